This design comes from an exercise in tuning for small area on the open sky130 flow, not from production work.
Function was checked by simulation only, so behaviour that the tests miss may differ from the original.
The runs stand in the order in which they began. Some may have run side by side, so a run need not build on the results above it, and the first need not be the original design.
Some runs may be left out. An edit can pass the tests and still lose a function that they never use.
The clock cells of run 11 come from the design's own scripts or RTL, not from TritonCTS.
The flow treats the clock pin as an ideal source. Dropping or thinning the clock tree relies on that and would not hold on a real chip.
Power and IR drop assume default switching activity.

File: design/flow/config.mk
export PLATFORM = sky130hd
export DESIGN_NAME = etu_da
export DESIGN_NICKNAME = etu_da
export VERILOG_FILES = /design/flow/design.v
export SDC_FILE = /design/flow/constraint.sdc
export NUM_CORES = 4
export LEC_CHECK = 0
export CAP_MARGIN = 20
export CORE_MARGIN = 2
export CORE_UTILIZATION = 40
export SLEW_MARGIN = 20
File: design/flow/constraint.sdc
create_clock -name core_clock -period 6.0 [get_ports {clk}]
set_input_delay 1.2000 -clock core_clock [delete_from_list [all_inputs] [get_ports {clk}]]
set_output_delay 1.2000 -clock core_clock [all_outputs]
set_load 0.01 [all_outputs]
File: design/flow/design.v
module etu_da (
    input  wire        clk,
    input  wire        rst,           
    input  wire        op_valid,
    input  wire [31:0] op_word,
    output reg         resp_valid,
    output reg  [2:0]  resp_status,
    output reg  [15:0] resp_data,
    output reg         diag_valid,
    output reg  [1:0]  diag_loop,
    output reg  [7:0]  diag_state,
    output wire        trig,
    output wire [15:0] motor_out,
    output wire [15:0] steer_out,
    output wire        frozen,
    output wire        irq
);
    localparam [7:0]  PHASE_SEED        = 8'd1;
    localparam [15:0] PW_INIT           = 16'd0;
    localparam [15:0] MOTOR_FWD         = 16'd100;
    localparam [15:0] STEER_DEFLECT     = 16'd100;
    localparam [15:0] STEER_NEUTRAL     = 16'd0;
    localparam [15:0] AVOID_MOTOR_CLOSE = 16'd0;
    localparam [15:0] AVOID_MOTOR_CLEAR = 16'd0;
    localparam [15:0] THRESHOLD         = 16'd150;
    localparam [15:0] PERIOD_ECHO       = 16'd50;
    localparam [15:0] PERIOD_CAR        = 16'd10;
    localparam [15:0] PERIOD_MOTOR      = 16'd1;
    localparam [15:0] PERIOD_STEER      = 16'd1;
    localparam [15:0] WDT_TIMEOUT       = 16'd2;
    localparam [1:0] L_ECHO = 2'd0, L_CAR = 2'd1, L_MOTOR = 2'd2, L_STEER = 2'd3;
    localparam [7:0] S_INIT = 8'd0, S_DRIVING = 8'd1, S_STOPPED = 8'd2, S_AVOID = 8'd3;
    localparam [2:0] ST_OK         = 3'd0;
    localparam [2:0] ST_RESERVED   = 3'd1;
    localparam [2:0] ST_BADINDEX   = 3'd2;
    localparam [2:0] ST_CONTRACT   = 3'd3;
    localparam [2:0] ST_RANGE      = 3'd4;
    localparam [2:0] ST_NOTENABLED = 3'd5;
    reg [7:0]  edge_phase;      
    reg [15:0] pulse_width;     
    reg [7:0]  drive_cmd;       
    reg [15:0] motor_sp;        
    reg [15:0] steer_sp;        
    reg [7:0]  st_echo, st_car, st_motor, st_steer;
    reg [15:0] wake_echo, wake_car, wake_motor, wake_steer;
    reg [15:0] tcnt;
    reg        es;
    reg        capie;
    reg        capf;
    reg        armed;
    reg        trig_r;
    reg        echo_in;
    reg        fatal_f;
    reg        wdt_armed;
    reg [15:0] wdt_cnt;
    reg [15:0] motor_out_r;
    reg [15:0] steer_out_r;
    wire ie = 1'b1;
    assign trig      = trig_r;
    assign motor_out = motor_out_r;
    assign steer_out = steer_out_r;
    assign frozen    = fatal_f;
    assign irq       = capf & capie & ie;
    wire [3:0]  cls = op_word[31:28];
    wire [3:0]  op  = op_word[27:24];
    wire [3:0]  idx = op_word[23:20];
    wire [3:0]  rsv = op_word[19:16];
    wire [15:0] imm = op_word[15:0];
    wire idx_z = (idx == 4'd0);
    wire rsv_z = (rsv == 4'd0);
    wire imm_z = (imm == 16'd0);
    wire is_reset    = (cls == 4'd0)  && (op == 4'd0);
    wire is_tick     = (cls == 4'd0)  && (op == 4'd1);
    wire is_edge     = (cls == 4'd0)  && (op == 4'd2);
    wire is_quantum  = (cls == 4'd0)  && (op == 4'd3);
    wire is_get      = (cls == 4'd1)  && (op == 4'd0);
    wire is_put      = (cls == 4'd1)  && (op == 4'd1);
    wire is_get_isr  = (cls == 4'd1)  && (op == 4'd2);
    wire is_put_isr  = (cls == 4'd1)  && (op == 4'd3);
    wire is_dispatch = (cls == 4'd2)  && (op == 4'd0);
    wire is_step     = (cls == 4'd2)  && (op == 4'd1);
    wire is_capture  = (cls == 4'd3)  && (op == 4'd0);
    wire is_setst    = (cls == 4'd15) && (op == 4'd0);
    reg reserved;
    always @* begin
        if (is_reset || is_quantum || is_dispatch || is_capture)
            reserved = !(idx_z && rsv_z && imm_z);
        else if (is_tick || is_edge)
            reserved = !(idx_z && rsv_z);
        else if (is_get || is_get_isr || is_step)
            reserved = !(rsv_z && imm_z);
        else if (is_put || is_put_isr || is_setst)
            reserved = !rsv_z;
        else
            reserved = 1'b1;
    end
    wire cell_op   = is_get || is_put || is_get_isr || is_put_isr;
    wire bad_index = (cell_op && (idx >= 4'd5)) || ((is_step || is_setst) && (idx >= 4'd4));
    wire contract  = is_get_isr || is_put_isr;
    wire u8_cell   = (idx == 4'd0) || (idx == 4'd2);
    wire range_err = (is_put && u8_cell && (imm[15:8] != 8'd0)) ||
                     (is_edge && (imm[15:1] != 15'd0)) ||
                     (is_setst && (imm[15:8] != 8'd0));
    wire cap_en    = capf && capie && ie;
    wire not_en    = (is_capture && !cap_en) || (is_step && fatal_f);
    reg [2:0] status;
    always @* begin
        if (reserved)       status = ST_RESERVED;
        else if (bad_index) status = ST_BADINDEX;
        else if (contract)  status = ST_CONTRACT;
        else if (range_err) status = ST_RANGE;
        else if (not_en)    status = ST_NOTENABLED;
        else                status = ST_OK;
    end
    wire do_op = op_valid && (status == ST_OK);
    reg       run_loop;       
    reg [1:0] run_id;
    always @* begin
        run_loop = 1'b0;
        run_id   = L_ECHO;
        if (do_op && is_step) begin
            run_loop = 1'b1;
            run_id   = idx[1:0];
        end else if (do_op && is_dispatch && !fatal_f) begin
            if (wake_motor == 16'd0) begin
                run_loop = 1'b1; run_id = L_MOTOR;
            end else if (wake_steer == 16'd0) begin
                run_loop = 1'b1; run_id = L_STEER;
            end else if (wake_car == 16'd0) begin
                run_loop = 1'b1; run_id = L_CAR;
            end else if (wake_echo == 16'd0) begin
                run_loop = 1'b1; run_id = L_ECHO;
            end
        end
    end
    reg [7:0] run_state;
    always @* begin
        case (run_id)
            L_ECHO:  run_state = st_echo;
            L_CAR:   run_state = st_car;
            L_MOTOR: run_state = st_motor;
            default: run_state = st_steer;
        endcase
    end
    reg recognised;
    always @* begin
        case (run_id)
            L_CAR:   recognised = (run_state <= 8'd3);
            default: recognised = (run_state <= 8'd1);
        endcase
    end
    wire take_fatal = run_loop && !recognised;
    wire run_ok     = run_loop && recognised;
    wire run_echo  = run_ok && (run_id == L_ECHO);
    wire run_car   = run_ok && (run_id == L_CAR);
    wire run_motor = run_ok && (run_id == L_MOTOR);
    wire run_steer = run_ok && (run_id == L_STEER);
    reg [7:0] car_next;
    always @* begin
        case (st_car)
            S_INIT:    car_next = S_STOPPED;
            S_STOPPED: car_next = (drive_cmd == 8'd1) ? S_DRIVING :
                                  (drive_cmd == 8'd2) ? S_AVOID : S_STOPPED;
            S_DRIVING: car_next = (drive_cmd == 8'd0) ? S_STOPPED : S_DRIVING;
            default:   car_next = (drive_cmd == 8'd0) ? S_STOPPED : S_AVOID;
        endcase
    end
    wire obstacle_close = (pulse_width < THRESHOLD);
    reg [15:0] car_motor_sp, car_steer_sp;
    always @* begin
        case (car_next)
            S_DRIVING: begin
                car_motor_sp = MOTOR_FWD;
                car_steer_sp = STEER_NEUTRAL;
            end
            S_AVOID: begin
                if (obstacle_close) begin
                    car_motor_sp = AVOID_MOTOR_CLOSE;
                    car_steer_sp = STEER_DEFLECT;
                end else begin
                    car_motor_sp = AVOID_MOTOR_CLEAR;
                    car_steer_sp = STEER_NEUTRAL;
                end
            end
            default: begin
                car_motor_sp = 16'd0;
                car_steer_sp = STEER_NEUTRAL;
            end
        endcase
    end
    reg [15:0] get_data;
    always @* begin
        case (idx)
            4'd0:    get_data = {8'd0, edge_phase};
            4'd1:    get_data = pulse_width;
            4'd2:    get_data = {8'd0, drive_cmd};
            4'd3:    get_data = motor_sp;
            default: get_data = steer_sp;
        endcase
    end
    wire [15:0] wdt_dec    = (wdt_cnt != 16'd0) ? (wdt_cnt - 16'd1) : 16'd0;
    wire        wdt_expire = do_op && is_quantum && wdt_armed && (wdt_dec == 16'd0);
    wire soft_reset = rst || (do_op && is_reset) || wdt_expire;
    always @(posedge clk) begin
        if (soft_reset) begin
            edge_phase  <= 8'd0;
            pulse_width <= PW_INIT;
            drive_cmd   <= 8'd0;
            motor_sp    <= 16'd0;
            steer_sp    <= 16'd0;
            st_echo     <= 8'd0;
            st_car      <= 8'd0;
            st_motor    <= 8'd0;
            st_steer    <= 8'd0;
            wake_echo   <= 16'd0;
            wake_car    <= 16'd0;
            wake_motor  <= 16'd0;
            wake_steer  <= 16'd0;
            tcnt        <= 16'd0;
            es          <= 1'b0;
            capie       <= 1'b0;
            capf        <= 1'b0;
            armed       <= 1'b0;
            trig_r      <= 1'b0;
            fatal_f     <= 1'b0;
            wdt_armed   <= 1'b0;
            wdt_cnt     <= 16'd0;
            motor_out_r <= 16'd0;
            steer_out_r <= 16'd0;
            if (rst)
                echo_in <= 1'b0;
        end else if (do_op) begin
            if (is_tick && armed)
                tcnt <= tcnt + imm;
            if (is_edge) begin
                echo_in <= imm[0];
                if ((!echo_in && imm[0] && es) || (echo_in && !imm[0] && !es))
                    capf <= 1'b1;
            end
            if (is_quantum) begin
                if (wake_echo  != 16'd0) wake_echo  <= wake_echo  - 16'd1;
                if (wake_car   != 16'd0) wake_car   <= wake_car   - 16'd1;
                if (wake_motor != 16'd0) wake_motor <= wake_motor - 16'd1;
                if (wake_steer != 16'd0) wake_steer <= wake_steer - 16'd1;
                if (wdt_armed)
                    wdt_cnt <= wdt_dec;
            end
            if (is_put) begin
                case (idx)
                    4'd0:    edge_phase  <= imm[7:0];
                    4'd1:    pulse_width <= imm;
                    4'd2:    drive_cmd   <= imm[7:0];
                    4'd3:    motor_sp    <= imm;
                    default: steer_sp    <= imm;
                endcase
            end
            if (is_capture) begin
                capf <= 1'b0;
                if (edge_phase == 8'd0) begin
                    es         <= 1'b0;
                    tcnt       <= 16'd0;
                    edge_phase <= 8'd1;
                end else begin
                    es          <= 1'b1;
                    pulse_width <= tcnt;
                    edge_phase  <= 8'd0;
                end
            end
            if (is_setst) begin
                case (idx[1:0])
                    L_ECHO:  st_echo  <= imm[7:0];
                    L_CAR:   st_car   <= imm[7:0];
                    L_MOTOR: st_motor <= imm[7:0];
                    default: st_steer <= imm[7:0];
                endcase
            end
            if (run_echo) begin
                if (st_echo == 8'd0) begin
                    es         <= 1'b1;
                    capf       <= 1'b0;
                    edge_phase <= PHASE_SEED;
                    trig_r     <= 1'b1;
                    capie      <= 1'b1;
                    armed      <= 1'b1;
                    st_echo    <= 8'd1;
                end else begin
                    trig_r     <= ~trig_r;
                end
                wake_echo <= PERIOD_ECHO;
            end
            if (run_car) begin
                st_car    <= car_next;
                motor_sp  <= car_motor_sp;
                steer_sp  <= car_steer_sp;
                wake_car  <= PERIOD_CAR;
            end
            if (run_motor) begin
                if (st_motor == 8'd0)
                    st_motor <= 8'd1;
                else
                    motor_out_r <= motor_sp;
                wake_motor <= PERIOD_MOTOR;
            end
            if (run_steer) begin
                if (st_steer == 8'd0)
                    st_steer <= 8'd1;
                else
                    steer_out_r <= steer_sp;
                wake_steer <= PERIOD_STEER;
            end
            if (take_fatal) begin
                wdt_armed <= 1'b1;
                wdt_cnt   <= WDT_TIMEOUT;
                fatal_f   <= 1'b1;
            end
        end
    end
    always @(posedge clk) begin
        if (rst) begin
            resp_valid  <= 1'b0;
            resp_status <= ST_OK;
            resp_data   <= 16'd0;
            diag_valid  <= 1'b0;
            diag_loop   <= 2'd0;
            diag_state  <= 8'd0;
        end else begin
            resp_valid  <= op_valid;
            resp_status <= op_valid ? status : ST_OK;
            resp_data   <= (do_op && is_get) ? get_data : 16'd0;
            diag_valid  <= take_fatal;
            diag_loop   <= take_fatal ? run_id : 2'd0;
            diag_state  <= take_fatal ? run_state : 8'd0;
        end
    end
endmodule
File: design/flow/run.sh
#!/bin/bash
# synth_recipe.tcl (not shown) runs the flow's synth.tcl, then flattens the netlist and writes it again
# the make line also repeats each setting of config.mk as NAME=value (left out here)
make -C /OpenROAD-flow-scripts/flow DESIGN_CONFIG=/design/flow/config.mk WORK_HOME=/design/flow/orfs CLKGATE_MAP_FILE= SYNTH_SCRIPT=/design/flow/synth_recipe.tcl finish
==> results of run 1 <==
cell families after synthesis:
kind of cell | Yosys count | share of synthesized area
flops | 261 | 0.401
xor+xnor | 71 | 0.0477
buf+inv | 125 | 0.0405
compound gates | 328 | 0.170
simple gates | 662 | 0.242
fa+ha+maj | 22 | 0.0217
mux | 88 | 0.0765
path summary, 6_finish.rpt:
| check | from | endpoint | slack (ns) |
|---|---|---|---|
| min reg2reg | steer_out_r[15] | steer_out_r[15] | 0.45 |
| max | op_word[9] | steer_out_r[13] | 0.80 |
| min | steer_out_r[15] | steer_out_r[15] | 0.45 |
| max reg2reg | wake_car[0] | steer_out_r[13] | 1.41 |
through the flow:
stage	hold slack, ns	cells	cell area (sq um)	utilization	setup slack (ns)
after global placement	0.447	2051	14600	0.452	0.481
after detailed placement	0.447	2051	14600	0.452	0.329
final	0.454	2104	15600	0.484	0.803
after floorplan	0.432	1557	13000	-	1.62
after global routing	0.478	2104	15600	0.484	0.404
after CTS	0.458	2104	15600	0.484	0.900
area by class of cell:
cell class                 count  area [sq um]
fill                        3102         16600
multi-input combinational   1171          7320
sequential                   261          5240
timing repair buffer         147          1380
clock buffer                  40           827
tap                          442           553
clock inverter                13           215
inverter                      30           113
power groups by stage:
stage               combinational (mW)  sequential, mW  clock, mW
floorplan                       0.0735            1.77          0
global placement                 0.143            1.77          0
detailed placement               0.145            1.77          0
CTS                              0.145            1.74       1.97
global route                     0.156            1.73       2.04
finish                           0.146            1.74       1.94
cells in the mapped netlist, drive strengths merged (3+ instances only):
master  instances
dfxtp         260
nand2         199
nor2          187
a21oi          95
mux2i          66
nand3          64
nor3           55
clkbuf         50
o21ai          49
buf            45
nor4           38
xnor2          36
xor2           35
a22oi          30
inv            30
a211oi         29
or3            24
a31oi          23
ha             21
or4            18
nand4          16
mux2           14
o22ai          14
o31ai          12
nand2b         11
and2           10
and3           10
o211ai         10
o21a            9
mux4            8
nor3b           7
a21boi          6
a21o            6
nand3b          6
a31o            5
o31a            5
a311oi          4
nor4b           4
o21bai          4
a211o           3
a22o            3
nand4b          3
o41ai           3
or2             3
routing by layer:
layer,routed length (um),GRT usage,vias to the layer above
met5,0,0,-
met3,2360,0.0383,70
met2,16200,0.335,351
met4,897,0.0578,0
li1,-,-,5784
met1,19000,0.327,5692
state kept, by name, summed over array words and instances (netlist names), 2 cells and up:
name / flops
wake_motor: 16
pulse_width: 16
wake_car: 16
wake_steer: 16
resp_data: 16
drive_cmd: 8
st_steer: 8
diag_state: 8
wake_echo: 16
tcnt: 16
st_echo: 8
diag_loop: 2
edge_phase: 8
motor_out_r: 16
st_motor: 8
wdt_cnt: 16
steer_sp: 16
steer_out_r: 16
motor_sp: 16
st_car: 8
resp_status: 3
critical path, stage by stage:
cell	delay [ns]
clkdlybuf4s50_1	0.51
nor4_1	0.39
nand2_1	0.25
or4_1	0.52
a21oi_1	0.31
o2111a_2	0.45
nand2_2	0.21
o311ai_2	0.38
nand4_1	0.43
nor3b_2	0.42
buf_4	0.35
mux2i_1	0.23
==> metrics.md, run 1 <==
| Metric | Value |
|---|---|
| Status | finished clean |
| Skew final | 0.0136 ns |
| Clk Tree Root Cell | clkbuf_16 |
| Fmax | 192 MHz |
| Hpwl dp | 27900 um |
| Synth warnings | 1 |
| Worst Path Required | 6.49 ns |
| Clk slew on worst S/H paths | 0.06 ns |
| Setup Buffers After CTS | 0 |
| Internal Power | 2.97 mW |
| Sequential fraction of the synthesis area | 0.401 |
| Initial Util | 0.404 |
| DR DRC count | 0 |
| Final Hold Viols | 0 |
| VDD IR-drop max | 0.000233 V |
| Fin. max-slew vios | 0 |
| Initial antenna violation count | 0 |
| Async SR Flop Fraction | 0 |
| Clk Latency, worst-skew pair | 0.57 ns |
| Synth Instances | 1557 |
| Clk pwr share | 0.507 |
| Antenna cell count | 0 |
| CTS buffer count | 29 |
| Syn Nets | 1614 |
| Main flop type after synthesis | dfxtp_1 |
| Slew HR | 0.330 |
| H-tree Lvls | 1 |
| Post-route minimum period | 5.20 ns |
| First-pass GRT wire length | 61200 um |
| Total power | 3.82 mW |
| Critical Path AT | 5.69 ns |
| Number of synthesized flops with an enable pin | 1 |
| # port buffers | 100 |
| Total wire length after detailed routing | 38400 um |
| Seq pwr share | 0.454 |
| Slew @ Worst Pin | 0.997 ns |
| Mapped cell area | 0.0130 sq mm |
| Cell taking the most area after synthesis | dfxtp_1 |
| Mapped Avg Cell Area | 8.38 sq um |
| #FFs+latches synth | 261 |
| CTS Buffer Depth | 3 |
| Antenna viol nets, final | 0 |
| Total die area | 0.0341 sq mm |
| Resized Gates After CTS | 0 |
| Final Setup Violations | 0 |
| Comb power frac | 0.038 |
| Core Region | 0.0323 sq mm |
| Setup TNS | 0 ns |
| Yosys cell types | 83 |
| CP Launch Type | primary input |
| Switching power | 0.850 mW |
| Gr usage total | 0.222 |
| Crit path kind | primary input to flip-flop |
| Layout area overhead | 19.9% |
| Synth top area share | 0.399 |
| Setup crit end kind | flip-flop |
| Most frequent cells in the layout | dfxtp_1, nand2_1, nor2_1, clkdlybuf4s50_1, a21oi_1 |
| Vias/cell | 5.65 |
| Die Span X | 185 um |
| Via count | 11900 |
| Period utilization | 0.866 |
| Grt total ovfl | 0 |
| Ranking of synthesized cells by area | dfxtp_1, nand2_1, nor2_1 |
| Clock Sinks | 261 |
| WL per Instance | 18.3 um |
| Hold depth | 2 |
| Sw Ratio | 0.223 |
| Leakage | 5.62 nW |
| Rows | 66 |
| PD cells | 244 mW/mm^2 |
| TritonCTS clock tree | done |
| Vias in the first global route | 11100 |
| Starting DRT DRC Count | 950 |
| Die Span Y | 185 um |
| # IOs | 101 |
| Most common cell after layout, fill and taps aside | dfxtp_1 |
| DRT Pass-1 Iters | 5 |
| Hold WC Path Type | flip-flop to flip-flop |
| Gpl congestion | 0.897 |
| Largest net degree at the start of global routing | 81 |
| Crit path max fanout | 16 |
| Hold-fix buffers, CTS | 0 |
| Fraction of layout cells with a size suffix above 1 | 0.0933 |
| Unrepaired setup endpoints after global routing | false |
| Fin nets | 1697 |
| Max-cap violations | 0 |
| Worst Reg-to-Reg Cells | 13 |
==> run 2: changes to the inputs <==
==> design/flow/design.v (replaced) <==
module etu_da (
    input  wire        clk,
    input  wire        rst,           
    input  wire        op_valid,
    input  wire [31:0] op_word,
    output reg         resp_valid,
    output reg  [2:0]  resp_status,
    output wire [15:0] resp_data,
    output reg         diag_valid,
    output wire [1:0]  diag_loop,
    output wire [7:0]  diag_state,
    output wire        trig,
    output wire [15:0] motor_out,
    output wire [15:0] steer_out,
    output wire        frozen,
    output wire        irq
);
    localparam [2:0] ST_OK         = 3'd0;
    localparam [2:0] ST_RESERVED   = 3'd1;
    localparam [2:0] ST_BADINDEX   = 3'd2;
    localparam [2:0] ST_CONTRACT   = 3'd3;
    localparam [2:0] ST_RANGE      = 3'd4;
    localparam [2:0] ST_NOTENABLED = 3'd5;
    reg [7:0]  edge_phase;      
    reg [15:0] pulse_width;     
    reg [7:0]  drive_cmd;       
    reg [15:0] motor_sp;        
    reg [15:0] steer_sp;        
    reg [7:0]  st_echo, st_car, st_motor, st_steer;
    reg [5:0]  wake_echo;       
    reg [3:0]  wake_car;        
    reg        wake_motor;      
    reg        wake_steer;      
    reg [15:0] tcnt;
    reg        es;
    reg        armed;           
    reg        capf;
    reg        trig_r;
    reg        echo_in;
    reg        fatal_f;         
    reg        wdt_one;         
    reg [15:0] motor_out_r;
    reg [15:0] steer_out_r;
    reg [2:0]  rsel;            
    reg [1:0]  dloop;           
    assign trig      = trig_r;
    assign motor_out = motor_out_r;
    assign steer_out = steer_out_r;
    assign frozen    = fatal_f;
    assign irq       = capf & armed;
    wire [3:0]  cls = op_word[31:28];
    wire [3:0]  op  = op_word[27:24];
    wire [3:0]  idx = op_word[23:20];
    wire [3:0]  rsv = op_word[19:16];
    wire [15:0] imm = op_word[15:0];
    wire idx_z = (idx == 4'd0);
    wire rsv_z = (rsv == 4'd0);
    wire imm_z = (imm == 16'd0);
    wire is_reset    = (cls == 4'd0)  && (op == 4'd0);
    wire is_tick     = (cls == 4'd0)  && (op == 4'd1);
    wire is_edge     = (cls == 4'd0)  && (op == 4'd2);
    wire is_quantum  = (cls == 4'd0)  && (op == 4'd3);
    wire is_get      = (cls == 4'd1)  && (op == 4'd0);
    wire is_put      = (cls == 4'd1)  && (op == 4'd1);
    wire is_get_isr  = (cls == 4'd1)  && (op == 4'd2);
    wire is_put_isr  = (cls == 4'd1)  && (op == 4'd3);
    wire is_dispatch = (cls == 4'd2)  && (op == 4'd0);
    wire is_step     = (cls == 4'd2)  && (op == 4'd1);
    wire is_capture  = (cls == 4'd3)  && (op == 4'd0);
    wire is_setst    = (cls == 4'd15) && (op == 4'd0);
    reg reserved;
    always @* begin
        if (is_reset || is_quantum || is_dispatch || is_capture)
            reserved = !(idx_z && rsv_z && imm_z);
        else if (is_tick || is_edge)
            reserved = !(idx_z && rsv_z);
        else if (is_get || is_get_isr || is_step)
            reserved = !(rsv_z && imm_z);
        else if (is_put || is_put_isr || is_setst)
            reserved = !rsv_z;
        else
            reserved = 1'b1;
    end
    wire cell_op   = is_get || is_put || is_get_isr || is_put_isr;
    wire bad_index = (cell_op && (idx >= 4'd5)) || ((is_step || is_setst) && (idx[3:2] != 2'd0));
    wire contract  = is_get_isr || is_put_isr;
    wire u8_cell   = (idx == 4'd0) || (idx == 4'd2);
    wire hi_nz     = (imm[15:8] != 8'd0);
    wire range_err = (is_put && u8_cell && hi_nz) ||
                     (is_edge && (hi_nz || imm[7:1] != 7'd0)) ||
                     (is_setst && hi_nz);
    wire not_en    = (is_capture && !(capf && armed)) || (is_step && fatal_f);
    reg [2:0] status;
    always @* begin
        if (reserved)       status = ST_RESERVED;
        else if (bad_index) status = ST_BADINDEX;
        else if (contract)  status = ST_CONTRACT;
        else if (range_err) status = ST_RANGE;
        else if (not_en)    status = ST_NOTENABLED;
        else                status = ST_OK;
    end
    wire do_op = op_valid && (status == ST_OK);
    wire wz_echo = (wake_echo == 6'd0);
    wire wz_car  = (wake_car == 4'd0);
    reg       run_loop;
    reg [1:0] run_id;
    always @* begin
        run_loop = 1'b0;
        run_id   = 2'd0;
        if (is_step) begin
            run_loop = 1'b1;
            run_id   = idx[1:0];
        end else if (is_dispatch && !fatal_f) begin
            if (!wake_motor) begin
                run_loop = 1'b1; run_id = 2'd2;
            end else if (!wake_steer) begin
                run_loop = 1'b1; run_id = 2'd3;
            end else if (wz_car) begin
                run_loop = 1'b1; run_id = 2'd1;
            end else if (wz_echo) begin
                run_loop = 1'b1; run_id = 2'd0;
            end
        end
    end
    wire [1:0] st_sel = fatal_f ? dloop : run_id;
    reg  [7:0] run_state;
    always @* begin
        case (st_sel)
            2'd0:    run_state = st_echo;
            2'd1:    run_state = st_car;
            2'd2:    run_state = st_motor;
            default: run_state = st_steer;
        endcase
    end
    wire recognised = (run_state[7:2] == 6'd0) && (run_state[1] == 1'b0 || run_id == 2'd1);
    wire run_go     = do_op && run_loop;
    wire take_fatal = run_go && !recognised;
    wire run_ok     = run_go && recognised;
    wire run_echo  = run_ok && (run_id == 2'd0);
    wire run_car   = run_ok && (run_id == 2'd1);
    wire run_motor = run_ok && (run_id == 2'd2);
    wire run_steer = run_ok && (run_id == 2'd3);
    assign diag_loop  = dloop;
    assign diag_state = run_state;
    wire cmd0 = (drive_cmd == 8'd0);
    wire cmd1 = (drive_cmd == 8'd1);
    wire cmd2 = (drive_cmd == 8'd2);
    reg [1:0] car_next;
    always @* begin
        case (st_car[1:0])
            2'd0:    car_next = 2'd2;
            2'd2:    car_next = cmd1 ? 2'd1 : cmd2 ? 2'd3 : 2'd2;
            2'd1:    car_next = cmd0 ? 2'd2 : 2'd1;
            default: car_next = cmd0 ? 2'd2 : 2'd3;
        endcase
    end
    wire car_fwd   = (car_next == 2'd1);
    wire car_steer = (car_next == 2'd3) && (pulse_width < 16'd150);
    reg [15:0] get_data;
    always @* begin
        case (rsel)
            3'd0:    get_data = {8'd0, edge_phase};
            3'd1:    get_data = pulse_width;
            3'd2:    get_data = {8'd0, drive_cmd};
            3'd3:    get_data = motor_sp;
            3'd4:    get_data = steer_sp;
            default: get_data = 16'd0;
        endcase
    end
    assign resp_data = get_data;
    wire wdt_expire = do_op && is_quantum && fatal_f && wdt_one;
    wire soft_reset = rst || (do_op && is_reset) || wdt_expire;
    always @(posedge clk) begin
        if (soft_reset) begin
            edge_phase  <= 8'd0;
            pulse_width <= 16'd0;
            drive_cmd   <= 8'd0;
            motor_sp    <= 16'd0;
            steer_sp    <= 16'd0;
            st_echo     <= 8'd0;
            st_car      <= 8'd0;
            st_motor    <= 8'd0;
            st_steer    <= 8'd0;
            wake_echo   <= 6'd0;
            wake_car    <= 4'd0;
            wake_motor  <= 1'b0;
            wake_steer  <= 1'b0;
            tcnt        <= 16'd0;
            es          <= 1'b0;
            armed       <= 1'b0;
            capf        <= 1'b0;
            trig_r      <= 1'b0;
            fatal_f     <= 1'b0;
            wdt_one     <= 1'b0;
            motor_out_r <= 16'd0;
            steer_out_r <= 16'd0;
            if (rst)
                echo_in <= 1'b0;
        end else if (do_op) begin
            if (is_tick && armed)
                tcnt <= tcnt + imm;
            if (is_edge) begin
                echo_in <= imm[0];
                if ((echo_in != imm[0]) && (imm[0] == es))
                    capf <= 1'b1;
            end
            if (is_quantum) begin
                if (!wz_echo)  wake_echo <= wake_echo - 6'd1;
                if (!wz_car)   wake_car  <= wake_car - 4'd1;
                wake_motor <= 1'b0;
                wake_steer <= 1'b0;
                if (fatal_f)   wdt_one   <= 1'b1;
            end
            if (is_put) begin
                case (idx[2:0])
                    3'd0:    edge_phase  <= imm[7:0];
                    3'd1:    pulse_width <= imm;
                    3'd2:    drive_cmd   <= imm[7:0];
                    3'd3:    motor_sp    <= imm;
                    default: steer_sp    <= imm;
                endcase
            end
            if (is_capture) begin
                capf <= 1'b0;
                if (edge_phase == 8'd0) begin
                    es         <= 1'b0;
                    tcnt       <= 16'd0;
                    edge_phase <= 8'd1;
                end else begin
                    es          <= 1'b1;
                    pulse_width <= tcnt;
                    edge_phase  <= 8'd0;
                end
            end
            if (is_setst) begin
                case (idx[1:0])
                    2'd0:    st_echo  <= imm[7:0];
                    2'd1:    st_car   <= imm[7:0];
                    2'd2:    st_motor <= imm[7:0];
                    default: st_steer <= imm[7:0];
                endcase
            end
            if (run_echo) begin
                if (!st_echo[0]) begin
                    es         <= 1'b1;
                    capf       <= 1'b0;
                    edge_phase <= 8'd1;
                    trig_r     <= 1'b1;
                    armed      <= 1'b1;
                    st_echo    <= 8'd1;
                end else begin
                    trig_r     <= ~trig_r;
                end
                wake_echo <= 6'd50;
            end
            if (run_car) begin
                st_car   <= {6'd0, car_next};
                motor_sp <= car_fwd ? 16'd100 : 16'd0;
                steer_sp <= car_steer ? 16'd100 : 16'd0;
                wake_car <= 4'd10;
            end
            if (run_motor) begin
                if (!st_motor[0])
                    st_motor <= 8'd1;
                else
                    motor_out_r <= motor_sp;
                wake_motor <= 1'b1;
            end
            if (run_steer) begin
                if (!st_steer[0])
                    st_steer <= 8'd1;
                else
                    steer_out_r <= steer_sp;
                wake_steer <= 1'b1;
            end
            if (take_fatal) begin
                fatal_f <= 1'b1;
                wdt_one <= 1'b0;
            end
        end
    end
    always @(posedge clk) begin
        if (rst) begin
            resp_valid  <= 1'b0;
            resp_status <= ST_OK;
            diag_valid  <= 1'b0;
            rsel        <= 3'd7;
        end else begin
            resp_valid  <= op_valid;
            resp_status <= op_valid ? status : ST_OK;
            diag_valid  <= take_fatal;
            rsel        <= (do_op && is_get) ? idx[2:0] : 3'd7;
        end
        if (take_fatal)
            dloop <= run_id;
    end
endmodule
==> run 2 against run 1 <==
Net effect:
- wire length shrank 28%
- core utilization grew 1.4 points
- die area shrank 31%
- largest cell class unchanged
- register-to-register slack better by 0.56 ns
- via count is 30% lower
- clock skew is 0.0036 ns lower
- largest power group unchanged
==> metrics.md, run 2 <==
| Metric | Value |
|---|---|
| Status | finished clean |
| Leakage | 4.07 nW |
| Flop2flop setup slack | 1.97 ns |
| Setup TNS | 0 ns |
| Filler cell count | 2166 |
| Setup crit end kind | primary output |
| Placed cell area | 0.0103 sq mm |
| Fin. max-slew vios | 0 |
| Comb power frac | 0.053 |
| Total wire length after detailed routing | 27800 um |
| Vias in the first global route | 7913 |
| Setup Buffers After CTS | 0 |
| Slew HR | 0.436 |
| Fraction of layout cells with a size suffix above 1 | 0.0801 |
| Most common cell in the netlist | dfxtp_1 |
| Die Span X | 154 um |
| Final core utilization | 0.499 |
| Largest net degree at the start of global routing | 55 |
| Initial antenna violation count | 0 |
| Clk Latency, worst-skew pair | 0.44 ns |
| Yosys cell types | 85 |
| Ranking of synthesized cells by area | dfxtp_1, mux2i_1, a21oi_1 |
| Synth Instances | 1090 |
| Period utilization | 0.902 |
| Crit path buf inv count | 2 |
| Met3 usage in global routing | 0.0355 |
| Clock Sinks | 173 |
| Synth top area share | 0.380 |
| Synth warnings | 1 |
| Most used routing layer | met2 |
| Skew final | 0.0100 ns |
| Hold-fix buffers, CTS | 0 |
| Rows | 54 |
| CTS Buffer Depth | 2 |
| PD cells | 223 mW/mm^2 |
| Async SR Flop Fraction | 0 |
| Switching power | 0.568 mW |
| DRT Pass-1 Iters | 5 |
| Gpl congestion | 0.900 |
| Seq pwr share | 0.473 |
| Antenna cell count | 0 |
| Worst Path Required | 4.80 ns |
| Sequential fraction of the synthesis area | 0.390 |
| Final Setup Violations | 0 |
| # IOs | 101 |
| Max-cap violations | 0 |
| Clk pwr share | 0.474 |
| Gr usage total | 0.235 |
| Layout area overhead | 22.0% |
| Area of the multi-input gates | 0.00507 sq mm |
| Total power | 2.44 mW |
| Mapped cell area | 0.00895 sq mm |
| Critical Path AT | 4.21 ns |
| Sw Ratio | 0.233 |
| Hpwl dp | 20200 um |
| # port buffers | 100 |
| Slew @ Worst Pin | 0.840 ns |
| Crit path kind | primary input to primary output |
| CP Launch Type | primary input |
| Via count | 8363 |
| CP max stage delay | 0.66 ns |
| Core Region | 0.0219 sq mm |
| CTS buffer count | 17 |
| Die Span Y | 154 um |
| Grt total ovfl | 0 |
| Final instance area | 0.0109 sq mm |
| Initial Util | 0.409 |
| Vias/cell | 5.70 |
| Resized Gates After CTS | 0 |
| H-tree Lvls | 4 |
| Clk Tree Root Cell | clkbuf_16 |
| VDD IR-drop max | 0.000144 V |
| Critical-path cell list | clkdlybuf4s50_1 > nor4_4 > o211ai_1 > a22o_1 > o211ai_1 > clkdlybuf4s50_1 |
| Met2 GRT Util | 0.362 |
| Antenna viol nets, final | 0 |
| #FFs+latches synth | 173 |
| Critical Path Slowest Stage Cell | clkdlybuf4s50_1 |
| Unrepaired setup endpoints after global routing | false |
| Setup slack after layout | 0.588 ns |
| WL per Instance | 19.0 um |
| Syn Nets | 1145 |
| Main flop type after synthesis | dfxtp_1 |
| Hold WC Path Type | flip-flop to flip-flop |
| Top Family by Delay on Critical Path | buffers and inverters |
| Pre-CTS setup slack | 0.637 ns |
| TritonCTS clock tree | done |
| Reg area | 0.00349 sq mm |
| M1 GR Usage | 0.344 |
| Mapped Avg Cell Area | 8.21 sq um |
| Clk slew on worst S/H paths | 0.07 ns |
| First-pass GRT wire length | 44400 um |
| Number of synthesized flops with an enable pin | 3 |
| Fmax | 185 MHz |
| Most common cell after layout, fill and taps aside | dfxtp_1 |
| Post-route minimum period | 5.41 ns |
| Most frequent cells in the layout | dfxtp_1, nand2_1, nor2_1, a21oi_1, clkdlybuf4s50_1 |
| Internal Power | 1.87 mW |
| Total die area | 0.0236 sq mm |
| Cell taking the most area after synthesis | dfxtp_1 |
| Final Hold Viols | 0 |
| DR DRC count | 0 |
| Starting DRT DRC Count | 674 |
| Synth top cells by count | dfxtp_1, nand2_1, nor2_1 |
| Crit path max fanout | 17 |
| Fin nets | 1229 |
[run 2: cell type report]
class                   instances  area share
flip-flops and latches        173       0.320
multi-input cells             822       0.464
clock inverters                12      0.0149
clock buffers                  19      0.0406
repair buffers                140       0.121
well taps                     280      0.0321
inverters                      20     0.00688
[run 2: metal layers]
metal  wire length (um)  up-vias
li1                   -     4131
met1              13400     3937
met2              12500      261
met3               1520       34
met4                445        0
met5                  0        -
[run 2: final timing paths]
path,cells past startpoint,end,startpoint
worst max-delay path,6,diag_state[4],op_word[25]
worst min-delay path,2,st_steer[5],st_steer[5]
worst max register to register,12,motor_sp[6],wake_car[0]
worst min register to register,2,st_steer[5],st_steer[5]
[run 2: power by group through the flow]
| stage | sequential, mW | clock (mW) | combinational [mW] |
|---|---|---|---|
| finish | 1.15 | 1.16 | 0.129 |
| global route | 1.15 | 1.21 | 0.138 |
| CTS | 1.15 | 1.17 | 0.128 |
| detailed placement | 1.18 | 0 | 0.127 |
| global placement | 1.18 | 0 | 0.127 |
| floorplan | 1.18 | 0 | 0.0612 |
[run 2: kinds of logic (layout without fill, tap and decap cells)]
logic type / after synthesis / in the layout / synth area share
AND/OR/NAND/NOR: 422 / 422 / 0.230
flip-flops: 173 / 173 / 0.390
AO/OA/AOI/OAI: 285 / 285 / 0.198
multiplexers: 76 / 76 / 0.0882
adder cells (fa/ha/maj): 20 / 20 / 0.0288
XOR/XNOR: 19 / 19 / 0.0186
buffers and inverters: 95 / 191 / 0.0459
[run 2: tightest hold or removal path: stages, from the launching register on]
cell and delay [ns]:
dfxtp_1 0.31, nand2_1 0.05, a21oi_1 0.05
[run 2: through the flow]
stage | cells | hold WS, ns
after floorplan | 1090 | 0.431
after global placement | 1435 | 0.447
after detailed placement | 1435 | 0.452
after CTS | 1466 | 0.462
after global routing | 1466 | 0.480
final | 1466 | 0.460
==> run 3: changes to the inputs <==
--- a/design/flow/design.v
+++ b/design/flow/design.v
@@ -133,7 +133,7 @@
         endcase
     end
     wire recognised = (run_state[7:2] == 6'd0) && (run_state[1] == 1'b0 || run_id == 2'd1);
-    wire run_go     = do_op && run_loop;
+    wire run_go     = do_op && !rst && run_loop;
     wire take_fatal = run_go && !recognised;
     wire run_ok     = run_go && recognised;
     wire run_echo  = run_ok && (run_id == 2'd0);
@@ -168,130 +168,94 @@
         endcase
     end
     assign resp_data = get_data;
-    wire wdt_expire = do_op && is_quantum && fatal_f && wdt_one;
+    wire ok         = do_op && !rst;
+    wire quantum_ok = ok && is_quantum;
+    wire wdt_expire = quantum_ok && fatal_f && wdt_one;
     wire soft_reset = rst || (do_op && is_reset) || wdt_expire;
+    wire nr         = !soft_reset;
+    wire q_ok       = quantum_ok && !wdt_expire;
+    wire put0 = ok && is_put && (idx[2:0] == 3'd0);
+    wire put1 = ok && is_put && (idx[2:0] == 3'd1);
+    wire put2 = ok && is_put && (idx[2:0] == 3'd2);
+    wire put3 = ok && is_put && (idx[2:0] == 3'd3);
+    wire put4 = ok && is_put && idx[2];
+    wire set0 = ok && is_setst && (idx[1:0] == 2'd0);
+    wire set1 = ok && is_setst && (idx[1:0] == 2'd1);
+    wire set2 = ok && is_setst && (idx[1:0] == 2'd2);
+    wire set3 = ok && is_setst && (idx[1:0] == 2'd3);
+    wire ep_z     = (edge_phase == 8'd0);
+    wire cap      = ok && is_capture;
+    wire cap_rise = cap && ep_z;
+    wire cap_fall = cap && !ep_z;
+    wire tick_l   = ok && is_tick && armed;
+    wire edge_l   = ok && is_edge;
+    wire run_echo_ok  = !rst && run_echo;
+    wire run_car_ok   = !rst && run_car;
+    wire run_motor_ok = !rst && run_motor;
+    wire run_steer_ok = !rst && run_steer;
+    wire echo0  = run_echo_ok && !st_echo[0];
+    wire echo1  = run_echo_ok && st_echo[0];
+    wire motor0 = run_motor_ok && !st_motor[0];
+    wire motor1 = run_motor_ok && st_motor[0];
+    wire steer0 = run_steer_ok && !st_steer[0];
+    wire steer1 = run_steer_ok && st_steer[0];
+    wire h_ep  = nr && !(put0 || cap || echo0);
+    wire h_pw  = nr && !(put1 || cap_fall);
+    wire h_dc  = nr && !put2;
+    wire h_msp = nr && !(put3 || run_car_ok);
+    wire h_ssp = nr && !(put4 || run_car_ok);
+    wire h_se  = nr && !(set0 || echo0);
+    wire h_sc  = nr && !(set1 || run_car_ok);
+    wire h_sm  = nr && !(set2 || motor0);
+    wire h_ss  = nr && !(set3 || steer0);
+    wire we_dec = q_ok && !wz_echo;
+    wire wc_dec = q_ok && !wz_car;
+    wire h_we  = nr && !(we_dec || run_echo_ok);
+    wire h_wc  = nr && !(wc_dec || run_car_ok);
+    wire h_tc  = nr && !(tick_l || cap_rise);
+    wire h_mo  = nr && !motor1;
+    wire h_so  = nr && !steer1;
+    wire [15:0] tsum = tcnt + imm;
+    wire [15:0] msp_car = car_fwd   ? 16'd100 : 16'd0;
+    wire [15:0] ssp_car = car_steer ? 16'd100 : 16'd0;
+    wire capf_set = edge_l && (echo_in != imm[0]) && (imm[0] == es);
     always @(posedge clk) begin
-        if (soft_reset) begin
-            edge_phase  <= 8'd0;
-            pulse_width <= 16'd0;
-            drive_cmd   <= 8'd0;
-            motor_sp    <= 16'd0;
-            steer_sp    <= 16'd0;
-            st_echo     <= 8'd0;
-            st_car      <= 8'd0;
-            st_motor    <= 8'd0;
-            st_steer    <= 8'd0;
-            wake_echo   <= 6'd0;
-            wake_car    <= 4'd0;
-            wake_motor  <= 1'b0;
-            wake_steer  <= 1'b0;
-            tcnt        <= 16'd0;
-            es          <= 1'b0;
-            armed       <= 1'b0;
-            capf        <= 1'b0;
-            trig_r      <= 1'b0;
-            fatal_f     <= 1'b0;
-            wdt_one     <= 1'b0;
-            motor_out_r <= 16'd0;
-            steer_out_r <= 16'd0;
-            if (rst)
-                echo_in <= 1'b0;
-        end else if (do_op) begin
-            if (is_tick && armed)
-                tcnt <= tcnt + imm;
-            if (is_edge) begin
-                echo_in <= imm[0];
-                if ((echo_in != imm[0]) && (imm[0] == es))
-                    capf <= 1'b1;
-            end
-            if (is_quantum) begin
-                if (!wz_echo)  wake_echo <= wake_echo - 6'd1;
-                if (!wz_car)   wake_car  <= wake_car - 4'd1;
-                wake_motor <= 1'b0;
-                wake_steer <= 1'b0;
-                if (fatal_f)   wdt_one   <= 1'b1;
-            end
-            if (is_put) begin
-                case (idx[2:0])
-                    3'd0:    edge_phase  <= imm[7:0];
-                    3'd1:    pulse_width <= imm;
-                    3'd2:    drive_cmd   <= imm[7:0];
-                    3'd3:    motor_sp    <= imm;
-                    default: steer_sp    <= imm;
-                endcase
-            end
-            if (is_capture) begin
-                capf <= 1'b0;
-                if (edge_phase == 8'd0) begin
-                    es         <= 1'b0;
-                    tcnt       <= 16'd0;
-                    edge_phase <= 8'd1;
-                end else begin
-                    es          <= 1'b1;
-                    pulse_width <= tcnt;
-                    edge_phase  <= 8'd0;
-                end
-            end
-            if (is_setst) begin
-                case (idx[1:0])
-                    2'd0:    st_echo  <= imm[7:0];
-                    2'd1:    st_car   <= imm[7:0];
-                    2'd2:    st_motor <= imm[7:0];
-                    default: st_steer <= imm[7:0];
-                endcase
-            end
-            if (run_echo) begin
-                if (!st_echo[0]) begin
-                    es         <= 1'b1;
-                    capf       <= 1'b0;
-                    edge_phase <= 8'd1;
-                    trig_r     <= 1'b1;
-                    armed      <= 1'b1;
-                    st_echo    <= 8'd1;
-                end else begin
-                    trig_r     <= ~trig_r;
-                end
-                wake_echo <= 6'd50;
-            end
-            if (run_car) begin
-                st_car   <= {6'd0, car_next};
-                motor_sp <= car_fwd ? 16'd100 : 16'd0;
-                steer_sp <= car_steer ? 16'd100 : 16'd0;
-                wake_car <= 4'd10;
-            end
-            if (run_motor) begin
-                if (!st_motor[0])
-                    st_motor <= 8'd1;
-                else
-                    motor_out_r <= motor_sp;
-                wake_motor <= 1'b1;
-            end
-            if (run_steer) begin
-                if (!st_steer[0])
-                    st_steer <= 8'd1;
-                else
-                    steer_out_r <= steer_sp;
-                wake_steer <= 1'b1;
-            end
-            if (take_fatal) begin
-                fatal_f <= 1'b1;
-                wdt_one <= 1'b0;
-            end
-        end
+        edge_phase  <= ({8{h_ep}} & edge_phase) | ({8{put0}} & imm[7:0]) |
+                       {7'd0, cap_rise || echo0};
+        pulse_width <= ({16{h_pw}} & pulse_width) | ({16{put1}} & imm) |
+                       ({16{cap_fall}} & tcnt);
+        drive_cmd   <= ({8{h_dc}} & drive_cmd) | ({8{put2}} & imm[7:0]);
+        motor_sp    <= ({16{h_msp}} & motor_sp) | ({16{put3}} & imm) |
+                       ({16{run_car_ok}} & msp_car);
+        steer_sp    <= ({16{h_ssp}} & steer_sp) | ({16{put4}} & imm) |
+                       ({16{run_car_ok}} & ssp_car);
+        st_echo     <= ({8{h_se}} & st_echo) | ({8{set0}} & imm[7:0]) | {7'd0, echo0};
+        st_car      <= ({8{h_sc}} & st_car) | ({8{set1}} & imm[7:0]) |
+                       ({8{run_car_ok}} & {6'd0, car_next});
+        st_motor    <= ({8{h_sm}} & st_motor) | ({8{set2}} & imm[7:0]) | {7'd0, motor0};
+        st_steer    <= ({8{h_ss}} & st_steer) | ({8{set3}} & imm[7:0]) | {7'd0, steer0};
+        wake_echo   <= ({6{h_we}} & wake_echo) | ({6{we_dec}} & (wake_echo - 6'd1)) |
+                       ({6{run_echo_ok}} & 6'd50);
+        wake_car    <= ({4{h_wc}} & wake_car) | ({4{wc_dec}} & (wake_car - 4'd1)) |
+                       ({4{run_car_ok}} & 4'd10);
+        wake_motor  <= (nr && !q_ok && wake_motor) || run_motor_ok;
+        wake_steer  <= (nr && !q_ok && wake_steer) || run_steer_ok;
+        tcnt        <= ({16{h_tc}} & tcnt) | ({16{tick_l}} & tsum);
+        es          <= (nr && !(cap || echo0) && es) || cap_fall || echo0;
+        armed       <= (nr && armed) || echo0;
+        capf        <= (nr && !(cap || echo0) && capf) || capf_set;
+        trig_r      <= (nr && !(echo0 || echo1) && trig_r) || echo0 || (echo1 && !trig_r);
+        echo_in     <= (!rst && !edge_l && echo_in) || (edge_l && imm[0]);
+        fatal_f     <= (nr && fatal_f) || take_fatal;
+        wdt_one     <= nr && (wdt_one || (q_ok && fatal_f));
+        motor_out_r <= ({16{h_mo}} & motor_out_r) | ({16{motor1}} & motor_sp);
+        steer_out_r <= ({16{h_so}} & steer_out_r) | ({16{steer1}} & steer_sp);
     end
     always @(posedge clk) begin
-        if (rst) begin
-            resp_valid  <= 1'b0;
-            resp_status <= ST_OK;
-            diag_valid  <= 1'b0;
-            rsel        <= 3'd7;
-        end else begin
-            resp_valid  <= op_valid;
-            resp_status <= op_valid ? status : ST_OK;
-            diag_valid  <= take_fatal;
-            rsel        <= (do_op && is_get) ? idx[2:0] : 3'd7;
-        end
-        if (take_fatal)
-            dloop <= run_id;
+        resp_valid  <= op_valid && !rst;
+        resp_status <= status;
+        diag_valid  <= take_fatal && !rst;
+        rsel        <= (is_get && status == ST_OK) ? idx[2:0] : 3'd7;
+        dloop       <= run_id;
     end
 endmodule
==> design/flow/config.mk (replaced) <==
export PLATFORM = sky130hd
export DESIGN_NAME = etu_da
export DESIGN_NICKNAME = etu_da
export VERILOG_FILES = /design/flow/design.v
export SDC_FILE = /design/flow/constraint.sdc
export NUM_CORES = 4
export LEC_CHECK = 0
export ABC_AREA = 1
export CAP_MARGIN = 0
export CORE_MARGIN = 2
export CORE_UTILIZATION = 60
export GPL_TIMING_DRIVEN = 0
export PLACE_DENSITY = 0.7
export SLEW_MARGIN = 0
==> run 3 against run 2 <==
Net effect:
- sequential share of layout area increased by 1.4 points
- critical path type unchanged
- sequential power about the same
- critical endpoint is now diag_state[7]
- core utilization increased by 25 points
- sequential cell count unchanged
- register-to-register slack improved by 1.1 ns
- clock power decreased by 7%
- area after synthesis decreased by 4.3%
- first-iteration DRC count increased by 66%
- power decreased by 3.7%
- largest power group is now sequential cells
- critical path depth increased by 7
- clock skew about the same
==> metrics.md, run 3 <==
| Metric | Value |
|---|---|
| Number of synthesized flops with an enable pin | 0 |
| Antenna viol nets, final | 0 |
| Hold-fix buffers, CTS | 0 |
| Total power | 2.35 mW |
| Total wire length after detailed routing | 25600 um |
| CTS buffer count | 17 |
| Syn Nets | 1243 |
| Async SR Flop Fraction | 0 |
| Post-synthesis mux area share | 0 |
| WL per Instance | 17.0 um |
| First-pass GRT wire length | 40300 um |
| H-tree Lvls | 4 |
| #FFs+latches synth | 173 |
| Gpl congestion | 0.972 |
| Leakage | 4.33 nW |
| Resized Gates After CTS | 0 |
| Status | finished clean |
| Synth Instances | 1189 |
| Skew final | 0.0103 ns |
| Most common cell after layout, fill and taps aside | nand2_1 |
| Crit path max fanout | 8 |
| Max-cap violations | 0 |
| Compound-cell area share of the yosys netlist | 0.101 |
| VDD IR-drop max | 0.000199 V |
| Clk slew on worst S/H paths | 0.06 ns |
| Fmax | 205 MHz |
| CP Launch Type | primary input |
| Largest net degree at the start of global routing | 17 |
| Sequential fraction of the synthesis area | 0.404 |
| Slew @ Worst Pin | 0.908 ns |
| DR DRC count | 0 |
| Adder-cell share of the synthesized area | 0.0286 |
| Xor/xnor cell area share of the yosys netlist | 0.0153 |
| DRT Pass-1 Iters | 5 |
| Gr usage total | 0.344 |
| Clk Latency, worst-skew pair | 0.44 ns |
| Synth top cells by count | nand2_1, dfxtp_1, nand3_1 |
| Most frequent cells in the layout | nand2_1, dfxtp_1, nand3_1, clkdlybuf4s50_1, nand4_1 |
| Mapped Avg Cell Area | 7.20 sq um |
| Worst Path Required | 4.80 ns |
| Final Hold Viols | 0 |
| Vias in the first global route | 7843 |
| Grt total ovfl | 0 |
| Synth top area share | 0.404 |
| Most common cell in the netlist | nand2_1 |
| Hold WC Path Type | flip-flop to flip-flop |
| Period utilization | 0.815 |
| Fraction of layout cells with a size suffix above 1 | 0.0833 |
| Fin. max-slew vios | 0 |
| Die Span Y | 123 um |
| Yosys cell types | 49 |
| Setup crit end kind | primary output |
| Setup TNS | 0 ns |
| Via count | 8826 |
| Unrepaired setup endpoints after global routing | false |
| CTS Buffer Depth | 2 |
| Post-route minimum period | 4.89 ns |
| # IOs | 101 |
| Final Setup Violations | 0 |
| Main flop type after synthesis | dfxtp_1 |
| Core Region | 0.0139 sq mm |
| # port buffers | 100 |
| Initial Util | 0.615 |
| PD cells | 226 mW/mm^2 |
| Die Span X | 123 um |
| Ranking of synthesized cells by area | dfxtp_1, nand2_1, nand3_1 |
| Fin nets | 1362 |
| Crit path kind | primary input to primary output |
| Slew HR | 0.390 |
| Main combinational cell family by area after synthesis | simple AND/OR/NAND/NOR gates |
| TritonCTS clock tree | done |
| Starting DRT DRC Count | 1120 |
| Vias/cell | 5.88 |
| Total die area | 0.0152 sq mm |
| Cell taking the most area after synthesis | dfxtp_1 |
| Mapped cell area | 0.00856 sq mm |
| Antenna cell count | 0 |
| Critical Path AT | 3.69 ns |
| Layout area overhead | 21.0% |
| Initial antenna violation count | 0 |
| Clock Sinks | 173 |
| Setup Buffers After CTS | 0 |
| Synth warnings | 1 |
| Hpwl dp | 18900 um |
| Reg area | 0.00346 sq mm |
| Filler cell count | 1165 |
| Clk Tree Root Cell | clkbuf_16 |
| Post-synthesis simple-gate area fraction | 0.380 |
| Rows | 43 |
| Area of the multi-input gates | 0.00449 sq mm |
-- run 3: power breakdown --
group / leakage (nW) / switching, mW / internal, mW
Combinational: 2.66 / 0.0769 / 0.0373
Sequential: 1.39 / 0.000204 / 1.15
Clock: 0.284 / 0.467 / 0.618
-- run 3: path summary, 6_finish.rpt --
path	slack, ns	from	depth (start not counted)	end
setup reg to reg	3.04	wake_car[0]	17	steer_sp[8]
hold / removal	0.46	motor_out_r[15]	2	motor_out_r[15]
setup / recovery	1.11	op_word[24]	13	diag_state[7]
hold reg to reg	0.46	motor_out_r[15]	2	motor_out_r[15]
-- run 3: logic make-up (layout without fill, tap and decap cells) --
| family | count (synthesis) | in the layout |
|---|---|---|
| AOI/OAI and AO/OA | 145 | 145 |
| adders and majority gates | 19 | 19 |
| DFF | 173 | 173 |
| xor gates and xnor gates | 15 | 15 |
| and+or+nand+nor | 690 | 690 |
| buffers and inverters | 147 | 279 |
-- run 3: area by class of cell --
| class | instances | share of cell area |
|---|---|---|
| clock inverters | 8 | 0.00809 |
| clock buffers | 24 | 0.0474 |
| plain buffers | 42 | 0.0200 |
| repair buffers | 100 | 0.0966 |
| well taps | 180 | 0.0217 |
| inverters | 105 | 0.0385 |
| multi-input cells | 869 | 0.433 |
| flip-flops and latches | 173 | 0.334 |
-- run 3: routing by layer --
metal	vias to the layer above	GRT usage	part of all wire
li1	4289	-	-
met1	4055	0.485	0.44
met2	430	0.530	0.44
met3	52	0.0692	0.092
met4	0	0.112	0.023
met5	-	0	0
-- run 3: stage by stage --
| step | cells | area (sq um) | util | setup slack, ns | hold WS (ns) |
|---|---|---|---|---|---|
| 4_1_cts | 1501 | 10400 | 0.744 | 1.17 | 0.465 |
| 3_3_place_gp | 1469 | 9790 | 0.703 | 1.18 | 0.452 |
| 2_1_floorplan | 1189 | 8560 | - | 2.47 | 0.439 |
| 3_5_place_dp | 1469 | 9790 | 0.703 | 1.17 | 0.457 |
| 6_report | 1501 | 10400 | 0.744 | 1.11 | 0.464 |
| 5_1_grt | 1501 | 10400 | 0.744 | 0.904 | 0.483 |
-- run 3: worst max-delay path, stage by stage --
cell,delay (ns)
clkdlybuf4s50_1,0.48
inv_1,0.14
nand2_1,0.07
nor2_1,0.15
nand2_1,0.09
nor2_2,0.12
nand2_2,0.08
nand3_2,0.11
nand2_4,0.10
nor2_2,0.30
nand2_1,0.13
nand4_1,0.16
clkdlybuf4s50_1,0.55
==> run 4: changes to the inputs <==
==> design/flow/flow/run.sh (new file) <==
#!/bin/bash
# Standard ORFS layout, with small (buf_1) port buffers and a clock tree
# built from clkbuf_8 without dummy loads. Full tool output: flow.log here,
# per-step logs under orfs/logs/.
set -euo pipefail
bash standard.sh finish \
  BUFFER_PORTS_ARGS="-buffer_cell sky130_fd_sc_hd__buf_1" \
  CTS_ARGS="-sink_clustering_enable -repair_clock_nets -dont_use_dummy_load -buf_list sky130_fd_sc_hd__clkbuf_8" \
  > flow.log 2>&1
==> design/flow/standard.sh (new file) <==
#!/bin/bash
# synth_recipe.tcl (not shown) runs the flow's synth.tcl, then flattens the netlist and writes it again
# the make line also repeats each setting of config.mk as NAME=value (left out here)
make -C /OpenROAD-flow-scripts/flow DESIGN_CONFIG=/design/flow/config.mk WORK_HOME=/design/flow/orfs CLKGATE_MAP_FILE= SYNTH_SCRIPT=/design/flow/synth_recipe.tcl "${@:-finish}"
removed: design/flow/run.sh
==> run 4 against run 3 <==
Net effect:
- still clean
- clock power fell by 43%
- register-to-register slack improved by 0.02 ns
- power fell by 21%
- global-route usage fell by 0.50 points
- area after synthesis did not move
- combinational power fell by 15%
- hold slack barely moved
- sequential share of layout area rose by 3.4 points
- final cell count fell by 1.0%
- non-clock buffer count did not move
- critical path type unchanged
- highest routed layer unchanged
==> metrics.md, run 4 <==
| Metric | Value |
|---|---|
| Status | finished clean |
| Setup Buffers After CTS | 0 |
| M1 GR Usage | 0.480 |
| Total die area | 0.0152 sq mm |
| Setup crit start | op_word[25] |
| Reg area | 0.00346 sq mm |
| Main flop type after synthesis | dfxtp_1 |
| FF-to-FF End | steer_sp[11] |
| # IOs | 101 |
| Sequential fraction of the synthesis area | 0.404 |
| Met2 GRT Util | 0.512 |
| Post-route minimum period | 4.12 ns |
| Final instance area | 0.00940 sq mm |
| Initial antenna violation count | 0 |
| Largest net degree at the start of global routing | 17 |
| Crit path buf inv count | 4 |
| Async SR Flop Fraction | 0 |
| CP Launch Type | primary input |
| Critical Path AT | 2.92 ns |
| CTS buffer count | 17 |
| Starting DRT DRC Count | 849 |
| Layout Cells excl Fill | 1486 |
| Worst Path Required | 4.80 ns |
| Gpl congestion | 0.920 |
| Number of synthesized flops with an enable pin | 0 |
| Hold-fix buffers, CTS | 0 |
| Synth top cells by count | nand2_1, dfxtp_1, nand3_1 |
| Placed cell area | 0.00916 sq mm |
| # port buffers | 100 |
| Resized Gates After CTS | 0 |
| Fraction of layout cells with a size suffix above 1 | 0.0750 |
| Critical-path cell list | buf_1 > inv_2 > nand2_2 > nor2_4 > nand2_2 > inv_2 > nand2_2 > nand3_2 > nand2_4 > nor2_2 > nand2_1 > nand4_1 > buf_1 |
| Setup crit end kind | primary output |
| Die Span Y | 123 um |
| Syn Nets | 1243 |
| H-tree Lvls | 4 |
| DRT Pass-1 Iters | 6 |
| Area of the multi-input gates | 0.00449 sq mm |
| Core Region | 0.0139 sq mm |
| Clock Sinks | 173 |
| Hpwl dp | 18900 um |
| Fin nets | 1362 |
| Hold WC Path Type | flip-flop to flip-flop |
| Final Hold Viols | 0 |
| Flop2flop setup slack | 3.06 ns |
| Worst Reg-to-Reg Cells | 17 |
| Setup slack after layout | 1.88 ns |
| Clk pwr share | 0.331 |
| Placed cells | 1469 |
| Crit path kind | primary input to primary output |
| Vias/cell | 5.78 |
| Levels on crit path | 13 |
| Fin. max-slew vios | 0 |
| Mapped Avg Cell Area | 7.20 sq um |
| Leakage | 3.93 nW |
| Critical Path Slowest Stage Cell | nor2_2 |
| CP endpoint | diag_state[3] |
| First-pass GRT wire length | 39800 um |
| WL per Instance | 16.5 um |
| Antenna cell count | 0 |
| Via count | 8595 |
| Crit path max fanout | 8 |
| Clk Latency, worst-skew pair | 0.48 ns |
| Rows | 43 |
| Cell taking the most area after synthesis | dfxtp_1 |
| Mapped cell area | 0.00856 sq mm |
| Slew @ Worst Pin | 0.924 ns |
| Slew HR | 0.379 |
| Unrepaired setup endpoints after global routing | false |
| CP max stage delay | 0.30 ns |
| Die Span X | 123 um |
| Total wire length after detailed routing | 24600 um |
| Most frequent cells in the layout | nand2_1, dfxtp_1, nand3_1, buf_1, nand4_1 |
| Antenna viol nets, final | 0 |
| Ranking of synthesized cells by area | dfxtp_1, nand2_1, nand3_1 |
| Total power | 1.86 mW |
| Synth Instances | 1189 |
| Final core utilization | 0.674 |
| Layout area overhead | 9.75% |
| Vias in the first global route | 7901 |
| Skew final | 0.0261 ns |
| Filler cell count | 1305 |
| Gr usage total | 0.339 |
| Synth top area share | 0.404 |
| Clk slew on worst S/H paths | 0.07 ns |
| Most used routing layer | met2 |
| FF-to-FF Start | wake_car[0] |
| DR DRC count | 0 |
| Comb power frac | 0.052 |
| Top Family by Delay on Critical Path | simple AND/OR/NAND/NOR gates |
| TritonCTS clock tree | done |
| PD cells | 198 mW/mm^2 |
| CTS Buffer Depth | 2 |
| Met3 usage in global routing | 0.0669 |
| Fmax | 243 MHz |
| Setup TNS | 0 ns |
| VDD IR-drop max | 0.000140 V |
| Clk Tree Root Cell | clkbuf_8 |
| Sw Ratio | 0.237 |
| Pre-CTS setup slack | 1.80 ns |
| Most common cell in the netlist | nand2_1 |
| Initial Util | 0.615 |
| Synth warnings | 1 |
| Crit path top cell by count | nand2_2 |
| Smallest hold slack | 0.463 ns |
| Period utilization | 0.687 |
| Internal Power | 1.42 mW |
| Max-cap violations | 0 |
| #FFs+latches synth | 173 |
| Switching power | 0.441 mW |
| Grt total ovfl | 0 |
| Yosys cell types | 49 |
| Final Setup Violations | 0 |
| Seq pwr share | 0.617 |
| Most common cell after layout, fill and taps aside | nand2_1 |
[run 4: changes by cell type in the layout (fill, tap and decap cells not counted), sizes merged]
cell,before,now
clkinv,8,1
bufinv,1,0
clkdlybuf4s50,100,0
clkbuf,39,32
buf,27,127
[run 4: worst min path at each step]
| stage | start | end | slack, ns | cells after the start |
|---|---|---|---|---|
| 2_1_floorplan | wdt_one | wdt_one | 0.44 | 2 |
| 3_3_place_gp | motor_out_r[11] | motor_out_r[11] | 0.45 | 2 |
| 4_1_cts | steer_sp[10] | steer_out_r[10] | 0.47 | 2 |
| 3_5_place_dp | motor_out_r[7] | motor_out_r[7] | 0.46 | 2 |
| 5_1_grt | motor_out_r[1] | motor_out_r[1] | 0.48 | 2 |
| 6_report | motor_out_r[1] | motor_out_r[1] | 0.46 | 2 |
[run 4: kinds of logic (layout without fill, tap and decap cells)]
kind of cell	Yosys count	count (layout)	share of synthesized area
AOI/OAI and AO/OA	145	145	0.101
and+or+nand+nor	690	690	0.380
adders and majority gates	19	19	0.0286
DFF	173	173	0.404
xor gates and xnor gates	15	15	0.0153
buffers and inverters	147	264	0.0709
[run 4: cell type report]
class | count | share of cell area
plain buffers | 42 | 0.0221
clock buffers | 17 | 0.0249
flip-flops and latches | 173 | 0.369
well taps | 180 | 0.0240
inverters | 105 | 0.0425
multi-input cells | 869 | 0.478
repair buffers | 100 | 0.0399
[run 4: power groups by stage]
stage / logic [mW] / registers [mW] / clock network, mW
CTS: 0.0955 / 1.15 / 0.618
global placement: 0.0940 / 1.17 / 0
floorplan: 0.0529 / 1.18 / 0
detailed placement: 0.0951 / 1.17 / 0
global route: 0.107 / 1.15 / 0.667
finish: 0.0970 / 1.15 / 0.615
[run 4: worst reg2reg max path, delay by kind of cell, from the launching register on]
family	cells	cell delay, ns
and+or+nand+nor	12	1.65
DFF	1	0.39
buffers and inverters	2	0.37
adders and majority gates	1	0.20
AOI/OAI and AO/OA	2	0.18
[run 4: layer usage]
layer  part of all wire  up-vias
li1                   -     4270
met1               0.46     3885
met3              0.083       57
met4              0.029        0
met2               0.43      383
met5                  0        -
==> run 5: changes to the inputs <==
==> design/flow/flow/run.sh (replaced) <==
#!/bin/bash
# Layout flow: the standard ORFS flow (standard.sh) with
#  - synthesis: the standard script with an area-oriented ABC mapping
#    (flow/synth_area.tcl, flow/area.abc) and no full-adder extraction;
#  - small (buf_1) port buffers;
#  - a clock tree of clkbuf_8 without dummy loads.
# Full tool output goes to flow.log here; per-step logs are under orfs/logs/.
set -euo pipefail
D=$(cd "$(dirname "${BASH_SOURCE[0]}")" && pwd)
export AREA_ABC_SCRIPT="$D/area.abc"
bash standard.sh finish \
  SYNTH_SCRIPT="$D/synth_area.tcl" \
  ADDER_MAP_FILE= \
  BUFFER_PORTS_ARGS="-buffer_cell sky130_fd_sc_hd__buf_1" \
  CTS_ARGS="-sink_clustering_enable -repair_clock_nets -dont_use_dummy_load -buf_list sky130_fd_sc_hd__clkbuf_8" \
  > flow.log 2>&1
==> design/flow/flow/area.abc (new file) <==
strash
&get -n
&fraig -x
&put
scorr
dc2
strash
&get -n
&dch -f
&nf -R 1000
&put
==> design/flow/flow/synth_area.tcl (new file) <==
# The standard synthesis script, with ABC's cell mapping replaced by an
# area-oriented script (flow/area.abc) and no full-adder extraction
# (ADDER_MAP_FILE is left empty by run.sh). Registers are mapped exactly as
# in the standard synthesis (dfflibmap runs before ABC, which sees only
# combinational logic).
proc synth {args} { yosys synth -nofsm -noshare {*}$args }
proc abc {args} {
  set i [lsearch -exact $args -script]
  if { $i >= 0 } {
    set args [lreplace $args $i [expr {$i + 1}] -script $::env(AREA_ABC_SCRIPT)]
  }
  yosys abc {*}$args
}
source $::env(SCRIPTS_DIR)/synth.tcl
# left out here: clear keep_hierarchy, flatten, clean up, hide names made inside functions, write 1_2_yosys.v
==> run 5 against run 4 <==
Net effect:
- still clean
- core utilization is 1.3 points higher
- global-route usage shrank 2.7 points
- die area down 18%
- fmax shrank 25%
- clock power is 3.4% lower
- register-to-register slack got worse by 1.6 ns
- clock-buffer cell count is the same
- clock skew down 0.0074 ns
- wire length is 20% lower
- largest cell class is now sequential cells
- highest routed layer unchanged
==> metrics.md, run 5 <==
| Metric | Value |
|---|---|
| Vias/cell | 6.49 |
| Placed cells | 991 |
| Setup crit end kind | flip-flop |
| Initial antenna violation count | 0 |
| Leakage | 3.04 nW |
| Async SR Flop Fraction | 0 |
| CP max stage delay | 0.58 ns |
| Hold WC Path Type | flip-flop to flip-flop |
| Slew HR | 0.0865 |
| CTS Buffer Depth | 2 |
| Starting DRT DRC Count | 728 |
| Largest net degree at the start of global routing | 18 |
| Max-cap violations | 0 |
| Setup Buffers After CTS | 0 |
| CP Launch Type | primary input |
| Sequential fraction of the synthesis area | 0.498 |
| VDD IR-drop max | 0.000243 V |
| Synth Instances | 745 |
| Post-route minimum period | 5.52 ns |
| Rows | 39 |
| Antenna viol nets, final | 0 |
| Number of synthesized flops with an enable pin | 0 |
| Total power | 1.82 mW |
| Syn Nets | 780 |
| Layout Cells excl Fill | 1009 |
| # port buffers | 100 |
| Final Setup Violations | 0 |
| Crit path buf inv count | 2 |
| Antenna cell count | 0 |
| Grt total ovfl | 0 |
| Die Span X | 112 um |
| Most common cell in the netlist | dfxtp_1 |
| Core Region | 0.0114 sq mm |
| # IOs | 101 |
| Synth top cells by count | dfxtp_1, nand2_1, a22o_1 |
| H-tree Lvls | 4 |
| Most common cell after layout, fill and taps aside | dfxtp_1 |
| DRT Pass-1 Iters | 7 |
| Initial Util | 0.611 |
| Critical Path AT | 5.87 ns |
| Layout area overhead | 12.4% |
| TritonCTS clock tree | done |
| Synth top area share | 0.498 |
| Yosys cell types | 46 |
| Skew final | 0.0187 ns |
| Clk Latency, worst-skew pair | 0.45 ns |
| Mapped cell area | 0.00695 sq mm |
| Synth warnings | 1 |
| Worst Path Required | 6.34 ns |
| Total die area | 0.0125 sq mm |
| Main flop type after synthesis | dfxtp_1 |
| Vias in the first global route | 6171 |
| Crit path max fanout | 8 |
| Clk slew on worst S/H paths | 0.08 ns |
| Unrepaired setup endpoints after global routing | false |
| Crit path top cell by count | nand2_1 |
| WL per Instance | 19.4 um |
| DR DRC count | 0 |
| Gpl congestion | 0.890 |
| Total wire length after detailed routing | 19600 um |
| Crit path kind | primary input to flip-flop |
| Final Hold Viols | 0 |
| PD cells | 233 mW/mm^2 |
| Fmax | 181 MHz |
| Ranking of synthesized cells by area | dfxtp_1, a22o_1, nand2_1 |
| Fraction of layout cells with a size suffix above 1 | 0.0358 |
| Mapped Avg Cell Area | 9.33 sq um |
| First-pass GRT wire length | 31200 um |
| Clock Sinks | 173 |
| Period utilization | 0.921 |
| Top Family by Delay on Critical Path | simple AND/OR/NAND/NOR gates |
| Clk Tree Root Cell | clkbuf_8 |
| Status | finished clean |
| Via count | 6552 |
| Hpwl dp | 13900 um |
| Die Span Y | 112 um |
| Critical-path cell list | buf_1 > nor4_1 > nand2_1 > a2111o_1 > nand2_1 > o21ai_0 > clkinv_1 > mux2i_1 > nor2b_1 > a222oi_1 > nand2_1 > nor4_1 > nand3b_1 > or3_1 > or2_0 > nand2_1 > nor2_1 > a22o_1 |
| Gr usage total | 0.312 |
| Most frequent cells in the layout | dfxtp_1, nand2_1, a22o_1, buf_1, nor2_1 |
| Fin. max-slew vios | 0 |
| Slew @ Worst Pin | 1.37 ns |
| Fin nets | 903 |
| Critical Path Slowest Stage Cell | nor4_1 |
| #FFs+latches synth | 173 |
| Cell taking the most area after synthesis | dfxtp_1 |
| CTS buffer count | 17 |
## run 5: routing by layer
layer	track usage	vias to the layer above	wire length, um
met5	0	-	0
met4	0.159	0	863
met3	0.0550	59	1350
met2	0.511	312	9260
met1	0.397	3106	8130
li1	-	3075	-
## run 5: final timing paths
check / startpoint / to / slack [ns] / cells past startpoint
setup / recovery: op_word[25] / st_echo[5] / 0.48 / 18
hold / removal: pulse_width[0] / pulse_width[0] / 0.46 / 2
setup reg to reg: wake_car[0] / st_echo[5] / 1.47 / 15
hold reg to reg: pulse_width[0] / pulse_width[0] / 0.46 / 2
## run 5: worst register-to-register path, stage by stage, from the launching register on
cell      delay [ns]
dfxtp_1         0.34
or3_1           0.40
o21ai_0         0.23
a32oi_1         0.23
nor2_1          0.14
a21oi_1         0.08
and2_0          0.35
a222oi_1        0.30
nand2_1         0.12
nor4_1          0.57
nand3b_1        0.20
or3_1           0.48
or2_0           0.37
nand2_1         0.17
nor2_1          0.18
a22o_1          0.28
## run 5: through the flow
stage / instance area, sq um / hold WS [ns] / worst slack [ns] / util / TNS, ns
after global placement: 7500 / 0.443 / -0.262 / 0.660 / -4.04
after CTS: 7780 / 0.454 / 0.132 / 0.684 / 0
final: 7810 / 0.459 / 0.476 / 0.687 / 0
after floorplan: 6950 / 0.416 / 1.19 / - / 0
after detailed placement: 7550 / 0.444 / -0.294 / 0.664 / -8.08
after global routing: 7810 / 0.486 / 0.00127 / 0.687 / 0
## run 5: kinds of logic (layout without fill, tap and decap cells)
kind of cell	count (synthesis)	in the layout	share of synthesized area
flops	173	173	0.498
buf+inv	17	138	0.00918
compound gates	242	242	0.272
simple gates	287	287	0.186
xor+xnor	18	18	0.0227
mux	3	3	0.00468
fa+ha+maj	5	5	0.00720
## run 5: what timing repair did
| item | CTS | global route |
|---|---|---|
| endpoints found under the setup margin | 0 | 64 |
| resized for setup | 0 | 6 |
| hold buffers | 0 | 0 |
## run 5: final cells by class
class	count	area [sq um]
fill	950	3560
sequential	173	3460
multi-input combinational	555	3460
timing repair buffer	104	413
clock buffer	17	234
tap	143	179
inverter	17	63.8
## run 5: report_power, final
part | switching [mW] | internal (mW) | leakage, nW
clock network | 0.344 | 0.250 | 0.122
registers | 0.000131 | 1.15 | 1.39
logic | 0.0588 | 0.0162 | 1.52
total | 0.403 | 1.41 | 3.04
==> run 6: changes to the inputs <==
--- a/design/flow/flow/run.sh
+++ b/design/flow/flow/run.sh
@@ -12,5 +12,5 @@
   SYNTH_SCRIPT="$D/synth_area.tcl" \
   ADDER_MAP_FILE= \
   BUFFER_PORTS_ARGS="-buffer_cell sky130_fd_sc_hd__buf_1" \
-  CTS_ARGS="-sink_clustering_enable -repair_clock_nets -dont_use_dummy_load -buf_list sky130_fd_sc_hd__clkbuf_8" \
+  CTS_ARGS="-sink_clustering_enable -sink_clustering_size 30 -sink_clustering_max_diameter 150 -repair_clock_nets -dont_use_dummy_load -buf_list sky130_fd_sc_hd__clkbuf_8" \
   > flow.log 2>&1
==> run 6 against run 5 <==
Net effect:
- sequential share of layout area is the same
- register-to-register slack about the same
- design area did not move
- via count unchanged
- global-route usage did not move
- die area unchanged
- power unchanged
- largest power group unchanged
- highest routed layer unchanged
==> metrics.md, run 6 <==
| Metric | Value |
|---|---|
| Number of synthesized flops with an enable pin | 0 |
| Status | finished clean |
| Hold-fix buffers, CTS | 0 |
| Comb power frac | 0.041 |
| Crit path max fanout | 8 |
| Skew final | 0.0187 ns |
| Resized Gates After CTS | 0 |
| FF-to-FF Start | wake_car[0] |
| Most frequent cells in the layout | dfxtp_1, nand2_1, a22o_1, buf_1, nor2_1 |
| Antenna cell count | 0 |
| Clock Sinks | 173 |
| First-pass GRT wire length | 31200 um |
| Most common cell after layout, fill and taps aside | dfxtp_1 |
| Clk Latency, worst-skew pair | 0.45 ns |
| Hold WC Path Type | flip-flop to flip-flop |
| Setup TNS | 0 ns |
| Grt total ovfl | 0 |
| Pre-CTS setup slack | -0.294 ns |
| Via count | 6552 |
| Main flop type after synthesis | dfxtp_1 |
| Initial antenna violation count | 0 |
| Worst Hold Path EP | pulse_width[0] |
| Vias/cell | 6.49 |
| Clk slew on worst S/H paths | 0.08 ns |
| DRT Pass-1 Iters | 7 |
| # port buffers | 100 |
| Cell taking the most area after synthesis | dfxtp_1 |
| Syn Nets | 780 |
| WL per Instance | 19.4 um |
| Synth top area share | 0.498 |
| VDD IR-drop max | 0.000243 V |
| Synth warnings | 1 |
| Final Hold Viols | 0 |
| Setup slack after layout | 0.476 ns |
| Setup crit end kind | flip-flop |
| Total wire length after detailed routing | 19600 um |
| Worst Reg-to-Reg Cells | 15 |
| Unrepaired setup endpoints after global routing | false |
| Max-cap violations | 0 |
| CTS Buffer Depth | 2 |
| Seq pwr share | 0.632 |
| Vias in the first global route | 6171 |
| Async SR Flop Fraction | 0 |
| Yosys cell types | 46 |
| Starting DRT DRC Count | 728 |
| Slew @ Worst Pin | 1.37 ns |
| Clk pwr share | 0.327 |
| Mapped cell area | 0.00695 sq mm |
| # IOs | 101 |
| Antenna viol nets, final | 0 |
| Die Span X | 112 um |
| Start point of the worst hold path | pulse_width[0] |
| CP Launch Type | primary input |
| Fmax | 181 MHz |
| Total die area | 0.0125 sq mm |
| Hpwl dp | 13900 um |
| Mapped Avg Cell Area | 9.33 sq um |
| Fin. max-slew vios | 0 |
| Slew HR | 0.0865 |
| Total power | 1.82 mW |
| Switching power | 0.403 mW |
| Core Region | 0.0114 sq mm |
| Synth Instances | 745 |
| Final Setup Violations | 0 |
| Clk Tree Root Cell | clkbuf_8 |
| Fin nets | 903 |
| H-tree Lvls | 4 |
| Period utilization | 0.921 |
| Flop2flop setup slack | 1.47 ns |
| Placed cell area | 0.00755 sq mm |
| Sw Ratio | 0.222 |
| Post-route minimum period | 5.52 ns |
| Leakage | 3.04 nW |
| Worst Path Required | 6.34 ns |
| Internal Power | 1.41 mW |
| Gpl congestion | 0.890 |
| DR DRC count | 0 |
| Largest net degree at the start of global routing | 18 |
| Most common cell in the netlist | dfxtp_1 |
| Gr usage total | 0.312 |
| Crit path kind | primary input to flip-flop |
| Layout area overhead | 12.4% |
| Setup Buffers After CTS | 0 |
| Synth top cells by count | dfxtp_1, nand2_1, a22o_1 |
| FF-to-FF End | st_echo[5] |
| Die Span Y | 112 um |
| #FFs+latches synth | 173 |
| Critical Path AT | 5.87 ns |
| Hold depth | 2 |
| PD cells | 233 mW/mm^2 |
| TritonCTS clock tree | done |
| Ranking of synthesized cells by area | dfxtp_1, a22o_1, nand2_1 |
| Initial Util | 0.611 |
| Rows | 39 |
| Final instance area | 0.00781 sq mm |
| Sequential fraction of the synthesis area | 0.498 |
| CTS buffer count | 17 |
| Fraction of layout cells with a size suffix above 1 | 0.0358 |
-- run 6: routing by layer --
layer  global-route usage  routed length (um)  share of wire  vias up
met5                    0                   0              0        -
met4                0.159                 863          0.044        0
met3               0.0550                1350          0.069       59
met2                0.511                9260           0.47      312
met1                0.397                8130           0.41     3106
li1                     -                   -              -     3075
-- run 6: cell type report --
type	instances	area, sq um
multi-input combinational	555	3460
inverter	17	63.8
tap	143	179
clock buffer	17	234
sequential	173	3460
timing repair buffer	104	413
fill	950	3560
-- run 6: cells by family (layout without fill, tap and decap cells) --
family | after synthesis | after routing | synth area share
AO/OA/AOI/OAI | 242 | 242 | 0.272
XOR/XNOR | 18 | 18 | 0.0227
adder cells (fa/ha/maj) | 5 | 5 | 0.00720
buffers and inverters | 17 | 138 | 0.00918
flip-flops | 173 | 173 | 0.498
multiplexers | 3 | 3 | 0.00468
AND/OR/NAND/NOR | 287 | 287 | 0.186
-- run 6: critical path: stages --
cell and delay (ns):
buf_1 0.18, nor4_1 0.41, nand2_1 0.18, a2111o_1 0.37, nand2_1 0.06, o21ai_0 0.17, clkinv_1 0.12, mux2i_1 0.11
nor2b_1 0.28, a222oi_1 0.38, nand2_1 0.14, nor4_1 0.58, nand3b_1 0.20, or3_1 0.48, or2_0 0.37, nand2_1 0.17
nor2_1 0.18, a22o_1 0.28
-- run 6: per-stage QoR --
stage	cells	hold WS, ns	util
2_1_floorplan	745	0.416	-
3_3_place_gp	988	0.443	0.660
3_5_place_dp	991	0.444	0.664
4_1_cts	1008	0.454	0.684
5_1_grt	1009	0.486	0.687
6_report	1009	0.459	0.687
-- run 6: worst max path at each step --
stage | slack (ns) | end | startpoint
2_1_floorplan | 1.19 | tcnt[15] | op_word[1]
3_3_place_gp | -0.26 | steer_sp[6] | op_word[28]
3_5_place_dp | -0.29 | steer_sp[2] | op_word[28]
4_1_cts | 0.13 | steer_sp[6] | op_word[28]
5_1_grt | 0.001 | edge_phase[5] | op_word[27]
6_report | 0.48 | st_echo[5] | op_word[25]
-- run 6: power groups by stage --
stage / Clock (mW) / Sequential, mW / Combinational (mW)
3_5_place_dp: 0 / 1.17 / 0.0719
5_1_grt: 0.641 / 1.15 / 0.0802
4_1_cts: 0.603 / 1.15 / 0.0722
3_3_place_gp: 0 / 1.17 / 0.0696
6_report: 0.594 / 1.15 / 0.0750
2_1_floorplan: 0 / 1.17 / 0.0285
==> run 7: changes to the inputs <==
--- a/design/flow/design.v
+++ b/design/flow/design.v
@@ -3,8 +3,8 @@
     input  wire        rst,           
     input  wire        op_valid,
     input  wire [31:0] op_word,
-    output reg         resp_valid,
-    output reg  [2:0]  resp_status,
+    output wire        resp_valid,
+    output wire [2:0]  resp_status,
     output wire [15:0] resp_data,
     output reg         diag_valid,
     output wire [1:0]  diag_loop,
@@ -41,8 +41,10 @@
     reg        wdt_one;         
     reg [15:0] motor_out_r;
     reg [15:0] steer_out_r;
-    reg [2:0]  rsel;            
+    reg [3:0]  rcode;
     reg [1:0]  dloop;           
+    assign resp_valid  = rcode[3] || (rcode[2:0] != 3'd7);
+    assign resp_status = rcode[3] ? 3'd0 : rcode[2:0];
     assign trig      = trig_r;
     assign motor_out = motor_out_r;
     assign steer_out = steer_out_r;
@@ -158,13 +160,13 @@
     wire car_steer = (car_next == 2'd3) && (pulse_width < 16'd150);
     reg [15:0] get_data;
     always @* begin
-        case (rsel)
+        case ({!rcode[3], rcode[2:0]})
             3'd0:    get_data = {8'd0, edge_phase};
             3'd1:    get_data = pulse_width;
             3'd2:    get_data = {8'd0, drive_cmd};
             3'd3:    get_data = motor_sp;
             3'd4:    get_data = steer_sp;
-            default: get_data = 16'd0;
+            default: get_data = 16'd0;    
         endcase
     end
     assign resp_data = get_data;
@@ -252,10 +254,9 @@
         steer_out_r <= ({16{h_so}} & steer_out_r) | ({16{steer1}} & steer_sp);
     end
     always @(posedge clk) begin
-        resp_valid  <= op_valid && !rst;
-        resp_status <= status;
         diag_valid  <= take_fatal && !rst;
-        rsel        <= (is_get && status == ST_OK) ? idx[2:0] : 3'd7;
+        rcode       <= (!op_valid || rst) ? 4'b0111 :
+                       (is_get && status == ST_OK) ? {1'b1, idx[2:0]} : {1'b0, status};
         dloop       <= run_id;
     end
 endmodule
--- a/design/flow/flow/run.sh
+++ b/design/flow/flow/run.sh
@@ -12,5 +12,5 @@
   SYNTH_SCRIPT="$D/synth_area.tcl" \
   ADDER_MAP_FILE= \
   BUFFER_PORTS_ARGS="-buffer_cell sky130_fd_sc_hd__buf_1" \
-  CTS_ARGS="-sink_clustering_enable -sink_clustering_size 30 -sink_clustering_max_diameter 150 -repair_clock_nets -dont_use_dummy_load -buf_list sky130_fd_sc_hd__clkbuf_8" \
+  CTS_ARGS="-sink_clustering_enable -repair_clock_nets -dont_use_dummy_load -buf_list sky130_fd_sc_hd__clkbuf_8" \
   > flow.log 2>&1
==> run 7 against run 6 <==
Net effect:
- wire length fell by 2.0%
- highest routed layer unchanged
- global-route usage fell by 0.38 points
- core utilization rose by 0.064 points
- sequential cell count fell by 3
- largest cell class is now multi-input combinational cells
- final cell count fell by 0.99%
- first-iteration DRC count rose by 22%
==> metrics.md, run 7 <==
| Metric | Value |
|---|---|
| Most common cell in the netlist | dfxtp_1 |
| Crit path top cell by count | nand2_1 |
| Crit path kind | primary input to flip-flop |
| Critical-path cell list | buf_1 > nor4_1 > nand2_1 > nor4_1 > o21ai_0 > nand2_1 > o31a_1 > a21boi_0 > nand2_1 > nor2_1 > and2_0 > nor2b_1 > nand4_1 > nor2_1 > nor3_1 > a221o_1 |
| H-tree Lvls | 4 |
| Synth top area share | 0.492 |
| Period utilization | 0.917 |
| # IOs | 101 |
| Crit path max fanout | 8 |
| Gpl congestion | 0.920 |
| Layout area overhead | 12.6% |
| Number of synthesized flops with an enable pin | 0 |
| Filler cell count | 922 |
| Reg area | 0.00340 sq mm |
| Mapped cell area | 0.00692 sq mm |
| Main flop type after synthesis | dfxtp_1 |
| Setup crit end kind | flip-flop |
| Antenna cell count | 0 |
| First-pass GRT wire length | 30700 um |
| Total power | 1.81 mW |
| Ranking of synthesized cells by area | dfxtp_1, a22o_1, nand2_1 |
| Core Region | 0.0113 sq mm |
| PD cells | 232 mW/mm^2 |
| Syn Nets | 772 |
| Fin nets | 893 |
| Hold-fix buffers, CTS | 0 |
| Max-cap violations | 0 |
| Hold depth | 2 |
| Gr usage total | 0.308 |
| Die Span Y | 111 um |
| Post-route minimum period | 5.50 ns |
| Unrepaired setup endpoints after global routing | false |
| Sequential fraction of the synthesis area | 0.492 |
| Placed cell area | 0.00751 sq mm |
| DR DRC count | 0 |
| Fmax | 182 MHz |
| Mapped Avg Cell Area | 9.39 sq um |
| Clk slew on worst S/H paths | 0.07 ns |
| Clk Tree Root Cell | clkbuf_8 |
| Final instance area | 0.00779 sq mm |
| Final Hold Viols | 0 |
| Async SR Flop Fraction | 0 |
| Clock Sinks | 170 |
| VDD IR-drop max | 0.000166 V |
| Rows | 39 |
| Synth top cells by count | dfxtp_1, nand2_1, a22o_1 |
| Skew final | 0.0276 ns |
| Most common cell after layout, fill and taps aside | dfxtp_1 |
| CP max stage delay | 0.59 ns |
| Top Family by Delay on Critical Path | simple AND/OR/NAND/NOR gates |
| CTS buffer count | 17 |
| Die Span X | 111 um |
| Worst Path Required | 6.32 ns |
| Worst Reg-to-Reg Cells | 14 |
| Hold WC Path Type | flip-flop to flip-flop |
| Leakage | 2.99 nW |
| Synth Instances | 737 |
| Antenna viol nets, final | 0 |
| Area of the multi-input gates | 0.00351 sq mm |
| Grt total ovfl | 0 |
| DRT Pass-1 Iters | 14 |
| Critical Path Slowest Stage Cell | nor2_1 |
| TritonCTS clock tree | done |
| Critical Path AT | 5.82 ns |
| Vias in the first global route | 6015 |
| Starting DRT DRC Count | 885 |
| CTS Buffer Depth | 2 |
| Yosys cell types | 46 |
| # port buffers | 100 |
| Status | finished clean |
| Vias/cell | 6.56 |
| Initial antenna violation count | 0 |
| Slew HR | 0.150 |
| #FFs+latches synth | 170 |
| Levels on crit path | 16 |
| Hpwl dp | 13500 um |
| WL per Instance | 19.2 um |
| Synth warnings | 1 |
| Fraction of layout cells with a size suffix above 1 | 0.0397 |
| CP Launch Type | primary input |
| Initial Util | 0.611 |
| Clk Latency, worst-skew pair | 0.46 ns |
| Via count | 6557 |
| Fin. max-slew vios | 0 |
| Slew @ Worst Pin | 1.27 ns |
| Largest net degree at the start of global routing | 19 |
| Final Setup Violations | 0 |
| Cell taking the most area after synthesis | dfxtp_1 |
| Total die area | 0.0124 sq mm |
| Total wire length after detailed routing | 19200 um |
| Crit path buf inv count | 1 |
| Most frequent cells in the layout | dfxtp_1, nand2_1, a22o_1, buf_1, nor2_1 |
==> run 7: worst reg2reg max path, cell delays in order, from the launching register on <==
cell      delay, ns
dfxtp_1        0.34
or3_1          0.40
o21ai_0        0.23
a32oi_1        0.27
o21ai_0        0.28
nor2_1         0.19
a222oi_1       0.34
nand2_1        0.12
nor4_1         0.39
nand2_1        0.16
clkinv_1       0.10
nand4_1        0.31
nor2_1         0.59
nor3_1         0.30
a221o_1        0.38
==> run 7: timing repair <==
action	4_1_cts	5_1_grt
setup endpoints to repair	32	66
setup buffers	0	0
gates resized for setup	2	8
==> run 7: area by class of cell <==
type	count	area share
Timing Repair Buffer	102	0.0511
Sequential cell	170	0.437
Inverter	16	0.00771
Tap cell	143	0.0230
Clock buffer	17	0.0300
Multi-Input combinational cell	551	0.451
==> run 7: path summary, 6_finish.rpt <==
kind | end | start | slack [ns]
max | st_echo[0] | op_word[31] | 0.50
min | pulse_width[0] | pulse_width[0] | 0.45
max reg2reg | st_echo[0] | wake_car[0] | 1.49
min reg2reg | pulse_width[0] | pulse_width[0] | 0.45
==> run 7: where the power goes <==
group          leakage [nW]  switching, mW  internal, mW
logic                  1.49         0.0610        0.0186
clock network         0.122          0.351         0.250
registers              1.37        0.00146          1.13
total                  2.99          0.413          1.40
==> run 7: metrics by stage <==
stage                util  TNS [ns]  hold WS, ns  std cells  setup WS [ns]
floorplan               -         0        0.416        737          0.947
global placement    0.660    -14.41        0.441        980         -0.499
detailed placement  0.664    -18.71        0.437        982         -0.588
CTS                 0.684         0        0.448        999          0.166
global route        0.688         0        0.480        999          0.165
finish              0.688         0        0.446        999          0.499
==> run 7: per-layer routing <==
metal	track usage	vias up	wire length (um)
li1	-	3067	-
met5	0	-	0
met3	0.0561	42	1640
met2	0.459	349	8420
met4	0.123	0	457
met1	0.447	3099	8680
==> run 7: kinds of logic after synthesis <==
logic type,share of synthesized area
AO/OA/AOI/OAI,0.279
XOR/XNOR,0.0253
adder cells (fa/ha/maj),0.00723
buffers and inverters,0.00868
flip-flops,0.492
multiplexers,0.00326
AND/OR/NAND/NOR,0.185
==> run 8: changes to the inputs <==
--- a/design/flow/design.v
+++ b/design/flow/design.v
@@ -236,10 +236,10 @@
                        ({8{run_car_ok}} & {6'd0, car_next});
         st_motor    <= ({8{h_sm}} & st_motor) | ({8{set2}} & imm[7:0]) | {7'd0, motor0};
         st_steer    <= ({8{h_ss}} & st_steer) | ({8{set3}} & imm[7:0]) | {7'd0, steer0};
-        wake_echo   <= ({6{h_we}} & wake_echo) | ({6{we_dec}} & (wake_echo - 6'd1)) |
-                       ({6{run_echo_ok}} & 6'd50);
-        wake_car    <= ({4{h_wc}} & wake_car) | ({4{wc_dec}} & (wake_car - 4'd1)) |
-                       ({4{run_car_ok}} & 4'd10);
+        wake_echo   <= ({6{h_we}} & wake_echo) | ({6{we_dec}} & {wake_echo[4:0], ~(wake_echo[5] ^ wake_echo[4])}) |
+                       ({6{run_echo_ok}} & 6'd57);
+        wake_car    <= ({4{h_wc}} & wake_car) | ({4{wc_dec}} & {wake_car[2:0], ~(wake_car[3] ^ wake_car[2])}) |
+                       ({4{run_car_ok}} & 4'd13);
         wake_motor  <= (nr && !q_ok && wake_motor) || run_motor_ok;
         wake_steer  <= (nr && !q_ok && wake_steer) || run_steer_ok;
         tcnt        <= ({16{h_tc}} & tcnt) | ({16{tick_l}} & tsum);
==> run 8 against run 7 <==
Net effect:
- sequential cell count unchanged
- sequential share of layout area decreased by 0.75 points
- synthesized cell count increased by 3.5%
- setup slack got worse by 0.017 ns
- final cell count increased by 3.0%
- area after synthesis increased by 0.69%
- critical path depth increased by 2
- power increased by 0.11%
- first-iteration DRC count decreased by 9.0%
- hold slack improved by 0.025 ns
- critical path type unchanged
- highest routed layer unchanged
==> metrics.md, run 8 <==
| Metric | Value |
|---|---|
| Status | finished clean |
| Antenna cell count | 0 |
| Leakage | 3.11 nW |
| Main flop type after synthesis | dfxtp_1 |
| Crit path max fanout | 11 |
| TritonCTS clock tree | done |
| Mapped Avg Cell Area | 9.13 sq um |
| Cell taking the most area after synthesis | dfxtp_1 |
| Clk slew on worst S/H paths | 0.07 ns |
| Setup slack after layout | 0.482 ns |
| Total die area | 0.0125 sq mm |
| # IOs | 101 |
| Initial Util | 0.613 |
| Synth top area share | 0.489 |
| Layout Cells excl Fill | 1029 |
| CTS Buffer Depth | 2 |
| Number of synthesized flops with an enable pin | 0 |
| Most frequent cells in the layout | dfxtp_1, nand2_1, a22o_1, buf_1, nor2_1 |
| Critical Path Slowest Stage Cell | nor4_1 |
| WL per Instance | 19.4 um |
| Vias/cell | 6.48 |
| Max-cap violations | 0 |
| Die Span Y | 112 um |
| Antenna viol nets, final | 0 |
| Setup TNS | 0 ns |
| Setup crit end kind | flip-flop |
| PD cells | 229 mW/mm^2 |
| Syn Nets | 798 |
| Slew HR | 0.159 |
| Ranking of synthesized cells by area | dfxtp_1, a22o_1, nand2_1 |
| Yosys cell types | 42 |
| Vias in the first global route | 6095 |
| Placed cells | 1012 |
| Total wire length after detailed routing | 20000 um |
| Mapped cell area | 0.00697 sq mm |
| Crit path kind | primary input to flip-flop |
| Core Region | 0.0114 sq mm |
| Fin nets | 923 |
| Fraction of layout cells with a size suffix above 1 | 0.0451 |
| #FFs+latches synth | 170 |
| CTS buffer count | 17 |
| Clock Sinks | 170 |
| Fmax | 181 MHz |
| Skew final | 0.0208 ns |
| Worst Path Required | 6.31 ns |
| Top Family by Delay on Critical Path | simple AND/OR/NAND/NOR gates |
| Hold WC Path Type | flip-flop to flip-flop |
| Layout area overhead | 13.7% |
| Rows | 39 |
| DRT Pass-1 Iters | 7 |
| CP max stage delay | 0.52 ns |
| Final core utilization | 0.697 |
| VDD IR-drop max | 0.000169 V |
| Gr usage total | 0.320 |
| Synth warnings | 1 |
| Fin. max-slew vios | 0 |
| CP Launch Type | primary input |
| DR DRC count | 0 |
| Final Hold Viols | 0 |
| Clk Latency, worst-skew pair | 0.46 ns |
| Async SR Flop Fraction | 0 |
| Initial antenna violation count | 0 |
| H-tree Lvls | 4 |
| Hpwl dp | 14100 um |
| Critical Path AT | 5.83 ns |
| Unrepaired setup endpoints after global routing | false |
| Critical-path cell list | buf_1 > or4_1 > nor3_1 > a32oi_2 > nor2_1 > a21oi_1 > clkinv_1 > and2_0 > a222oi_1 > nand2_1 > nor4_1 > nand2_1 > nor3_2 > nand2b_1 > nand2_1 > nor3_1 > nand2_1 > nand4_1 |
| Post-route minimum period | 5.52 ns |
| Crit path top cell by count | nand2_1 |
| First-pass GRT wire length | 31800 um |
| Grt total ovfl | 0 |
| Filler cell count | 949 |
| Pre-CTS setup slack | -0.505 ns |
| Sequential fraction of the synthesis area | 0.489 |
| Die Span X | 112 um |
| Most common cell in the netlist | dfxtp_1 |
| Clk Tree Root Cell | clkbuf_8 |
| Gpl congestion | 0.879 |
| Final Setup Violations | 0 |
| Largest net degree at the start of global routing | 18 |
| Crit path buf inv count | 2 |
| Via count | 6673 |
| Most common cell after layout, fill and taps aside | dfxtp_1 |
| Slew @ Worst Pin | 1.26 ns |
| Setup Buffers After CTS | 0 |
| Synth top cells by count | dfxtp_1, nand2_1, a22o_1 |
| Period utilization | 0.920 |
| Starting DRT DRC Count | 805 |
| Smallest hold slack | 0.471 ns |
| Synth Instances | 763 |
| # port buffers | 100 |
[run 8: cell types whose count changed in the layout (fill, tap and decap cells not counted), moves of 5 or more]
cell / before / now
a21oi_1: 16 / 32
a221o_1: 8 / 2
nand2_1: 129 / 160
a22o_1: 104 / 109
or4_1: 1 / 6
[run 8: what timing repair did]
item	CTS	global route
pin swaps	0	0
hold endpoints to repair	0	0
hold buffers	0	0
endpoints found under the setup margin	1	61
resized for setup	1	6
[run 8: through the flow]
step | power, mW | area (sq um)
2_1_floorplan | 1.19 | 6970
3_3_place_gp | 1.23 | 7520
3_5_place_dp | 1.23 | 7640
4_1_cts | 1.81 | 7880
5_1_grt | 1.86 | 7920
6_report | 1.81 | 7920
[run 8: cells by family (layout without fill, tap and decap cells)]
group | count (synthesis) | count (layout) | synth area share
AOI/OAI and AO/OA | 241 | 241 | 0.269
xor gates and xnor gates | 18 | 18 | 0.0226
adders and majority gates | 3 | 3 | 0.00431
buffers and inverters | 13 | 136 | 0.00701
DFF | 170 | 170 | 0.489
muxes | 1 | 1 | 0.00162
and+or+nand+nor | 317 | 317 | 0.207
[run 8: final timing paths]
check                    from       endpoint  slack, ns  cells past startpoint
setup / recovery  op_word[25]  edge_phase[0]       0.48                     18
hold / removal    wake_car[3]    wake_car[3]       0.47                      2
setup reg to reg      fatal_f  edge_phase[0]       1.26                     16
hold reg to reg   wake_car[3]    wake_car[3]       0.47                      2
[run 8: area by class of cell]
type | instances | area [sq um] | area share
timing repair buffer | 106 | 444 | 0.0561
multi-input combinational | 580 | 3610 | 0.456
inverter | 13 | 48.8 | 0.00616
clock buffer | 17 | 234 | 0.0295
tap | 143 | 179 | 0.0226
sequential | 170 | 3400 | 0.430
[run 8: metal layers]
layer,wire length (um),share of wire,vias to the layer above,track usage
met3,1920,0.096,38,0.0860
met2,9000,0.45,357,0.480
met5,0,0,-,0
li1,-,-,3140,-
met1,8690,0.43,3138,0.449
met4,399,0.020,0,0.110
[run 8: where the power goes]
group	switching, mW	internal [mW]
combinational	0.0623	0.0181
clock	0.351	0.250
sequential	0.00178	1.13
total	0.416	1.40
[run 8: worst register-to-register path: stages (launching register included)]
cell	delay, ns
dfxtp_1	0.55
nor3_1	0.13
a32oi_2	0.42
nor2_1	0.08
a21oi_1	0.23
clkinv_1	0.12
and2_0	0.30
a222oi_1	0.43
nand2_1	0.12
nor4_1	0.52
nand2_1	0.24
nor3_2	0.51
nand2b_1	0.30
nand2_1	0.22
nor3_1	0.17
nand2_1	0.15
nand4_1	0.09
==> run 9: changes to the inputs <==
==> design/flow/flow/run.sh (replaced) <==
#!/bin/bash
# Layout flow: the standard ORFS flow (standard.sh) with
#  - synthesis: the standard script, with the combinational logic mapped by
#    each area-oriented ABC script in flow/abc/ and the smallest result kept
#    (flow/synth_area.tcl), and no full-adder extraction;
#  - small (buf_1) port buffers;
#  - a clock tree of clkbuf_8 without dummy loads.
# Full tool output goes to flow.log here; per-step logs are under orfs/logs/.
set -euo pipefail
D=$(cd "$(dirname "${BASH_SOURCE[0]}")" && pwd)
export AREA_ABC_DIR="$D/abc"
bash standard.sh finish \
  SYNTH_SCRIPT="$D/synth_area.tcl" \
  ADDER_MAP_FILE= \
  BUFFER_PORTS_ARGS="-buffer_cell sky130_fd_sc_hd__buf_1" \
  CTS_ARGS="-sink_clustering_enable -repair_clock_nets -dont_use_dummy_load -buf_list sky130_fd_sc_hd__clkbuf_8" \
  > flow.log 2>&1
==> design/flow/flow/abc/a1.abc (new file) <==
strash
&get -n
&fraig -x
&put
scorr
dc2
strash
&get -n
&dch -f
&nf -R 1000
&put
==> design/flow/flow/abc/a2.abc (new file) <==
strash
&get -n
&fraig -x
&put
scorr
dc2
strash
&get -n
&dch -f
&nf -R 1000 -E 100
&put
==> design/flow/flow/abc/a3.abc (new file) <==
strash
&get -n
&fraig -x
&put
scorr
dc2
dc2
strash
&get -n
&dc2
&dch -f
&nf -R 1000 -E 100
&put
==> design/flow/flow/abc/a4.abc (new file) <==
strash
&get -n
&fraig -x
&put
scorr
dc2
strash
&get -n
&dch -f
&nf -R 1000
&put
strash
&get -n
&dch -f
&nf -R 1000
&put
==> design/flow/flow/abc/a5.abc (new file) <==
strash
&get -n
&fraig -x
&put
scorr
dc2
strash
&get -n
&dch
&nf -R 1000
&put
==> design/flow/flow/abc/a6.abc (new file) <==
strash
&get -n
&fraig -x
&put
scorr
dc2
strash
&get -n
&dch -f
&nf -R 500 -E 50
&put
==> design/flow/flow/abc/a7.abc (new file) <==
strash
&get -n
&fraig -x
&put
scorr
dc2
strash
&get -n
&dc2
&dch -f
&nf -R 1000 -E 100
&put
strash
&get -n
&dch -f
&nf -R 1000 -E 100
&put
==> design/flow/flow/abc/a8.abc (new file) <==
strash
balance
rewrite
refactor
balance
rewrite
rewrite -z
balance
refactor -z
rewrite -z
balance
&get -n
&dch -f
&nf -R 1000 -E 100
&put
==> design/flow/flow/synth_area.tcl (replaced) <==
# The standard synthesis script (synth_recipe.tcl), with ABC's cell
# mapping replaced: the combinational logic is mapped with each of the
# area-oriented ABC scripts in flow/abc/ and the smallest result is kept.
# Full-adder extraction is skipped (run.sh leaves ADDER_MAP_FILE empty).
# Registers are mapped exactly as in the standard synthesis: dfflibmap runs
# before ABC, and ABC sees only the combinational logic.
proc synth {args} { yosys synth -nofsm -noshare {*}$args }
proc abc {args} {
  set i [lsearch -exact $args -script]
  set scripts [lsort [glob $::env(AREA_ABC_DIR)/*.abc]]
  set lib [lindex [lsearch -inline -all -glob $::env(LIB_FILES) *.lib] 0]
  yosys design -save pre_abc
  set best ""
  set best_area 1e18
  set rpt $::env(OBJECTS_DIR)/abc_area_stat.txt
  foreach s $scripts {
    yosys design -load pre_abc
    yosys abc {*}[lreplace $args $i [expr {$i + 1}] -script $s]
    yosys tee -q -o $rpt stat -liberty $lib
    set fh [open $rpt r]
    set txt [read $fh]
    close $fh
    if { [regexp {Chip area for module[^:]*:\s*([0-9.]+)} $txt -> area] } {
      puts "ABC script [file tail $s]: area $area"
      if { $area < $best_area } {
        set best_area $area
        set best $s
      }
    }
  }
  puts "ABC script chosen: [file tail $best] (area $best_area)"
  yosys design -load pre_abc
  yosys abc {*}[lreplace $args $i [expr {$i + 1}] -script $best]
}
source $::env(SCRIPTS_DIR)/synth.tcl
# left out here: clear keep_hierarchy, flatten, clean up, hide names made inside functions, write 1_2_yosys.v
==> design/flow/config.mk (replaced) <==
export PLATFORM = sky130hd
export DESIGN_NAME = etu_da
export DESIGN_NICKNAME = etu_da
export VERILOG_FILES = /design/flow/design.v
export SDC_FILE = /design/flow/constraint.sdc
export NUM_CORES = 4
export LEC_CHECK = 0
export CAP_MARGIN = 10
export CORE_MARGIN = 2
export CORE_UTILIZATION = 60
export GPL_TIMING_DRIVEN = 0
export PLACE_DENSITY = 0.7
export SETUP_SLACK_MARGIN = 0.2
export SLEW_MARGIN = 10
removed: design/flow/flow/area.abc
==> run 9 against run 8 <==
Net effect:
- design area decreased by 2.3%
- combinational power is 2% higher
- die area fell by 1.8%
- sequential power about the same
- via count is 3.4% lower
- power shrank 0.18%
- clock power fell by 0.8%
- sequential share of layout area up 0.99 points
- clock skew is 0.0016 ns lower
- first-iteration DRC count is 0.99% higher
- final cell count fell by 5.4%
- wire length is 2.2% lower
==> metrics.md, run 9 <==
| Metric | Value |
|---|---|
| Slew @ Worst Pin | 1.22 ns |
| Slew HR | 0.181 |
| Synth top area share | 0.498 |
| Leakage | 2.89 nW |
| Synth warnings | 1 |
| Hold WC Path Type | flip-flop to flip-flop |
| Sequential fraction of the synthesis area | 0.498 |
| Clk slew on worst S/H paths | 0.07 ns |
| Vias/cell | 6.63 |
| Fraction of layout cells with a size suffix above 1 | 0.0468 |
| Core Region | 0.0110 sq mm |
| Smallest hold slack | 0.474 ns |
| Most common cell in the netlist | dfxtp_1 |
| Crit path max fanout | 18 |
| Clk Latency, worst-skew pair | 0.46 ns |
| Clk Tree Root Cell | clkbuf_8 |
| Final Setup Violations | 0 |
| Yosys cell types | 41 |
| Die Span X | 111 um |
| Fmax | 180 MHz |
| Most common cell after layout, fill and taps aside | dfxtp_1 |
| Unrepaired setup endpoints after global routing | false |
| Hpwl dp | 13800 um |
| First-pass GRT wire length | 30900 um |
| Cell taking the most area after synthesis | dfxtp_1 |
| Layout Cells excl Fill | 973 |
| Met2 GRT Util | 0.472 |
| Crit path kind | primary input to flip-flop |
| CP Launch Type | primary input |
| Synth Instances | 710 |
| Fin. max-slew vios | 0 |
| Most frequent cells in the layout | dfxtp_1, a22o_1, buf_1, nand2_1, nor2_1 |
| Via count | 6448 |
| #FFs+latches synth | 170 |
| Mapped Avg Cell Area | 9.62 sq um |
| Clock Sinks | 170 |
| WL per Instance | 20.1 um |
| Initial antenna violation count | 0 |
| Total die area | 0.0123 sq mm |
| Number of synthesized flops with an enable pin | 0 |
| Critical Path AT | 5.87 ns |
| Met3 usage in global routing | 0.0869 |
| Gpl congestion | 0.871 |
| Layout area overhead | 13.3% |
| Placed cells | 956 |
| Syn Nets | 745 |
| PD cells | 234 mW/mm^2 |
| Setup Buffers After CTS | 0 |
| Grt total ovfl | 0 |
| Ranking of synthesized cells by area | dfxtp_1, a22o_1, a222oi_1 |
| Pre-CTS setup slack | -0.259 ns |
| Gr usage total | 0.315 |
| Initial Util | 0.622 |
| Largest net degree at the start of global routing | 19 |
| Main flop type after synthesis | dfxtp_1 |
| Most used routing layer | met2 |
| Vias in the first global route | 5944 |
| Post-route minimum period | 5.54 ns |
| CTS buffer count | 17 |
| Skew final | 0.0192 ns |
| M1 GR Usage | 0.440 |
| Synth top cells by count | dfxtp_1, a22o_1, nand2_1 |
| Mapped cell area | 0.00683 sq mm |
| VDD IR-drop max | 0.000195 V |
| Antenna cell count | 0 |
| # IOs | 101 |
| Final core utilization | 0.705 |
| Fin nets | 870 |
| Final Hold Viols | 0 |
| Async SR Flop Fraction | 0 |
| Antenna viol nets, final | 0 |
| Die Span Y | 111 um |
| CTS Buffer Depth | 2 |
| DR DRC count | 0 |
| Max-cap violations | 0 |
| Period utilization | 0.924 |
| Setup crit end kind | flip-flop |
| Rows | 38 |
| DRT Pass-1 Iters | 6 |
| TritonCTS clock tree | done |
| Worst Path Required | 6.32 ns |
| Setup slack after layout | 0.455 ns |
| Status | finished clean |
| # port buffers | 100 |
| H-tree Lvls | 4 |
| Starting DRT DRC Count | 813 |
| Total wire length after detailed routing | 19600 um |
[run 9: cell count changes in the layout (fill, tap and decap cells not counted), sizes merged, moves of 5 or more]
cell    change
a21oi      -12
a22oi      -18
a221o      +10
clkinv     +21
nor3        -7
nand2      -63
a222oi     +16
nand3       +5
[run 9: area by class of cell]
class	instances	area (sq um)
Clock buffer	17	234
Fill cell	916	3240
Inverter	34	128
Multi-Input combinational cell	506	3360
Sequential cell	170	3400
Tap cell	140	175
Timing Repair Buffer	106	439
[run 9: cell families after synthesis]
| logic type | share of synthesized area |
|---|---|
| buffers and inverters | 0.0187 |
| flip-flops | 0.498 |
| AND/OR/NAND/NOR | 0.170 |
| AO/OA/AOI/OAI | 0.286 |
| adder cells (fa/ha/maj) | 0.00293 |
| XOR/XNOR | 0.0244 |
[run 9: layer usage]
layer	routed length [um]	up-vias
met1	8560	3074
met2	8780	321
met4	370	0
met3	1860	40
met5	0	-
li1	-	3013
[run 9: stage by stage]
stage / TNS (ns) / instance area, sq um / power (mW)
6_report: 0 / 7740 / 1.81
3_5_place_dp: -8.32 / 7480 / 1.23
2_1_floorplan: 0 / 6830 / 1.19
4_1_cts: 0 / 7710 / 1.81
5_1_grt: 0 / 7740 / 1.86
3_3_place_gp: -19.22 / 7380 / 1.23
[run 9: worst max-delay path, cell delays in order]
cell	delay, ns
buf_1	0.19
or4_1	0.58
nor2_1	0.25
nand3_1	0.16
nor3_1	0.16
a2111oi_0	0.12
nor2_1	0.25
o21ai_0	0.22
or4_1	0.73
nor2_1	0.27
and2_0	0.89
nor3_2	0.20
buf_4	0.27
a222oi_1	0.25
clkinv_1	0.12
[run 9: power by group]
group	total (mW)	switching (mW)	internal (mW)	leakage (nW)
logic	0.0822	0.0619	0.0203	1.40
registers	1.13	0.00117	1.13	1.37
clock network	0.597	0.347	0.250	0.122
total	1.81	0.410	1.40	2.89
[run 9: path summary, 6_finish.rpt]
| check | from | to | slack (ns) | cells after the start |
|---|---|---|---|---|
| setup reg to reg | wake_car[1] | motor_sp[6] | 1.30 | 14 |
| hold reg to reg | motor_out_r[5] | motor_out_r[5] | 0.47 | 1 |
| hold / removal | motor_out_r[5] | motor_out_r[5] | 0.47 | 1 |
| setup / recovery | op_word[8] | pulse_width[7] | 0.46 | 15 |
[run 9: repair_timing]
action	CTS	global route
hold buffers	0	0
resized for setup	0	5
endpoints found under the setup margin	0	99
==> run 10: changes to the inputs <==
==> design/flow/flow/abc/a9.abc (new file) <==
strash
&get -n
&fraig -x
&put
scorr
dc2
strash
&get -n
&synch2
&nf -R 1000 -E 100
&put
strash
&get -n
&dch -f
&nf -R 1000 -E 100
&put
==> design/flow/flow/abc/b1.abc (new file) <==
strash
&get -n
&fraig -x
&put
scorr
dc2
strash
&get -n
&synch2
&nf -R 2000 -E 200
&put
strash
&get -n
&dch -f
&nf -R 2000 -E 200
&put
==> design/flow/flow/abc/b2.abc (new file) <==
strash
&get -n
&fraig -x
&put
scorr
dc2
dc2
strash
&get -n
&dc2
&put
&get -n
&dch -f
&nf -R 1000 -E 100
&put
==> design/flow/flow/abc/b3.abc (new file) <==
strash
&get -n
&dch
&nf -R 1000 -E 100
&put
strash
&get -n
&dch -f
&nf -R 1000 -E 100
&put
==> run 10 against run 9 <==
Net effect:
- setup slack got worse by 0.29 ns
- sequential cell count unchanged
- register-to-register slack got worse by 0.76 ns
- critical path depth increased by 6
- via count decreased by 0.51%
- clock power about the same
- critical path type unchanged
==> metrics.md, run 10 <==
| Metric | Value |
|---|---|
| Most frequent cells in the layout | dfxtp_1, a22o_1, buf_1, nand2_1, a222oi_1 |
| Hold depth | 1 |
| Die Span Y | 110 um |
| Fmax | 171 MHz |
| Vias in the first global route | 5640 |
| Mapped Avg Cell Area | 9.98 sq um |
| H-tree Lvls | 4 |
| Worst Reg-to-Reg Cells | 20 |
| Total die area | 0.0121 sq mm |
| Leakage | 2.90 nW |
| Cell taking the most area after synthesis | dfxtp_1 |
| Period utilization | 0.973 |
| Number of synthesized flops with an enable pin | 0 |
| Vias/cell | 6.73 |
| Fraction of layout cells with a size suffix above 1 | 0.0935 |
| Pre-CTS setup slack | -1.13 ns |
| TritonCTS clock tree | done |
| Start point of the worst hold path | steer_out_r[3] |
| Final Setup Violations | 0 |
| Synth warnings | 1 |
| CP Launch Type | primary input |
| # port buffers | 100 |
| VDD IR-drop max | 0.000163 V |
| Setup slack after layout | 0.160 ns |
| Total power | 1.81 mW |
| Clk Latency, worst-skew pair | 0.46 ns |
| First-pass GRT wire length | 29400 um |
| Fin. max-slew vios | 0 |
| Fin nets | 850 |
| FF-to-FF End | tcnt[15] |
| Metal3 WL | 2030 um |
| Antenna cell count | 0 |
| Worst Hold Path EP | steer_out_r[3] |
| FF-to-FF Start | tcnt[1] |
| # IOs | 101 |
| Setup TNS | 0 ns |
| #FFs+latches synth | 170 |
| Layout area overhead | 16.4% |
| CTS buffer count | 17 |
| Rows | 38 |
| Starting DRT DRC Count | 998 |
| Most common cell after layout, fill and taps aside | dfxtp_1 |
| Slew HR | 0.181 |
| Die Span X | 110 um |
| Mapped cell area | 0.00676 sq mm |
| Yosys cell types | 43 |
| DRT Pass-1 Iters | 9 |
| Met2 WL | 8250 um |
| Core Region | 0.0109 sq mm |
| Unrepaired setup endpoints after global routing | true |
| Via count | 6415 |
| Clk slew on worst S/H paths | 0.07 ns |
| Async SR Flop Fraction | 0 |
| WL per Instance | 20.2 um |
| Ranking of synthesized cells by area | dfxtp_1, a22o_1, a222oi_1 |
| PD cells | 230 mW/mm^2 |
| Status | finished clean |
| Setup crit end kind | flip-flop |
| Hold WC Path Type | flip-flop to flip-flop |
| Gr usage total | 0.320 |
| Synth top cells by count | dfxtp_1, a22o_1, nand2_1 |
| Syn Nets | 713 |
| Largest net degree at the start of global routing | 18 |
| Sequential fraction of the synthesis area | 0.503 |
| Hpwl dp | 13600 um |
| Synth top area share | 0.503 |
| Crit path kind | primary input to flip-flop |
| Final Hold Viols | 0 |
| Worst Path Required | 6.31 ns |
| Slew @ Worst Pin | 1.22 ns |
| Gpl congestion | 0.925 |
| DR DRC count | 0 |
| Total wire length after detailed routing | 19300 um |
| Main flop type after synthesis | dfxtp_1 |
| Crit path max fanout | 12 |
| Critical Path AT | 6.15 ns |
| Post-route minimum period | 5.84 ns |
| CTS Buffer Depth | 2 |
| Initial antenna violation count | 0 |
| Skew final | 0.0316 ns |
| Flop2flop setup slack | 0.54 ns |
| Clk Tree Root Cell | clkbuf_8 |
| Most common cell in the netlist | dfxtp_1 |
| Grt total ovfl | 0 |
| Antenna viol nets, final | 0 |
| Synth Instances | 678 |
| Post-Route M1 WL | 8630 um |
| Highest metal used | met4 |
| Clock Sinks | 170 |
| Max-cap violations | 0 |
| Initial Util | 0.619 |
==> run 10: cell count changes after synthesis, moves of 8 or more <==
cell and delta:
a21oi_1 -8, nand2_1 -21, xnor2_1 -9, maj3_1 +10, nor2_1 -9
==> run 10: cell families (layout without fill, tap and decap cells) <==
logic type      count (synthesis)  count (layout)  share of synthesized area
xor+xnor                       15              15                     0.0194
fa+ha+maj                      12              12                     0.0178
simple gates                  211             211                      0.146
flops                         170             170                      0.503
buf+inv                        35             170                     0.0194
mux                             4               4                    0.00610
compound gates                231             231                      0.288
==> run 10: how the worst max path moves through the flow <==
stage | slack, ns | cells past startpoint | start | endpoint
floorplan | -0.10 | 20 | op_word[1] | tcnt[15]
global placement | -1.16 | 12 | op_word[8] | pulse_width[9]
detailed placement | -1.13 | 18 | op_word[27] | steer_out_r[5]
CTS | 0.20 | 21 | op_word[1] | tcnt[15]
global route | -0.02 | 21 | op_word[1] | tcnt[15]
finish | 0.16 | 21 | op_word[1] | tcnt[15]
==> run 10: report_power, final <==
group,internal (mW),switching [mW],leakage [nW]
sequential,1.13,0.000926,1.37
combinational,0.0195,0.0626,1.41
clock,0.250,0.348,0.122
==> run 10: timing repair <==
item	in CTS	in global routing
setup buffers	6	6
pin swaps	11	1
gates resized for setup	13	17
hold buffers	0	0
setup endpoints to repair	54	68
==> run 10: final cells by class <==
cell class | count | area (sq um)
inverter | 35 | 131
tap | 140 | 175
multi-input combinational | 473 | 3390
sequential | 170 | 3400
clock buffer | 17 | 234
fill | 865 | 3060
timing repair buffer | 118 | 539
==> run 10: worst max-delay path, stage by stage <==
cell and delay (ns):
buf_12 0.13, xnor2_4 0.14, o21ai_2 0.09, maj3_2 0.32
maj3_2 0.33, maj3_2 0.32, maj3_2 0.32, maj3_2 0.33
maj3_2 0.32, maj3_2 0.32, maj3_2 0.33, and2_4 0.18
nor2_4 0.08, nor2_2 0.05, maj3_2 0.32, maj3_2 0.32
maj3_2 0.32, maj3_2 0.33, xnor2_2 0.14, o211ai_1 0.17
o31ai_1 0.09
==> run 10: metal layers <==
| layer | up-vias | global-route usage |
|---|---|---|
| met4 | 0 | 0.116 |
| met5 | - | 0 |
| li1 | 2962 | - |
| met2 | 358 | 0.457 |
| met3 | 32 | 0.0758 |
| met1 | 3063 | 0.469 |
==> run 10: stage by stage <==
| step | cell area [sq um] | utilization | std cells | hold WS, ns |
|---|---|---|---|---|
| finish | 7880 | 0.720 | 953 | 0.473 |
| global route | 7880 | 0.720 | 953 | 0.489 |
| CTS | 7740 | 0.708 | 947 | 0.471 |
| detailed placement | 7440 | 0.680 | 924 | 0.458 |
| global placement | 7350 | 0.673 | 918 | 0.449 |
| floorplan | 6800 | - | 678 | 0.435 |
==> run 11: changes to the inputs <==
==> design/flow/flow/run.sh (replaced) <==
#!/bin/bash
# Layout flow: the standard ORFS flow (standard.sh) with
#  - synthesis: the standard script, with the combinational logic mapped by
#    each area-oriented ABC script in flow/abc/ and the smallest result kept
#    (flow/synth_area.tcl), and no full-adder extraction;
#  - small (buf_1) port buffers;
#  - a two-level clock tree built by flow/manual_cts.tcl: the clock sinks
#    split into 12 balanced clusters by location, one clkbuf_8 per cluster
#    at its centre, all driven by one clkbuf_16.
# Full tool output goes to flow.log here; per-step logs are under orfs/logs/.
set -euo pipefail
D=$(cd "$(dirname "${BASH_SOURCE[0]}")" && pwd)
export AREA_ABC_DIR="$D/abc"
bash standard.sh finish \
  SYNTH_SCRIPT="$D/synth_area.tcl" \
  ADDER_MAP_FILE= \
  BUFFER_PORTS_ARGS="-buffer_cell sky130_fd_sc_hd__buf_1" \
  PRE_CTS_TCL="$D/manual_cts.tcl" \
  > flow.log 2>&1
==> design/flow/flow/manual_cts.tcl (new file) <==
# Manual two-level clock tree: K clusters of the clock sinks (k-means on
# location), one leaf buffer per cluster at its centroid, one root buffer.
proc manual_cts {K leafm rootm} {
  set block [ord::get_db_block]
  set db [ord::get_db]
  set clk [$block findNet clk]
  set sinks {}
  foreach it [$clk getITerms] {
    if {[$it isInputSignal] || [$it getIoType] == "INPUT"} {
      set inst [$it getInst]
      set bb [$inst getBBox]
      lappend sinks [list $it [expr {([$bb xMin]+[$bb xMax])/2.0}] [expr {([$bb yMin]+[$bb yMax])/2.0}]]
    }
  }
  set n [llength $sinks]
  # init centroids: spread along sorted x/y
  set cs {}
  set sorted [lsort -real -index 1 $sinks]
  for {set k 0} {$k < $K} {incr k} {
    set s [lindex $sorted [expr {int(($k + 0.5) * $n / $K)}]]
    lappend cs [list [lindex $s 1] [lindex $s 2]]
  }
  set cap [expr {int(ceil(double($n) / $K * 1.15))}]
  for {set iter 0} {$iter < 30} {incr iter} {
    # capacitated assignment: greedy by distance
    set pairs {}
    set i 0
    foreach s $sinks {
      set k 0
      foreach c $cs {
        set d [expr {abs([lindex $s 1]-[lindex $c 0]) + abs([lindex $s 2]-[lindex $c 1])}]
        lappend pairs [list $d $i $k]
        incr k
      }
      incr i
    }
    set pairs [lsort -real -index 0 $pairs]
    set asg [lrepeat $n -1]
    set cnt [lrepeat $K 0]
    foreach p $pairs {
      lassign $p d i k
      if {[lindex $asg $i] >= 0} continue
      if {[lindex $cnt $k] >= $cap} continue
      lset asg $i $k
      lset cnt $k [expr {[lindex $cnt $k] + 1}]
    }
    set sx [lrepeat $K 0.0]; set sy [lrepeat $K 0.0]
    for {set i 0} {$i < $n} {incr i} {
      set k [lindex $asg $i]
      lset sx $k [expr {[lindex $sx $k] + [lindex $sinks $i 1]}]
      lset sy $k [expr {[lindex $sy $k] + [lindex $sinks $i 2]}]
    }
    set cs {}
    for {set k 0} {$k < $K} {incr k} {
      set c [lindex $cnt $k]
      if {$c == 0} {set c 1}
      lappend cs [list [expr {[lindex $sx $k] / $c}] [expr {[lindex $sy $k] / $c}]]
    }
  }
  set lm [$db findMaster $leafm]
  set rm [$db findMaster $rootm]
  set rootnet [odb::dbNet_create $block "clknet_root"]
  $rootnet setSigType CLOCK
  set rx 0.0; set ry 0.0
  for {set k 0} {$k < $K} {incr k} {
    set net [odb::dbNet_create $block "clknet_leaf_$k"]
    $net setSigType CLOCK
    set b [odb::dbInst_create $block $lm "clkbuf_leaf_$k"]
    set x [expr {int([lindex $cs $k 0])}]; set y [expr {int([lindex $cs $k 1])}]
    set rx [expr {$rx + $x}]; set ry [expr {$ry + $y}]
    $b setLocation $x $y
    $b setPlacementStatus PLACED
    [$b findITerm A] connect $rootnet
    [$b findITerm X] connect $net
    for {set i 0} {$i < $n} {incr i} {
      if {[lindex $asg $i] == $k} {
        set it [lindex $sinks $i 0]
        $it disconnect
        $it connect $net
      }
    }
  }
  set r [odb::dbInst_create $block $rm "clkbuf_root"]
  $r setLocation [expr {int($rx / $K)}] [expr {int($ry / $K)}]
  $r setPlacementStatus PLACED
  [$r findITerm A] connect $clk
  [$r findITerm X] connect $rootnet
  puts "manual_cts: $n sinks, $K leaves (cap $cap), counts [join $cnt ,]"
}

# Used as ORFS's PRE_CTS_TCL hook: clock_tree_synthesis is replaced by the
# manual tree above (12 clkbuf_8 leaves under one clkbuf_16 root).
proc clock_tree_synthesis {args} {
  manual_cts 12 sky130_fd_sc_hd__clkbuf_8 sky130_fd_sc_hd__clkbuf_16
  set_propagated_clock [all_clocks]
}
removed: design/flow/flow/abc/a9.abc
removed: design/flow/flow/abc/b1.abc
removed: design/flow/flow/abc/b2.abc
removed: design/flow/flow/abc/b3.abc
==> run 11 against run 10 <==
Net effect:
- still clean
- sequential share of layout area up 0.98 points
- core utilization fell by 1.9 points
- synthesized cell count rose by 4.7%
- via count grew 0.94%
- power fell by 2.5%
- setup slack better by 0.38 ns
- sequential power about the same
- wire length grew 0.72%
- hold slack improved by 0.0053 ns
- first-iteration DRC count down 18%
- clock skew grew 0.0019 ns
- design area shrank 2.2%
- largest cell class unchanged
==> metrics.md, run 11 <==
| Metric | Value |
|---|---|
| VDD IR-drop max | 0.000211 V |
| Slew @ Worst Pin | 1.28 ns |
| # IOs | 101 |
| Hpwl dp | 13800 um |
| Filler cell count | 924 |
| Crit path top cell by count | nor2_1 |
| Fraction of layout cells with a size suffix above 1 | 0.0434 |
| Max-cap violations | 0 |
| Clk slew on worst S/H paths | 0.07 ns |
| #FFs+latches synth | 170 |
| Largest net degree at the start of global routing | 19 |
| Mapped cell area | 0.00683 sq mm |
| Total die area | 0.0123 sq mm |
| Synth warnings | 1 |
| Fin nets | 867 |
| Pre-CTS setup slack | -0.259 ns |
| DR DRC count | 0 |
| Starting DRT DRC Count | 815 |
| Antenna viol nets, final | 0 |
| Core Region | 0.0110 sq mm |
| Ranking of synthesized cells by area | dfxtp_1, a22o_1, a222oi_1 |
| DRT Pass-1 Iters | 10 |
| Critical Path AT | 5.70 ns |
| Final core utilization | 0.701 |
| Gr usage total | 0.298 |
| M1 GR Usage | 0.436 |
| Initial antenna violation count | 0 |
| Synth top area share | 0.498 |
| Final Setup Violations | 0 |
| Switching power | 0.404 mW |
| Fin. max-slew vios | 0 |
| Total power | 1.76 mW |
| Synth Instances | 710 |
| Crit path max fanout | 16 |
| Hold WC Path Type | flip-flop to flip-flop |
| Setup crit end kind | flip-flop |
| Main flop type after synthesis | dfxtp_1 |
| Skew final | 0.0336 ns |
| Hold-fix buffers, CTS | 0 |
| Die Span X | 111 um |
| Crit path kind | primary input to flip-flop |
| WL per Instance | 20.0 um |
| First-pass GRT wire length | 30500 um |
| Status | finished clean |
| Synth top cells by count | dfxtp_1, a22o_1, nand2_1 |
| Die Span Y | 111 um |
| Critical-path cell list | buf_1 > or4_1 > nor2_1 > nand3_1 > nor3_1 > a2111oi_0 > nor2_1 > o21ai_0 > or4_1 > nor2_1 > nand3_1 > nand2_2 > clkinv_1 > nand2_1 > nor2_2 > a221o_1 |
| Period utilization | 0.909 |
| Clk pwr share | 0.313 |
| Sequential fraction of the synthesis area | 0.498 |
| Total wire length after detailed routing | 19400 um |
| Rows | 38 |
| Critical Path Slowest Stage Cell | or4_1 |
| Most frequent cells in the layout | dfxtp_1, a22o_1, buf_1, nand2_1, nor2_1 |
| Most used routing layer | met2 |
| Smallest hold slack | 0.478 ns |
| Cell taking the most area after synthesis | dfxtp_1 |
| Comb power frac | 0.047 |
| Unrepaired setup endpoints after global routing | false |
| Slew HR | 0.144 |
| Initial Util | 0.622 |
| Sw Ratio | 0.229 |
| Leakage | 2.87 nW |
| Yosys cell types | 41 |
| Vias in the first global route | 5832 |
| Post-route minimum period | 5.46 ns |
| Grt total ovfl | 0 |
| Vias/cell | 6.68 |
| Antenna cell count | 0 |
| Internal Power | 1.36 mW |
| Fmax | 183 MHz |
| Gpl congestion | 0.871 |
| Met2 GRT Util | 0.462 |
| CP Launch Type | primary input |
| Syn Nets | 745 |
| Final Hold Viols | 0 |
| # port buffers | 100 |
| PD cells | 229 mW/mm^2 |
| Met3 usage in global routing | 0.0596 |
| Clk Latency, worst-skew pair | 0.38 ns |
| Setup slack after layout | 0.543 ns |
| Most common cell in the netlist | dfxtp_1 |
| Via count | 6475 |
| Number of synthesized flops with an enable pin | 0 |
| Layout area overhead | 12.7% |
| Mapped Avg Cell Area | 9.62 sq um |
| Seq pwr share | 0.640 |
| Most common cell after layout, fill and taps aside | dfxtp_1 |
| Async SR Flop Fraction | 0 |
| CP max stage delay | 0.73 ns |
| Worst Path Required | 6.24 ns |
-- run 11: cell types whose count changed in the layout (fill, tap and decap cells not counted), sizes merged, moves of 7 or more --
cell / delta
nand2: +21
buf: -12
maj3: -10
nor2: +9
xnor2: +9
a21oi: +8
a221o: -7
nand3: -7
o21ai: +7
-- run 11: cell type report --
type / count / area [sq um] / share of cell area
multi-input cells: 506 / 3360 / 0.436
flip-flops and latches: 170 / 3400 / 0.442
inverters: 34 / 128 / 0.0166
repair buffers: 107 / 444 / 0.0577
well taps: 140 / 175 / 0.0227
plain buffers: 13 / 190 / 0.0247
-- run 11: path summary, 6_finish.rpt --
kind	startpoint	to	slack (ns)	depth (start not counted)
hold reg to reg	tcnt[15]	tcnt[15]	0.48	2
setup reg to reg	wake_car[1]	motor_out_r[12]	1.45	13
hold / removal	tcnt[15]	tcnt[15]	0.48	2
setup / recovery	op_word[8]	steer_sp[2]	0.54	16
-- run 11: what timing repair did --
item	4_1_cts	5_1_grt
setup endpoints to repair	21	88
hold endpoints to repair	0	0
setup buffers	0	0
gates cloned	0	0
gates resized for setup	2	5
-- run 11: metal layers --
layer,routed length [um],vias up
li1,-,3003
met1,8280,3070
met2,8610,365
met3,2140,37
met4,391,0
met5,0,-
-- run 11: through the flow --
| step | setup TNS, ns | std cells | area [sq um] |
|---|---|---|---|
| floorplan | 0 | 710 | 6830 |
| global placement | -19.22 | 950 | 7380 |
| detailed placement | -8.32 | 956 | 7480 |
| CTS | 0 | 969 | 7670 |
| global route | 0 | 970 | 7700 |
| finish | 0 | 970 | 7700 |
-- run 11: power by group through the flow --
stage                     Combinational, mW  Sequential [mW]  Clock, mW
after floorplan                      0.0339             1.16          0
after global placement               0.0744             1.16          0
after detailed placement             0.0788             1.16          0
after CTS                            0.0791             1.13      0.551
after global routing                 0.0885             1.13      0.593
final                                0.0821             1.13      0.552
-- run 11: critical path: cells and delay by family --
family	cells	cell delay [ns]
AO/OA/AOI/OAI	3	0.72
buffers and inverters	2	0.44
AND/OR/NAND/NOR	11	3.32
-- run 11: cell families (layout without fill, tap and decap cells) --
family | Yosys count | count (layout) | share of synthesized area
AND/OR/NAND/NOR | 247 | 247 | 0.170
AO/OA/AOI/OAI | 238 | 238 | 0.286
flip-flops | 170 | 170 | 0.498
buffers and inverters | 34 | 154 | 0.0187
XOR/XNOR | 19 | 19 | 0.0244
adder cells (fa/ha/maj) | 2 | 2 | 0.00293

## separate check: timing with driven ports
No port has a modelled driver above. Below, the same layouts with a new extraction and two added sets of constraints. Step 1 sets driving cells, clkbuf_16 on the clock port and buf_2 on the other inputs (assumed; they add their load-dependent delay and slew). Step 2 moves the port delays by t, midway between the first and last clock arrival at a register: inputs arrive t later, outputs are due t later. That takes back most of the time a late clock gives input paths. a / b / c = ideal ports / drivers / drivers and shift; a / b = the first two.
| run | shift t [ns] | setup WS [ns] | worst hold slack (ns) | worst setup path at the end |
|---|---|---|---|---|
| run 1 | 0.615 | 0.803 / 0.833 / 0.218 | 0.454 / 0.454 / 0.454 | input to register |
| run 2 | 0.475 | 0.588 / 0.568 / 0.568 | 0.460 / 0.460 / 0.460 | input to output |
| run 3 | 0.479 | 1.112 / 1.084 / 1.084 | 0.464 / 0.464 / 0.464 | input to output |
| run 4 | 0.502 | 1.876 / 1.855 / 1.737 | 0.463 / 0.463 / 0.463 | input to register |
| run 5 | 0.479 | 0.476 / 0.490 / 0.011 | 0.459 / 0.459 / 0.459 | input to register |
| run 6 | 0.479 | 0.476 / 0.490 / 0.011 | 0.459 / 0.459 / 0.459 | input to register |
| run 7 | 0.486 | 0.499 / 0.520 / 0.034 | 0.446 / 0.446 / 0.446 | input to register |
| run 8 | 0.484 | 0.482 / 0.498 / 0.013 | 0.471 / 0.471 / 0.471 | input to register |
| run 9 | 0.483 | 0.455 / 0.470 / -0.013 | 0.474 / 0.474 / 0.474 | input to register |
| run 10 | 0.478 | 0.160 / 0.150 / -0.328 | 0.473 / 0.473 / 0.473 | input to register |
| run 11 | 0.402 | 0.543 / 0.559 / 0.157 | 0.478 / 0.478 / 0.478 | input to register |
Met with ideal ports but missed after step 2: setup timing in run 9 and run 10. For run 1, which loses most, drivers alone change the setup slack by +0.030 ns; drivers and shift together by -0.585 ns.
